This is an optimization exercise on Yosys and OpenROAD, whose aim is small area, not a production implementation. At most, simulation tests tie the RTL to the original design; equivalence was not proved. Order is by start time. A run may have started before the one above it ended, and the first run may already hold edits. Some runs may be left out. An edit can pass the tests and still lose a function that they never use. No functional check of the RTL was part of run 2. Power is estimated from default activity; no workload was simulated.

## design/flow/run.sh

```bash
#!/bin/bash
# synth_recipe.tcl (not shown) runs the flow's synth.tcl, then flattens the netlist and writes it again
# the make line also repeats each setting of config.mk as NAME=value (left out here)
make -C /OpenROAD-flow-scripts/flow DESIGN_CONFIG=/design/flow/config.mk WORK_HOME=/design/flow/orfs CLKGATE_MAP_FILE= SYNTH_SCRIPT=/design/flow/synth_recipe.tcl finish
```

## design/flow/config.mk

```make
export PLATFORM = sky130hd
export DESIGN_NAME = hub75_engine
export DESIGN_NICKNAME = hub75_engine
export VERILOG_FILES = /design/flow/design.v
export SDC_FILE = /design/flow/constraint.sdc
export NUM_CORES = 4
export LEC_CHECK = 0
export CAP_MARGIN = 20
export CORE_MARGIN = 2
export CORE_UTILIZATION = 40
export SLEW_MARGIN = 20
```

## design/flow/constraint.sdc

```tcl
create_clock -name core_clock -period 18.0 [get_ports {clk}]
set_input_delay 3.6000 -clock core_clock [delete_from_list [all_inputs] [get_ports {clk}]]
set_output_delay 3.6000 -clock core_clock [all_outputs]
set_load 0.01 [all_outputs]
```

## design/flow/design.v

```verilog
module hub75_engine #(
    parameter [31:0] FLICKER_BUDGET_TICKS = 32'd500000
) (
    input  wire        clk,
    input  wire        rst,           
    input  wire        cmd_valid,
    output wire        cmd_ready,
    input  wire [63:0] cmd_data,
    output reg         rsp_valid,
    output wire [63:0] rsp_data,
    input  wire        timeout,
    output wire        mem_rd_en,
    output wire        mem_rd_buf,
    output wire [24:0] mem_rd_addr,
    input  wire [5:0]  mem_rd_data,
    output reg  [5:0]  hub_data,
    output reg         hub_clk,
    output reg         hub_lat,
    output wire        hub_oe_n,
    output reg  [4:0]  hub_addr,
    output wire        irq_fault
);
    function integer bits_for(input [31:0] v);
        integer k;
        begin
            bits_for = 1;
            for (k = 1; k < 32; k = k + 1)
                if (v >= (32'd1 << k)) bits_for = k + 1;
        end
    endfunction
    localparam integer TW = bits_for(FLICKER_BUDGET_TICKS);
    localparam [1:0] ST_UNINIT  = 2'd0,
                     ST_READY   = 2'd1,
                     ST_RUNNING = 2'd2,
                     ST_STOPPED = 2'd3;
    localparam [2:0] S_OFF   = 3'd0,
                     S_FETCH = 3'd1,
                     S_SH0   = 3'd2,
                     S_LATCH = 3'd3,
                     S_HOLD  = 3'd4,
                     S_DONE  = 3'd5,
                     S_SH1   = 3'd6,
                     S_SH2   = 3'd7;
    localparam [7:0] OP_WRCFG  = 8'h01,
                     OP_RDREG  = 8'h02,
                     OP_INIT   = 8'h03,
                     OP_COMMIT = 8'h12,
                     OP_START  = 8'h20,
                     OP_STOP   = 8'h21;
    reg  [1:0]  st;
    reg         active;
    reg         pending;
    reg         stop_req;
    reg         retry_used;
    reg         fault;
    reg  [2:0]  sq;
    reg  [8:0]  cur;
    reg  [4:0]  n_row;
    reg  [3:0]  n_plane;
    reg  [24:0] addr;
    reg  [TW-1:0] cnt;
    reg  [31:0] cfg [0:6];
    reg  [6:0]  cfg_v;
    reg         act_v;
    reg  [5:0]  a_hrows;          
    reg  [15:0] a_cols;
    reg  [4:0]  a_depth;
    reg  [15:0] a_gam [0:2];
    reg  [TW-1:0] a_tick;
    reg  [31:0] fcnt;             
    reg         fc_inc;           
    reg  [11:0] finfo;            
    reg  [2:0]  r_stat;
    reg  [10:0] r_lo;
    reg  [2:0]  r_hi;
    reg  [1:0]  r_grp;            
    reg  [2:0]  r_idx;
    wire [2:0] ph = (sq == S_SH1 || sq == S_SH2) ? 3'd2 : sq;
    wire running  = (st == ST_RUNNING);
    wire        cmd_fire = cmd_valid & cmd_ready;
    wire [7:0]  op  = cmd_data[63:56];
    wire [7:0]  idx = cmd_data[55:48];
    wire        z55 = (cmd_data[55:0] == 56'd0);
    wire idx_cfg = (idx[7:3] == 5'd0) && (idx[2:0] != 3'd7);
    wire idx_act = (idx[7:3] == 5'd3) && (idx[2:0] != 3'd7);
    wire idx_sts = (idx[7:3] == 5'd2) && (idx[2:0] <= 3'd4);
    wire is_wrcfg  = (op == OP_WRCFG)  && (cmd_data[47:32] == 16'd0) && idx_cfg;
    wire is_rdreg  = (op == OP_RDREG)  && (cmd_data[47:0] == 48'd0) && (idx_cfg | idx_act | idx_sts);
    wire is_init   = (op == OP_INIT)   && z55;
    wire is_commit = (op == OP_COMMIT) && z55;
    wire is_start  = (op == OP_START)  && z55;
    wire is_stop   = (op == OP_STOP)   && z55;
    wire legal     = is_wrcfg | is_rdreg | is_init | is_commit | is_start | is_stop;
    wire state_ok = ((is_wrcfg | is_init) & ~running) |
                    is_rdreg |
                    (is_commit & (st != ST_UNINIT)) |
                    (is_start & ((st == ST_READY) | (st == ST_STOPPED))) |
                    (is_stop & running);
    wire [31:0] c_rows  = cfg[0];
    wire [31:0] c_cols  = cfg[1];
    wire [31:0] c_depth = cfg[2];
    wire [31:0] c_tick  = cfg[6];
    wire ok1 = cfg_v[0] && (c_rows[31:7] == 25'd0) && !c_rows[0] &&
               (c_rows[6:1] != 6'd0) && (!c_rows[6] || c_rows[5:1] == 5'd0);
    wire ok2 = cfg_v[1] && (c_cols[31:16] == 16'd0) && (c_cols[15:0] != 16'd0);
    wire ok3 = cfg_v[2] && (c_depth[31:5] == 27'd0) && (c_depth[4:0] != 5'd0) &&
               (!c_depth[4] || c_depth[3:0] == 4'd0);
    wire ok4 = cfg_v[3] && (cfg[3][31:16] == 16'd0) && (cfg[3][15:0] != 16'd0) &&
               cfg_v[4] && (cfg[4][31:16] == 16'd0) && (cfg[4][15:0] != 16'd0) &&
               cfg_v[5] && (cfg[5][31:16] == 16'd0) && (cfg[5][15:0] != 16'd0);
    wire ok5 = cfg_v[6] && (c_tick != 32'd0);
    function [TW-1:0] budget_lim(input [4:0] n);
        reg [63:0] q;
        begin
            q = {32'd0, FLICKER_BUDGET_TICKS} / ((64'd1 << n) - 64'd1);
            budget_lim = q[TW-1:0];
        end
    endfunction
    reg [TW-1:0] lim;
    always @(*) begin
        case (c_depth[4:0])
            5'd1:  lim = budget_lim(5'd1);
            5'd2:  lim = budget_lim(5'd2);
            5'd3:  lim = budget_lim(5'd3);
            5'd4:  lim = budget_lim(5'd4);
            5'd5:  lim = budget_lim(5'd5);
            5'd6:  lim = budget_lim(5'd6);
            5'd7:  lim = budget_lim(5'd7);
            5'd8:  lim = budget_lim(5'd8);
            5'd9:  lim = budget_lim(5'd9);
            5'd10: lim = budget_lim(5'd10);
            5'd11: lim = budget_lim(5'd11);
            5'd12: lim = budget_lim(5'd12);
            5'd13: lim = budget_lim(5'd13);
            5'd14: lim = budget_lim(5'd14);
            5'd15: lim = budget_lim(5'd15);
            default: lim = budget_lim(5'd16);
        endcase
    end
    wire [TW+5:0] c_load = c_rows[6:1] * c_tick[TW-1:0];
    wire ok6 = (c_tick[31:TW] == 0) && (c_load <= {6'd0, lim});
    wire [2:0] init_err = !ok1 ? 3'd1 : !ok2 ? 3'd2 : !ok3 ? 3'd3 :
                          !ok4 ? 3'd4 : !ok5 ? 3'd5 : !ok6 ? 3'd6 : 3'd0;
    wire acc       = cmd_fire & legal & state_ok;
    wire do_wrcfg  = acc & is_wrcfg;
    wire do_init   = acc & is_init & (init_err == 3'd0);
    wire do_commit = acc & is_commit;
    wire do_start  = acc & is_start;
    wire do_stop   = acc & is_stop;
    assign cmd_ready = ~rst & ~rsp_valid & ~stop_req;
    assign irq_fault = fault;
    wire stop_req_m = stop_req | do_stop;
    wire pending_m  = pending | do_commit;
    wire in_flight  = (sq != S_OFF) && (sq != S_FETCH);
    wire tmo        = timeout & running & in_flight;
    wire adopt      = (sq == S_FETCH) & ~stop_req_m & (cur == 9'd0) & pending_m;
    wire cnt_last   = (cnt == {{(TW-1){1'b0}}, 1'b1});
    wire last_row   = (n_row == a_hrows - 6'd1);
    wire last_plane = ({1'b0, n_plane} == a_depth - 5'd1);
    wire fetch_stop = (sq == S_FETCH) & stop_req_m;
    wire esc        = tmo & retry_used;
    wire [TW-1:0] hold_len = a_tick << n_plane;
    assign mem_rd_en   = (sq == S_SH0);
    assign mem_rd_buf  = active;
    assign mem_rd_addr = addr;
    assign hub_oe_n    = ~(((sq == S_HOLD) & ~hub_lat) | (sq == S_DONE));
    integer i;
    always @(posedge clk) begin
        for (i = 0; i < 7; i = i + 1)
            if (do_wrcfg && idx[2:0] == i)
                cfg[i] <= cmd_data[31:0];
        if (do_init) begin
            a_hrows  <= cfg[0][6:1];
            a_cols   <= cfg[1][15:0];
            a_depth  <= cfg[2][4:0];
            a_gam[0] <= cfg[3][15:0];
            a_gam[1] <= cfg[4][15:0];
            a_gam[2] <= cfg[5][15:0];
            a_tick   <= cfg[6][TW-1:0];
        end
    end
    always @(posedge clk) begin
        if (rst) begin
            cfg_v <= 7'd0;
            act_v <= 1'b0;
        end else begin
            for (i = 0; i < 7; i = i + 1)
                if (do_wrcfg && idx[2:0] == i)
                    cfg_v[i] <= 1'b1;
            if (do_init)
                act_v <= 1'b1;
        end
    end
    always @(posedge clk) begin
        if (rst || do_init) begin
            fcnt   <= 32'd0;
            fc_inc <= 1'b0;
        end else begin
            if (fc_inc && fcnt != 32'hFFFFFFFF)
                fcnt <= fcnt + 32'd1;
            fc_inc <= tmo;
        end
    end
    always @(posedge clk) begin
        r_stat <= 3'd0;
        r_lo   <= 11'd0;
        r_hi   <= 3'd0;
        r_grp  <= 2'd0;
        r_idx  <= idx[2:0];
        if (!legal) begin
            r_stat <= 3'd5;
        end else if (!state_ok) begin
            r_stat <= 3'd4;
            r_lo   <= {9'd0, st};
        end else if (is_rdreg) begin
            if (idx_cfg)
                r_grp <= cfg_v[idx[2:0]] ? 2'd1 : 2'd0;
            else if (idx_act)
                r_grp <= act_v ? 2'd2 : 2'd0;
            else case (idx[2:0])
                3'd0: r_lo <= {ph, 2'b00, fault, retry_used, active, pending, st};
                3'd2: r_grp <= 2'd3;
                3'd3: begin r_lo <= {2'd0, finfo[8:0]}; r_hi <= finfo[11:9]; end
                3'd4: r_lo <= {2'd0, cur};
                default: ;
            endcase
        end else if (is_init && init_err != 3'd0) begin
            r_stat <= 3'd1;
            r_lo   <= {8'd0, init_err};
        end
        if ((esc && stop_req_m) || fetch_stop) begin
            r_stat <= esc ? 3'd3 : 3'd0;
            r_lo   <= 11'd0;
            r_hi   <= 3'd0;
            r_grp  <= 2'd0;
        end
    end
    reg [31:0] rd_static;
    always @(*) begin
        case (r_grp)
            2'd1: rd_static = cfg[r_idx];
            2'd2: case (r_idx)
                      3'd0: rd_static = {25'd0, a_hrows, 1'b0};
                      3'd1: rd_static = {16'd0, a_cols};
                      3'd2: rd_static = {27'd0, a_depth};
                      3'd3: rd_static = {16'd0, a_gam[0]};
                      3'd4: rd_static = {16'd0, a_gam[1]};
                      3'd5: rd_static = {16'd0, a_gam[2]};
                      default: rd_static = {{(32-TW){1'b0}}, a_tick};
                  endcase
            2'd3: rd_static = fcnt;
            default: rd_static = 32'd0;
        endcase
    end
    assign rsp_data = {5'd0, r_stat, 24'd0,
                       rd_static | {13'd0, r_hi, 5'd0, r_lo}};
    always @(posedge clk) begin
        if (rst) begin
            st          <= ST_UNINIT;
            active      <= 1'b0;
            pending     <= 1'b0;
            stop_req    <= 1'b0;
            retry_used  <= 1'b0;
            fault       <= 1'b0;
            cur         <= 9'd0;
            sq          <= S_OFF;
            finfo       <= 12'd0;
            n_row       <= 5'd0;
            n_plane     <= 4'd0;
            rsp_valid   <= 1'b0;
            hub_data    <= 6'd0;
            hub_clk     <= 1'b0;
            hub_lat     <= 1'b0;
            hub_addr    <= 5'd0;
        end else begin
            rsp_valid <= cmd_fire & ~do_stop;
            if (do_init) begin
                active      <= 1'b0;
                pending     <= 1'b0;
                cur         <= 9'd0;
                stop_req    <= 1'b0;
                retry_used  <= 1'b0;
                fault       <= 1'b0;
                finfo       <= 12'd0;
                st          <= ST_READY;
            end
            if (do_commit)
                pending <= 1'b1;
            if (do_start) begin
                fault      <= 1'b0;
                retry_used <= 1'b0;
                cur        <= 9'd0;
                n_row      <= 5'd0;
                n_plane    <= 4'd0;
                addr       <= 25'd0;
                st         <= ST_RUNNING;
                sq         <= S_FETCH;
            end
            if (do_stop)
                stop_req <= 1'b1;
            if (tmo) begin
                finfo    <= {ph, cur};
                hub_data <= 6'd0;
                hub_clk  <= 1'b0;
                hub_lat  <= 1'b0;
                if (!retry_used) begin
                    retry_used <= 1'b1;
                    cur        <= 9'd0;
                    n_row      <= 5'd0;
                    n_plane    <= 4'd0;
                    addr       <= 25'd0;
                    sq         <= S_FETCH;
                end else begin
                    fault <= 1'b1;
                    st    <= ST_STOPPED;
                    sq    <= S_OFF;
                    if (stop_req_m) begin
                        stop_req  <= 1'b0;
                        rsp_valid <= 1'b1;
                    end
                end
            end else begin
                case (sq)
                    S_FETCH: begin
                        if (stop_req_m) begin
                            stop_req  <= 1'b0;
                            st        <= ST_STOPPED;
                            sq        <= S_OFF;
                            rsp_valid <= 1'b1;
                        end else begin
                            if (adopt) begin
                                active  <= ~active;
                                pending <= 1'b0;
                            end
                            cnt <= a_cols;
                            sq  <= S_SH0;
                        end
                    end
                    S_SH0: begin
                        hub_clk <= 1'b0;
                        sq      <= S_SH1;
                    end
                    S_SH1: begin
                        hub_data <= mem_rd_data;
                        sq       <= S_SH2;
                    end
                    S_SH2: begin
                        hub_clk <= 1'b1;
                        addr    <= addr + 25'd1;
                        cnt     <= cnt - 1'b1;
                        sq      <= cnt_last ? S_LATCH : S_SH0;
                    end
                    S_LATCH: begin
                        hub_data <= 6'd0;
                        hub_clk  <= 1'b0;
                        hub_addr <= n_row;
                        hub_lat  <= 1'b1;
                        cnt      <= hold_len;
                        sq       <= S_HOLD;
                    end
                    S_HOLD: begin
                        hub_lat <= 1'b0;
                        cnt     <= cnt - 1'b1;
                        if (cnt_last)
                            sq <= S_DONE;
                    end
                    S_DONE: begin
                        if (last_row && last_plane) begin
                            cur        <= 9'd0;
                            retry_used <= 1'b0;
                            n_row      <= 5'd0;
                            n_plane    <= 4'd0;
                            addr       <= 25'd0;
                        end else begin
                            cur <= cur + 9'd1;
                            if (last_plane) begin
                                n_plane <= 4'd0;
                                n_row   <= n_row + 5'd1;
                            end else begin
                                n_plane <= n_plane + 4'd1;
                            end
                        end
                        sq <= S_FETCH;
                    end
                    default: ;
                endcase
            end
            if (do_init)
                sq <= S_OFF;
        end
    end
endmodule
```

==> impl_metrics.json, run 1 <==
{
  "status": "timing/DRC/antenna clean",
  "ys_ff_latch": 497,
  "grtUsageMet1_pct": 36.66,
  "crit_type": "in -> out",
  "p_int_mw": 1.892,
  "areaGrowthSynthToFinish_pct": 14.79,
  "start_util_pct": 40.38,
  "synth_area_per_cell_sq_um": 10.23,
  "cts_tree": "done",
  "ys_top_cells_by_count": "edfxtp_1 (362), nor2_1 (234), nand2_1 (232)",
  "synth_top_area_share_pct": 39.25,
  "path_cells": "clkdlybuf4s50_1 -> buf_4 -> nor3_1 -> clkdlybuf4s50_1",
  "worst_path_most_repeated_cell": "clkdlybuf4s50_1",
  "antenna_found_initial": 3,
  "htreeDepth": 2,
  "hold_buffers": 0,
  "relSlewSlack_pct": 19.06,
  "drc": 0,
  "r2r_setup_slack_ns": 9.95,
  "clkPwrFrac_pct": 44.4,
  "clockBufferDepth": 3,
  "worstPathRequired_ns": 14.40,
  "pre_cts_slack_ns": 8.694,
  "die_width_um": 267.1,
  "tns_ns": 0,
  "p_comb_share_pct": 5.1,
  "rows": 96,
  "hp-class": "reg -> reg",
  "dp_hpwl_um": 70120,
  "grt_setup_unrepaired": "no",
  "grt_pass1_wl_um": 141100,
  "leakage_nw": 11.08,
  "layout.nets": 3024,
  "synthTopCellsByArea": "edfxtp_1 (39%), dfxtp_1 (9.8%), fa_1 (5.0%)",
  "layout-drive-gt1-share_pct": 6.618,
  "worst_pin_slew_ns": 1.203,
  "power_mw": 2.447,
  "setup_viol_count_final": 0,
  "vias_per_cell": 6.007,
  "placed_cell_area_sq_um": 30060,
  "cp-start-kind": "primary input",
  "max_stage_delay_ns": 0.61,
  "post_drt_wl_per_cell_um": 25.07,
  "post_cts_buffers": 0,
  "fin_crit_ns": 8.827,
  "maxCapViolations": 0,
  "synth-edff-count": 362,
  "die_area_sq_um": 71360,
  "worstPathArrival_ns": 5.23,
  "cp_top_family": "buffers and inverters",
  "r2r_start": "cfg[0][6]",
  "place_congestion": 0.9158,
  "routed_wl_um": 95000,
  "core_sq_um": 68590,
  "worst_slack_ns": 9.173,
  "clk-insertion-delay-late_ns": 0.61,
  "path_buf_inv": 3,
  "grt_usage_pct": 26.28,
  "crit_start": "rst",
  "clock_sink_count": 497,
  "ys_warn_count": 3,
  "hold_viol_final": 0,
  "grt_pass1_vias": 21710,
  "synth_cells": 2708,
  "netlist_area_sq_um": 27700,
  "synth_most_common_cell": "edfxtp_1",
  "numPortBuffers": 152,
  "fin_crit_sh_pct": 49.04,
  "busiest_layer": "met2",
  "finClkSkew_ns": 0.02675,
  "whs_ns": 0.4685,
  "synth-async-reset-ratio_pct": 0,
  "vias": 22770,
  "seq_area_frac_synth_pct": 49.01,
  "grt.met2_usage_pct": 41.25,
  "dr.pass1.iters": 5,
  "final_area_sq_um": 31790,
  "root_buffer": "clkbuf_16",
  "seq_power_share_pct": 50.4,
  "yosys.area.top_type": "edfxtp_1",
  "ant_nets": 0,
  "gr-total-overflow": 0,
  "drtIter0Drc": 3079,
  "drv_slew": 0,
  "pwr_density_cell_nw_per_um2": 76.95,
  "netSwitchingPower_mw": 0.5546,
  "cts_made_buffers": 53,
  "p_sw_share_pct": 22.67,
  "max_freq_mhz": 113.3,
  "ir_drop_mv": 0.08276,
  "crit_path_top_delay_cell": "clkdlybuf4s50_1",
  "ys.flop_type": "edfxtp_1",
  "n_fill_cell": 6423,
  "gr-usage-met3_pct": 4.561,
  "cts.repair.resized": 0,
  "endpoint_kind": "output pin",
  "fp.dieH_um": 267.1,
  "grt_max_degree": 76,
  "pin_count": 182,
  "min_from": "hub_addr[4]",
  "clkTransAtPathRegs_ns": 0.06,
  "synth_cell_types": 90,
  "path_max_fanout": 26
}
-- final cells by class --
type / count / area [sq um] / share of cell area, %
Antenna cell: 3 / 7.507 / 0.02361
Clock buffer: 65 / 1421 / 4.471
Clock inverter: 32 / 291.5 / 0.9170
Inverter: 117 / 439.2 / 1.381
Multi-Input combinational cell: 1950 / 13040 / 41.02
Sequential cell: 497 / 13580 / 42.72
Tap cell: 931 / 1165 / 3.664
Timing Repair Buffer: 195 / 1844 / 5.801
-- state kept, by name, indices dropped and copies added (netlist names), 3 cells and up, named ones only --
name / cells
a_cols: 16
a_depth: 5
cnt: 19
a_hrows: 6
r_lo: 11
hub_addr: 5
cfg: 224
cur: 9
hub_data: 6
fcnt: 32
a_gam: 48
a_tick: 19
sq: 3
r_idx: 3
n_row: 5
cfg_v: 7
finfo: 12
addr: 25
n_plane: 4
r_stat: 3
r_hi: 3
-- power groups by stage --
stage	Sequential (mW)	Clock (mW)	Combinational (mW)
detailed placement	1.26	0	0.122
global placement	1.26	0	0.121
finish	1.23	1.09	0.126
floorplan	1.26	0	0.0640
CTS	1.23	1.10	0.123
global route	1.23	1.14	0.134
-- layer usage --
layer  up-vias  wire [um]
met5         -         15
met4         2       3329
met3       193       9048
met2      1200      43280
met1     11250      39330
li1      10130          -
-- logic make-up after synthesis --
| kind of cell | count (synthesis) | synth area share (%) |
|---|---|---|
| muxes | 91 | 3.560 |
| other | 1 | 0.01354 |
| buffers and inverters | 289 | 4.436 |
| xor gates and xnor gates | 83 | 2.625 |
| adders and majority gates | 137 | 8.050 |
| DFF | 497 | 49.01 |
| AOI/OAI and AO/OA | 627 | 14.41 |
| and+or+nand+nor | 983 | 17.90 |
-- through the flow --
step           util [%]  std cells
2_1_floorplan         -       2736
3_3_place_gp      43.83       3690
3_5_place_dp      43.83       3690
4_1_cts           46.33       3787
5_1_grt           46.35       3788
6_report          46.36       3790
-- cells in the final DEF (no fill, tap or decap), types with 17 or more instances in the layout --
cell type	synthesis	layout
and2_1	102	102
xor2_1	45	45
mux2_2	29	29
a22oi_1	21	21
a31oi_1	20	20
nor2b_1	28	27
nand2_1	232	232
mux2i_1	58	58
a21oi_1	158	157
xnor2_1	38	38
clkdlybuf4s50_1	0	152
a22o_1	17	17
nor2_1	234	230
clkbuf_16	0	53
nand4_1	48	48
ha_1	67	67
nor3_1	67	67
o21ai_0	152	152
fa_1	69	69
o22ai_1	31	31
o21ai_1	40	40
conb_1	1	29
buf_4	30	43
nand3_1	61	61
inv_1	113	112
edfxtp_1	362	362
a221oi_1	26	26
and3_1	21	20
dfxtp_1	135	132
nor4_1	71	71
a211oi_1	17	17
nand2b_1	38	38
or3_1	19	19
-- tightest hold or removal path, stage by stage, from the launching register on --
cell,delay [ns]
dfxtp_1,0.31
nand2_1,0.06
a21oi_1,0.06
-- worst paths after layout --
check	endpoint	depth (start not counted)
max	cmd_ready	4
min	hub_addr[4]	2
max reg2reg	a_tick[2]	22
min reg2reg	hub_addr[4]	2
==> inputs of run 2 (changes only) <==
--- a/design/flow/design.v
+++ b/design/flow/design.v
@@ -31,2 +31,24 @@
     localparam integer TW = bits_for(FLICKER_BUDGET_TICKS);
+    function [31:0] rinc(input [31:0] a);
+        integer k;
+        reg c;
+        begin
+            c = 1'b1;
+            for (k = 0; k < 32; k = k + 1) begin
+                rinc[k] = a[k] ^ c;
+                c = c & a[k];
+            end
+        end
+    endfunction
+    function [31:0] rdec(input [31:0] a);
+        integer k;
+        reg b;
+        begin
+            b = 1'b1;
+            for (k = 0; k < 32; k = k + 1) begin
+                rdec[k] = a[k] ^ b;
+                b = b & ~a[k];
+            end
+        end
+    endfunction
     localparam [1:0] ST_UNINIT  = 2'd0,
@@ -62,3 +84,3 @@
     reg  [31:0] cfg [0:6];
-    reg  [6:0]  cfg_v;
+    reg  [7:0]  cfg_ok;           
     reg         act_v;
@@ -85,3 +107,3 @@
     wire idx_act = (idx[7:3] == 5'd3) && (idx[2:0] != 3'd7);
-    wire idx_sts = (idx[7:3] == 5'd2) && (idx[2:0] <= 3'd4);
+    wire idx_sts = (idx[7:3] == 5'd2) && (!idx[2] || idx[1:0] == 2'd0);
     wire is_wrcfg  = (op == OP_WRCFG)  && (cmd_data[47:32] == 16'd0) && idx_cfg;
@@ -102,41 +124,65 @@
     wire [31:0] c_tick  = cfg[6];
-    wire ok1 = cfg_v[0] && (c_rows[31:7] == 25'd0) && !c_rows[0] &&
-               (c_rows[6:1] != 6'd0) && (!c_rows[6] || c_rows[5:1] == 5'd0);
-    wire ok2 = cfg_v[1] && (c_cols[31:16] == 16'd0) && (c_cols[15:0] != 16'd0);
-    wire ok3 = cfg_v[2] && (c_depth[31:5] == 27'd0) && (c_depth[4:0] != 5'd0) &&
-               (!c_depth[4] || c_depth[3:0] == 4'd0);
-    wire ok4 = cfg_v[3] && (cfg[3][31:16] == 16'd0) && (cfg[3][15:0] != 16'd0) &&
-               cfg_v[4] && (cfg[4][31:16] == 16'd0) && (cfg[4][15:0] != 16'd0) &&
-               cfg_v[5] && (cfg[5][31:16] == 16'd0) && (cfg[5][15:0] != 16'd0);
-    wire ok5 = cfg_v[6] && (c_tick != 32'd0);
-    function [TW-1:0] budget_lim(input [4:0] n);
-        reg [63:0] q;
+    wire [31:0] wd = cmd_data[31:0];
+    wire wz_31_19 = (wd[31:19] == 13'd0);
+    wire wz_31_16 = wz_31_19 && (wd[18:16] == 3'd0);
+    wire wz_31_7  = wz_31_16 && (wd[15:7] == 9'd0);
+    wire wz_31_5  = wz_31_7  && (wd[6:5] == 2'd0);
+    wire wnz_15_0 = (wd[15:0] != 16'd0);
+    wire w_rows   = wz_31_7 && !wd[0] && (wd[6:1] != 6'd0) && (!wd[6] || wd[5:1] == 5'd0);
+    wire w_16     = wz_31_16 && wnz_15_0;
+    wire w_depth  = wz_31_5 && (wd[4:0] != 5'd0) && (!wd[4] || wd[3:0] == 4'd0);
+    wire w_nz     = wnz_15_0 || !wz_31_16;
+    reg  [7:0] w_ok;
+    always @(*) begin
+        w_ok = {wz_31_19, 7'd0};
+        case (idx[2:0])
+            3'd0: w_ok[0] = w_rows;
+            3'd2: w_ok[0] = w_depth;
+            3'd6: w_ok[0] = w_nz;
+            default: w_ok[0] = w_16;
+        endcase
+    end
+    wire ok1 = cfg_ok[0];
+    wire ok2 = cfg_ok[1];
+    wire ok3 = cfg_ok[2];
+    wire ok4 = cfg_ok[3] & cfg_ok[4] & cfg_ok[5];
+    wire ok5 = cfg_ok[6];
+    function [TW-1:0] budget_div(input [5:0] h);
+        reg [31:0] q;
         begin
-            q = {32'd0, FLICKER_BUDGET_TICKS} / ((64'd1 << n) - 64'd1);
-            budget_lim = q[TW-1:0];
+            q = FLICKER_BUDGET_TICKS / {26'd0, h};
+            budget_div = q[TW-1:0];
         end
     endfunction
-    reg [TW-1:0] lim;
+    reg [TW-1:0] blim;
+    integer j;
     always @(*) begin
-        case (c_depth[4:0])
-            5'd1:  lim = budget_lim(5'd1);
-            5'd2:  lim = budget_lim(5'd2);
-            5'd3:  lim = budget_lim(5'd3);
-            5'd4:  lim = budget_lim(5'd4);
-            5'd5:  lim = budget_lim(5'd5);
-            5'd6:  lim = budget_lim(5'd6);
-            5'd7:  lim = budget_lim(5'd7);
-            5'd8:  lim = budget_lim(5'd8);
-            5'd9:  lim = budget_lim(5'd9);
-            5'd10: lim = budget_lim(5'd10);
-            5'd11: lim = budget_lim(5'd11);
-            5'd12: lim = budget_lim(5'd12);
-            5'd13: lim = budget_lim(5'd13);
-            5'd14: lim = budget_lim(5'd14);
-            5'd15: lim = budget_lim(5'd15);
-            default: lim = budget_lim(5'd16);
-        endcase
+        blim = budget_div(6'd32);
+        for (j = 1; j < 32; j = j + 1)
+            if (c_rows[5:1] == j) blim = budget_div(j);
     end
-    wire [TW+5:0] c_load = c_rows[6:1] * c_tick[TW-1:0];
-    wire ok6 = (c_tick[31:TW] == 0) && (c_load <= {6'd0, lim});
+    wire [31:0]   c_dm1_w = rdec({28'd0, c_depth[3:0]});
+    wire [3:0]    c_dm1 = c_dm1_w[3:0];
+    wire [3:0]    sh_amt = running ? n_plane : c_dm1;
+    wire [TW-1:0] sh_in  = running ? a_tick  : c_tick[TW-1:0];
+    wire [2*TW-1:0] sh_full = {{TW{1'b0}}, sh_in} << sh_amt;
+    wire [TW-1:0] sh_out = sh_full[TW-1:0];
+    wire          sh_ovf = (sh_full[2*TW-1:TW] != 0);
+    reg          c6_ge;
+    reg          cy, ps, pc, x, y, z;
+    integer      m;
+    always @(*) begin
+        cy = 1'b1;
+        pc = 1'b0;
+        for (m = 0; m <= TW + 1; m = m + 1) begin
+            x  = (m < TW) ? blim[m]  : 1'b0;
+            y  = (m < TW) ? sh_in[m] : 1'b0;
+            z  = (m == 0) ? 1'b1 : (m <= TW) ? ~sh_out[m-1] : 1'b1;
+            ps = x ^ y ^ z;
+            if (m == TW + 1)
+                c6_ge = ~(ps ^ pc ^ cy);
+            {pc, cy} = {(x & y) | (x & z) | (y & z), (ps & pc) | (ps & cy) | (pc & cy)};
+        end
+    end
+    wire ok6 = cfg_ok[7] && !sh_ovf && c6_ge;
     wire [2:0] init_err = !ok1 ? 3'd1 : !ok2 ? 3'd2 : !ok3 ? 3'd3 :
@@ -157,7 +203,13 @@
     wire cnt_last   = (cnt == {{(TW-1){1'b0}}, 1'b1});
-    wire last_row   = (n_row == a_hrows - 6'd1);
-    wire last_plane = ({1'b0, n_plane} == a_depth - 5'd1);
+    wire [31:0] row_p1   = rinc({27'd0, n_row});
+    wire [31:0] plane_p1 = rinc({28'd0, n_plane});
+    wire [31:0] cur_p1   = rinc({23'd0, cur});
+    wire [31:0] addr_p1  = rinc({7'd0, addr});
+    wire [31:0] cnt_m1   = rdec({{(32-TW){1'b0}}, cnt});
+    wire [31:0] fcnt_p1  = rinc(fcnt);
+    wire last_row   = (row_p1[5:0] == a_hrows);
+    wire last_plane = (plane_p1[4:0] == a_depth);
     wire fetch_stop = (sq == S_FETCH) & stop_req_m;
     wire esc        = tmo & retry_used;
-    wire [TW-1:0] hold_len = a_tick << n_plane;
+    wire [TW-1:0] hold_len = sh_out;
     assign mem_rd_en   = (sq == S_SH0);
@@ -167,6 +219,22 @@
     integer i;
+    genvar g;
+    wire [31:0] cfg_wd = wd & {32{~rst}};
+    wire [6:0]  cfg_we;
+    generate
+        for (g = 0; g < 7; g = g + 1) begin : g_cfg
+            assign cfg_we[g] = rst | (do_wrcfg && idx[2:0] == g);
+            always @(posedge clk)
+                if (cfg_we[g])
+                    cfg[g] <= cfg_wd;
+        end
+    endgenerate
+    wire [7:0] ok_wd = w_ok & {8{~rst}};
     always @(posedge clk) begin
         for (i = 0; i < 7; i = i + 1)
-            if (do_wrcfg && idx[2:0] == i)
-                cfg[i] <= cmd_data[31:0];
+            if (cfg_we[i])
+                cfg_ok[i] <= ok_wd[0];
+        if (cfg_we[6])
+            cfg_ok[7] <= ok_wd[7];
+    end
+    always @(posedge clk) begin
         if (do_init) begin
@@ -182,12 +250,6 @@
     always @(posedge clk) begin
-        if (rst) begin
-            cfg_v <= 7'd0;
+        if (rst)
             act_v <= 1'b0;
-        end else begin
-            for (i = 0; i < 7; i = i + 1)
-                if (do_wrcfg && idx[2:0] == i)
-                    cfg_v[i] <= 1'b1;
-            if (do_init)
-                act_v <= 1'b1;
-        end
+        else if (do_init)
+            act_v <= 1'b1;
     end
@@ -199,3 +261,3 @@
             if (fc_inc && fcnt != 32'hFFFFFFFF)
-                fcnt <= fcnt + 32'd1;
+                fcnt <= fcnt_p1;
             fc_inc <= tmo;
@@ -216,3 +278,3 @@
             if (idx_cfg)
-                r_grp <= cfg_v[idx[2:0]] ? 2'd1 : 2'd0;
+                r_grp <= 2'd1;
             else if (idx_act)
@@ -237,19 +299,22 @@
     end
-    reg [31:0] rd_static;
-    always @(*) begin
-        case (r_grp)
-            2'd1: rd_static = cfg[r_idx];
-            2'd2: case (r_idx)
-                      3'd0: rd_static = {25'd0, a_hrows, 1'b0};
-                      3'd1: rd_static = {16'd0, a_cols};
-                      3'd2: rd_static = {27'd0, a_depth};
-                      3'd3: rd_static = {16'd0, a_gam[0]};
-                      3'd4: rd_static = {16'd0, a_gam[1]};
-                      3'd5: rd_static = {16'd0, a_gam[2]};
-                      default: rd_static = {{(32-TW){1'b0}}, a_tick};
-                  endcase
-            2'd3: rd_static = fcnt;
-            default: rd_static = 32'd0;
-        endcase
-    end
+    wire [6:0] sel_c, sel_a;
+    generate
+        for (g = 0; g < 7; g = g + 1) begin : g_sel
+            assign sel_c[g] = (r_grp == 2'd1) && (r_idx == g);
+            assign sel_a[g] = (r_grp == 2'd2) && (r_idx == g);
+        end
+    endgenerate
+    wire sel_f = (r_grp == 2'd3);
+    wire [31:0] rd_static =
+        ({32{sel_c[0]}} & cfg[0]) | ({32{sel_c[1]}} & cfg[1]) |
+        ({32{sel_c[2]}} & cfg[2]) | ({32{sel_c[3]}} & cfg[3]) |
+        ({32{sel_c[4]}} & cfg[4]) | ({32{sel_c[5]}} & cfg[5]) |
+        ({32{sel_c[6]}} & cfg[6]) | ({32{sel_f}} & fcnt) |
+        ({32{sel_a[0]}} & {25'd0, a_hrows, 1'b0}) |
+        ({32{sel_a[1]}} & {16'd0, a_cols}) |
+        ({32{sel_a[2]}} & {27'd0, a_depth}) |
+        ({32{sel_a[3]}} & {16'd0, a_gam[0]}) |
+        ({32{sel_a[4]}} & {16'd0, a_gam[1]}) |
+        ({32{sel_a[5]}} & {16'd0, a_gam[2]}) |
+        ({32{sel_a[6]}} & {{(32-TW){1'b0}}, a_tick});
     assign rsp_data = {5'd0, r_stat, 24'd0,
@@ -348,4 +413,4 @@
                         hub_clk <= 1'b1;
-                        addr    <= addr + 25'd1;
-                        cnt     <= cnt - 1'b1;
+                        addr    <= addr_p1[24:0];
+                        cnt     <= cnt_m1[TW-1:0];
                         sq      <= cnt_last ? S_LATCH : S_SH0;
@@ -362,3 +427,3 @@
                         hub_lat <= 1'b0;
-                        cnt     <= cnt - 1'b1;
+                        cnt     <= cnt_m1[TW-1:0];
                         if (cnt_last)
@@ -374,8 +439,8 @@
                         end else begin
-                            cur <= cur + 9'd1;
+                            cur <= cur_p1[8:0];
                             if (last_plane) begin
                                 n_plane <= 4'd0;
-                                n_row   <= n_row + 5'd1;
+                                n_row   <= row_p1[4:0];
                             end else begin
-                                n_plane <= n_plane + 4'd1;
+                                n_plane <= plane_p1[3:0];
                             end
--- a/design/flow/config.mk
+++ b/design/flow/config.mk
@@ -9,3 +9,5 @@
 export CORE_MARGIN = 2
-export CORE_UTILIZATION = 40
+export CORE_UTILIZATION = 70
+export CTS_BUF_LIST = sky130_fd_sc_hd__clkbuf_4 sky130_fd_sc_hd__clkbuf_8
+export CTS_CLUSTER_SIZE = 20
 export SLEW_MARGIN = 20
==> impl_metrics.json, run 2 <==
{
  "fin_crit_sh_pct": 45.99,
  "setup_viol_count_final": 0,
  "synth_cell_types": 90,
  "clockBufferDepth": 3,
  "routed_wl_um": 78800,
  "multi_input_comb_area_sq_um": 9985,
  "rows": 67,
  "leakage_nw": 10.04,
  "place_congestion": 0.9980,
  "cts_made_buffers": 75,
  "clkTransAtPathRegs_ns": 0.07,
  "hold_viol_final": 0,
  "worstPathArrival_ns": 4.68,
  "ys_top_cells_by_count": "edfxtp_1 (370), nand2_1 (150), nor2_1 (123)",
  "netSwitchingPower_mw": 0.6914,
  "worst_pin_slew_ns": 1.144,
  "endpoint_kind": "output pin",
  "synth_compound_area_share_pct": 15.20,
  "dp_hpwl_um": 50850,
  "cts.repair.resized": 0,
  "start_util_pct": 71.40,
  "relSlewSlack_pct": 23.71,
  "fp.dieH_um": 189.4,
  "p_int_mw": 1.890,
  "grtUsageMet1_pct": 54.96,
  "path_cells": "buf_4 -> nor3_1 -> clkdlybuf4s50_1",
  "layout-drive-gt1-share_pct": 9.982,
  "synth_top_area_share_pct": 46.18,
  "core_sq_um": 33700,
  "final_area_sq_um": 27490,
  "max_stage_delay_ns": 0.58,
  "layout.nets": 2404,
  "die_area_sq_um": 35870,
  "placed_cell_area_sq_um": 25840,
  "ff2ff_path_depth": 18,
  "status": "timing/DRC/antenna clean",
  "yosys.area_share.simple_pct": 12.73,
  "synth-xor-area-share_pct": 0.5824,
  "tns_ns": 0,
  "ant_nets": 0,
  "ys.flop_type": "edfxtp_1",
  "hold_buffers": 0,
  "die_width_um": 189.4,
  "vias": 19950,
  "whs_ns": 0.4324,
  "busiest_layer": "met2",
  "fin_crit_ns": 8.277,
  "grt_pass1_wl_um": 117200,
  "ys_ff_latch": 480,
  "ys_warn_count": 3,
  "cp-start-kind": "primary input",
  "root_buffer": "clkbuf_8",
  "p_sw_share_pct": 26.78,
  "drc": 0,
  "seq_area_frac_synth_pct": 55.33,
  "numPortBuffers": 152,
  "grt.met2_usage_pct": 68.30,
  "synth_comb_area_leader": "compound AO/OA/AOI/OAI gates",
  "post_drt_wl_per_cell_um": 28.81,
  "hold_depth": 0,
  "pin_count": 182,
  "synth-adder-area-share_pct": 6.303,
  "vias_per_cell": 7.294,
  "path_max_fanout": 33,
  "grt_max_degree": 73,
  "seq_area_sq_um": 13310,
  "clock_sink_count": 480,
  "muxShareOfSynthArea_pct": 5.861,
  "netlist_area_sq_um": 24060,
  "hp-class": "reg -> reg",
  "synth_area_per_cell_sq_um": 11.53,
  "areaGrowthSynthToFinish_pct": 14.24,
  "finClkSkew_ns": 0.05479,
  "pwr_density_cell_nw_per_um2": 93.92,
  "synth_cells": 2086,
  "crit_path_top_delay_cell": "clkdlybuf4s50_1",
  "seq_power_share_pct": 49.6,
  "final_cell_mix": "edfxtp_1 (370), clkdlybuf4s50_1 (151), nand2_1 (150)",
  "gr-total-overflow": 0,
  "synth-async-reset-ratio_pct": 0,
  "final_common_cell": "edfxtp_1",
  "n_fill_cell": 1822,
  "grt_usage_pct": 43.83,
  "synthTopCellsByArea": "edfxtp_1 (46%), dfxtp_1 (9.2%), mux2i_1 (4.9%)",
  "clkPwrFrac_pct": 39.1,
  "drtIter0Drc": 3157,
  "p_comb_share_pct": 11.3,
  "grt_pass1_vias": 19290,
  "yosys.area.top_type": "edfxtp_1",
  "cts_tree": "done",
  "crit_type": "in -> out",
  "antenna_found_initial": 1,
  "maxCapViolations": 0,
  "grt_setup_unrepaired": "no",
  "largest_register_ffs": 224,
  "drv_slew": 0,
  "synth-edff-count": 370,
  "regMostFlops": "cfg",
  "synth_most_common_cell": "edfxtp_1",
  "max_freq_mhz": 120.8,
  "clk-insertion-delay-late_ns": 0.70,
  "gr-usage-met3_pct": 12.33,
  "dr.pass1.iters": 10,
  "post_cts_buffers": 0,
  "reg_top3": "cfg (224), a_gam (48), fcnt (32)",
  "ir_drop_mv": 0.08968,
  "worstPathRequired_ns": 14.40,
  "htreeDepth": 3
}
## run 2: final timing paths
path,start,to,slack [ns]
worst max-delay path,rst,cmd_ready,9.72
worst min-delay path,cfg[3][5],a_gam[0][5],0.43
worst max register to register,cfg[2][0],a_gam[2][11],10.38
worst min register to register,cfg[3][5],a_gam[0][5],0.43
## run 2: area by class of cell
| type | instances | share of cell area [%] |
|---|---|---|
| Sequential cell | 480 | 48.44 |
| Multi-Input combinational cell | 1419 | 36.33 |
| Timing Repair Buffer | 186 | 6.455 |
| Clock buffer | 107 | 4.766 |
| Tap cell | 448 | 2.039 |
| Clock inverter | 32 | 1.129 |
| Inverter | 60 | 0.8194 |
| Antenna cell | 3 | 0.02731 |
## run 2: cells by family (layout without fill, tap and decap cells)
| group | count (synthesis) | in the layout |
|---|---|---|
| simple gates | 612 | 612 |
| buf+inv | 215 | 385 |
| mux | 137 | 137 |
| compound gates | 514 | 514 |
| other cells | 1 | 32 |
| fa+ha+maj | 111 | 111 |
| xor+xnor | 16 | 16 |
| flops | 480 | 480 |
## run 2: routing by layer
layer / part of all wire (%) / vias to the layer above
met5: 0 / -
met4: 7.0 / 0
met3: 13 / 410
met2: 45 / 1781
met1: 34 / 9445
li1: - / 8313
## run 2: critical path: cells and delay by family
| kind | cells | cell delay (ns) |
|---|---|---|
| buffers and inverters | 2 | 0.80 |
| and+or+nand+nor | 1 | 0.27 |
## run 2: through the flow
stage               util, %  instances  setup slack, ns  power, mW
floorplan                 -       2114            6.469      1.476
global placement      76.68       2593            9.703      1.567
detailed placement    76.68       2593            9.627      1.578
CTS                   81.49       2732            9.709      2.557
global route          81.54       2732            9.656      2.638
finish                81.56       2735            9.723      2.581
## run 2: power by group through the flow
stage | Sequential [mW] | Clock, mW | Combinational, mW
after floorplan | 1.28 | 0 | 0.191
after CTS | 1.28 | 0.996 | 0.283
after global routing | 1.28 | 1.04 | 0.313
final | 1.28 | 1.01 | 0.291
after global placement | 1.29 | 0 | 0.273
after detailed placement | 1.30 | 0 | 0.279
==> inputs of run 3 (changes only) <==
--- a/design/flow/design.v
+++ b/design/flow/design.v
@@ -80,5 +80,5 @@
     reg  [4:0]  n_row;
-    reg  [3:0]  n_plane;
+    reg  [3:0]  n_plane;          
     reg  [24:0] addr;
-    reg  [TW-1:0] cnt;
+    reg  [TW-1:0] cnt;            
     reg  [31:0] cfg [0:6];
@@ -97,6 +97,9 @@
     reg  [2:0]  r_hi;
-    reg  [1:0]  r_grp;            
-    reg  [2:0]  r_idx;
+    reg  [6:0]  r_sc;             
+    reg  [6:0]  r_sa;             
+    reg         r_sf;             
     wire [2:0] ph = (sq == S_SH1 || sq == S_SH2) ? 3'd2 : sq;
     wire running  = (st == ST_RUNNING);
+    integer i;
+    genvar g;
     wire        cmd_fire = cmd_valid & cmd_ready;
@@ -120,6 +123,2 @@
                     (is_stop & running);
-    wire [31:0] c_rows  = cfg[0];
-    wire [31:0] c_cols  = cfg[1];
-    wire [31:0] c_depth = cfg[2];
-    wire [31:0] c_tick  = cfg[6];
     wire [31:0] wd = cmd_data[31:0];
@@ -161,11 +160,7 @@
         for (j = 1; j < 32; j = j + 1)
-            if (c_rows[5:1] == j) blim = budget_div(j);
+            if (cfg[0][5:1] == j) blim = budget_div(j);
     end
-    wire [31:0]   c_dm1_w = rdec({28'd0, c_depth[3:0]});
-    wire [3:0]    c_dm1 = c_dm1_w[3:0];
-    wire [3:0]    sh_amt = running ? n_plane : c_dm1;
-    wire [TW-1:0] sh_in  = running ? a_tick  : c_tick[TW-1:0];
-    wire [2*TW-1:0] sh_full = {{TW{1'b0}}, sh_in} << sh_amt;
-    wire [TW-1:0] sh_out = sh_full[TW-1:0];
-    wire          sh_ovf = (sh_full[2*TW-1:TW] != 0);
+    wire [TW-1:0] sh_out = cnt << n_plane;
+    wire [TW-1:0] sh_msk = ~({TW{1'b1}} >> n_plane);
+    wire          sh_ovf = |(cnt & sh_msk);
     reg          c6_ge;
@@ -176,5 +171,6 @@
         pc = 1'b0;
+        c6_ge = 1'b0;
         for (m = 0; m <= TW + 1; m = m + 1) begin
-            x  = (m < TW) ? blim[m]  : 1'b0;
-            y  = (m < TW) ? sh_in[m] : 1'b0;
+            x  = (m < TW) ? blim[m] : 1'b0;
+            y  = (m < TW) ? cnt[m]  : 1'b0;
             z  = (m == 0) ? 1'b1 : (m <= TW) ? ~sh_out[m-1] : 1'b1;
@@ -203,2 +199,4 @@
     wire cnt_last   = (cnt == {{(TW-1){1'b0}}, 1'b1});
+    wire fetch_stop = (sq == S_FETCH) & stop_req_m;
+    wire esc        = tmo & retry_used;
     wire [31:0] row_p1   = rinc({27'd0, n_row});
@@ -208,8 +206,5 @@
     wire [31:0] cnt_m1   = rdec({{(32-TW){1'b0}}, cnt});
-    wire [31:0] fcnt_p1  = rinc(fcnt);
+    wire [31:0] cdep_m1  = rdec({28'd0, cfg[2][3:0]});
     wire last_row   = (row_p1[5:0] == a_hrows);
     wire last_plane = (plane_p1[4:0] == a_depth);
-    wire fetch_stop = (sq == S_FETCH) & stop_req_m;
-    wire esc        = tmo & retry_used;
-    wire [TW-1:0] hold_len = sh_out;
     assign mem_rd_en   = (sq == S_SH0);
@@ -218,4 +213,2 @@
     assign hub_oe_n    = ~(((sq == S_HOLD) & ~hub_lat) | (sq == S_DONE));
-    integer i;
-    genvar g;
     wire [31:0] cfg_wd = wd & {32{~rst}};
@@ -255,12 +248,16 @@
     end
-    always @(posedge clk) begin
-        if (rst || do_init) begin
-            fcnt   <= 32'd0;
-            fc_inc <= 1'b0;
-        end else begin
-            if (fc_inc && fcnt != 32'hFFFFFFFF)
-                fcnt <= fcnt_p1;
-            fc_inc <= tmo;
+    reg [32:0] fc_c;
+    reg [31:0] fc_nx;
+    always @(*) begin
+        fc_c[0] = fc_inc & ~(&fcnt);
+        for (i = 0; i < 32; i = i + 1) begin
+            fc_nx[i]   = fcnt[i] ^ fc_c[i];
+            fc_c[i+1]  = fcnt[i] & fc_c[i];
         end
     end
+    wire fc_clr = rst | do_init;
+    always @(posedge clk) begin
+        fcnt   <= fc_nx & {32{~fc_clr}};
+        fc_inc <= tmo & ~fc_clr;
+    end
     always @(posedge clk) begin
@@ -269,4 +266,5 @@
         r_hi   <= 3'd0;
-        r_grp  <= 2'd0;
-        r_idx  <= idx[2:0];
+        r_sc   <= 7'd0;
+        r_sa   <= 7'd0;
+        r_sf   <= 1'b0;
         if (!legal) begin
@@ -277,9 +275,9 @@
         end else if (is_rdreg) begin
-            if (idx_cfg)
-                r_grp <= 2'd1;
-            else if (idx_act)
-                r_grp <= act_v ? 2'd2 : 2'd0;
-            else case (idx[2:0])
+            for (i = 0; i < 7; i = i + 1) begin
+                r_sc[i] <= idx_cfg && (idx[2:0] == i);
+                r_sa[i] <= idx_act && act_v && (idx[2:0] == i);
+            end
+            if (idx_sts) case (idx[2:0])
                 3'd0: r_lo <= {ph, 2'b00, fault, retry_used, active, pending, st};
-                3'd2: r_grp <= 2'd3;
+                3'd2: r_sf <= 1'b1;
                 3'd3: begin r_lo <= {2'd0, finfo[8:0]}; r_hi <= finfo[11:9]; end
@@ -296,25 +294,19 @@
             r_hi   <= 3'd0;
-            r_grp  <= 2'd0;
+            r_sc   <= 7'd0;
+            r_sa   <= 7'd0;
+            r_sf   <= 1'b0;
         end
     end
-    wire [6:0] sel_c, sel_a;
-    generate
-        for (g = 0; g < 7; g = g + 1) begin : g_sel
-            assign sel_c[g] = (r_grp == 2'd1) && (r_idx == g);
-            assign sel_a[g] = (r_grp == 2'd2) && (r_idx == g);
-        end
-    endgenerate
-    wire sel_f = (r_grp == 2'd3);
     wire [31:0] rd_static =
-        ({32{sel_c[0]}} & cfg[0]) | ({32{sel_c[1]}} & cfg[1]) |
-        ({32{sel_c[2]}} & cfg[2]) | ({32{sel_c[3]}} & cfg[3]) |
-        ({32{sel_c[4]}} & cfg[4]) | ({32{sel_c[5]}} & cfg[5]) |
-        ({32{sel_c[6]}} & cfg[6]) | ({32{sel_f}} & fcnt) |
-        ({32{sel_a[0]}} & {25'd0, a_hrows, 1'b0}) |
-        ({32{sel_a[1]}} & {16'd0, a_cols}) |
-        ({32{sel_a[2]}} & {27'd0, a_depth}) |
-        ({32{sel_a[3]}} & {16'd0, a_gam[0]}) |
-        ({32{sel_a[4]}} & {16'd0, a_gam[1]}) |
-        ({32{sel_a[5]}} & {16'd0, a_gam[2]}) |
-        ({32{sel_a[6]}} & {{(32-TW){1'b0}}, a_tick});
+        ({32{r_sc[0]}} & cfg[0]) | ({32{r_sc[1]}} & cfg[1]) |
+        ({32{r_sc[2]}} & cfg[2]) | ({32{r_sc[3]}} & cfg[3]) |
+        ({32{r_sc[4]}} & cfg[4]) | ({32{r_sc[5]}} & cfg[5]) |
+        ({32{r_sc[6]}} & cfg[6]) | ({32{r_sf}} & fcnt) |
+        ({32{r_sa[0]}} & {25'd0, a_hrows, 1'b0}) |
+        ({32{r_sa[1]}} & {16'd0, a_cols}) |
+        ({32{r_sa[2]}} & {27'd0, a_depth}) |
+        ({32{r_sa[3]}} & {16'd0, a_gam[0]}) |
+        ({32{r_sa[4]}} & {16'd0, a_gam[1]}) |
+        ({32{r_sa[5]}} & {16'd0, a_gam[2]}) |
+        ({32{r_sa[6]}} & {{(32-TW){1'b0}}, a_tick});
     assign rsp_data = {5'd0, r_stat, 24'd0,
@@ -332,4 +324,2 @@
             finfo       <= 12'd0;
-            n_row       <= 5'd0;
-            n_plane     <= 4'd0;
             rsp_valid   <= 1'b0;
@@ -357,5 +347,2 @@
                 cur        <= 9'd0;
-                n_row      <= 5'd0;
-                n_plane    <= 4'd0;
-                addr       <= 25'd0;
                 st         <= ST_RUNNING;
@@ -373,5 +360,2 @@
                     cur        <= 9'd0;
-                    n_row      <= 5'd0;
-                    n_plane    <= 4'd0;
-                    addr       <= 25'd0;
                     sq         <= S_FETCH;
@@ -399,4 +383,3 @@
                             end
-                            cnt <= a_cols;
-                            sq  <= S_SH0;
+                            sq <= S_SH0;
                         end
@@ -413,4 +396,2 @@
                         hub_clk <= 1'b1;
-                        addr    <= addr_p1[24:0];
-                        cnt     <= cnt_m1[TW-1:0];
                         sq      <= cnt_last ? S_LATCH : S_SH0;
@@ -422,3 +403,2 @@
                         hub_lat  <= 1'b1;
-                        cnt      <= hold_len;
                         sq       <= S_HOLD;
@@ -427,3 +407,2 @@
                         hub_lat <= 1'b0;
-                        cnt     <= cnt_m1[TW-1:0];
                         if (cnt_last)
@@ -435,13 +414,4 @@
                             retry_used <= 1'b0;
-                            n_row      <= 5'd0;
-                            n_plane    <= 4'd0;
-                            addr       <= 25'd0;
                         end else begin
                             cur <= cur_p1[8:0];
-                            if (last_plane) begin
-                                n_plane <= 4'd0;
-                                n_row   <= row_p1[4:0];
-                            end else begin
-                                n_plane <= plane_p1[3:0];
-                            end
                         end
@@ -455,2 +425,38 @@
         end
+    end
+    wire restart = do_start | (tmo & ~retry_used);
+    wire to_idle = ~running | esc | fetch_stop;
+    always @(posedge clk) begin
+        if (to_idle) begin
+            n_plane <= cdep_m1[3:0];
+            cnt     <= cfg[6][TW-1:0];
+        end
+        if (restart) begin
+            n_row   <= 5'd0;
+            n_plane <= 4'd0;
+            addr    <= 25'd0;
+        end else if (!tmo && !fetch_stop) begin
+            case (sq)
+                S_FETCH: cnt <= a_cols;
+                S_SH2: begin
+                    addr <= addr_p1[24:0];
+                    cnt  <= cnt_last ? a_tick : cnt_m1[TW-1:0];
+                end
+                S_LATCH: cnt <= sh_out;
+                S_HOLD:  cnt <= cnt_m1[TW-1:0];
+                S_DONE: begin
+                    if (last_row && last_plane) begin
+                        n_row   <= 5'd0;
+                        n_plane <= 4'd0;
+                        addr    <= 25'd0;
+                    end else if (last_plane) begin
+                        n_plane <= 4'd0;
+                        n_row   <= row_p1[4:0];
+                    end else begin
+                        n_plane <= plane_p1[3:0];
+                    end
+                end
+                default: ;
+            endcase
+        end
     end
==> design/flow/flow/run.sh (new file) <==
#!/bin/bash
# Layout flow: the standard flow (standard.sh: ORFS from synthesis to
# the final layout), with two changes:
#  - the port buffers that global placement inserts are the smallest
#    buffer (buf_1) instead of the resizer's default choice;
#  - clock tree synthesis makes larger sink clusters and inserts no dummy
#    loads (all sinks still reach the clock through buffers).
# The make output goes to standard.log here; ORFS writes each step's log
# under orfs/logs.
set -euo pipefail
export BUFFER_PORTS_ARGS="-buffer_cell sky130_fd_sc_hd__buf_1"
export CTS_ARGS="-sink_clustering_enable -repair_clock_nets -dont_use_dummy_load -sink_clustering_size 20 -sink_clustering_max_diameter 60 -buf_list sky130_fd_sc_hd__clkbuf_16"
bash standard.sh > standard.log 2>&1
==> design/flow/standard.sh (new file) <==
#!/bin/bash
# synth_recipe.tcl (not shown) runs the flow's synth.tcl, then flattens the netlist and writes it again
# the make line also repeats each setting of config.mk as NAME=value (left out here)
make -C /OpenROAD-flow-scripts/flow DESIGN_CONFIG=/design/flow/config.mk WORK_HOME=/design/flow/orfs CLKGATE_MAP_FILE= SYNTH_SCRIPT=/design/flow/synth_recipe.tcl "${@:-finish}"
--- a/design/flow/config.mk
+++ b/design/flow/config.mk
@@ -9,5 +9,3 @@
 export CORE_MARGIN = 2
-export CORE_UTILIZATION = 70
-export CTS_BUF_LIST = sky130_fd_sc_hd__clkbuf_4 sky130_fd_sc_hd__clkbuf_8
-export CTS_CLUSTER_SIZE = 20
+export CORE_UTILIZATION = 55
 export SLEW_MARGIN = 20
removed: design/flow/run.sh
==> impl_metrics.json, run 3 <==
{
  "endpoint_kind": "output pin",
  "ys_ff_latch": 490,
  "drtIter0Drc": 1897,
  "synth-adder-area-share_pct": 6.855,
  "setup_viol_count_final": 0,
  "antenna_found_initial": 5,
  "fin_util_pct": 60.84,
  "multi_input_comb_area_sq_um": 9200,
  "synth-async-reset-ratio_pct": 0,
  "n_fill_cell": 3374,
  "whs_ns": 0.4519,
  "dr.pass1.iters": 6,
  "status": "timing/DRC/antenna clean",
  "vias": 17290,
  "seq_area_sq_um": 13070,
  "drc": 0,
  "path_max_fanout": 72,
  "dp_hpwl_um": 47940,
  "yosys.area_share.simple_pct": 13.23,
  "synth-xor-area-share_pct": 0.5740,
  "worst_pin_slew_ns": 1.112,
  "fin_crit_ns": 8.219,
  "place_congestion": 0.9569,
  "pwr_density_cell_nw_per_um2": 91.27,
  "maxCapViolations": 0,
  "tns_ns": 0,
  "gr-total-overflow": 0,
  "final_cell_mix": "edfxtp_1 (326), dfxtp_1 (164), a21oi_1 (151), buf_1 (151), nor2_1 (140)",
  "crit_type": "in -> out",
  "r2r_end": "fcnt[31]",
  "r2r_setup_slack_ns": 10.34,
  "die_area_sq_um": 43260,
  "reg_top3": "cfg (224), a_gam (48), fcnt (32)",
  "ir_drop_mv": 0.09368,
  "max_freq_mhz": 121.7,
  "yosys.area.top_type": "edfxtp_1",
  "r2r_start": "fcnt[31]",
  "grt_usage_pct": 31.57,
  "synth_most_common_cell": "edfxtp_1",
  "fin_crit_sh_pct": 45.66,
  "htreeDepth": 2,
  "synth-edff-count": 326,
  "synthTopCellsByArea": "edfxtp_1 (43%), dfxtp_1 (14%), ha_1 (5.2%)",
  "cts.repair.resized": 0,
  "synth_cells": 2002,
  "ff2ff_path_depth": 36,
  "rows": 74,
  "netlist_area_sq_um": 22890,
  "clock_sink_count": 490,
  "numPortBuffers": 152,
  "grt_pass1_wl_um": 103800,
  "synth_cell_types": 80,
  "routed_wl_um": 69210,
  "ys_top_cells_by_count": "edfxtp_1 (326), dfxtp_1 (164), a21oi_1 (151)",
  "hold_buffers": 0,
  "hp-class": "reg -> reg",
  "finClkSkew_ns": 0.09932,
  "die_width_um": 208,
  "fp.dieH_um": 208,
  "seq_area_frac_synth_pct": 57.11,
  "post_drt_wl_per_cell_um": 26.21,
  "layout-drive-gt1-share_pct": 5.695,
  "hold_viol_final": 0,
  "cts_made_buffers": 37,
  "relSlewSlack_pct": 25.76,
  "ys_warn_count": 3,
  "clockBufferDepth": 3,
  "start_util_pct": 55.93,
  "clk-insertion-delay-late_ns": 0.59,
  "root_buffer": "clkbuf_16",
  "muxShareOfSynthArea_pct": 1.787,
  "layout.nets": 2296,
  "post_cts_buffers": 0,
  "cts_tree": "done",
  "synth_top_area_share_pct": 42.77,
  "grt_setup_unrepaired": "no",
  "cp-start-kind": "primary input",
  "drv_slew": 0,
  "areaGrowthSynthToFinish_pct": 8.784,
  "pin_count": 182,
  "crit_path_end": "cmd_ready",
  "synth_compound_area_share_pct": 16.77,
  "grt_max_degree": 73,
  "worstPathRequired_ns": 14.40,
  "synth_area_per_cell_sq_um": 11.43,
  "crit_start": "rst",
  "final_common_cell": "edfxtp_1",
  "largest_register_ffs": 224,
  "ant_nets": 0,
  "clkTransAtPathRegs_ns": 0.08,
  "synth_comb_area_leader": "compound AO/OA/AOI/OAI gates",
  "grt_pass1_vias": 16580,
  "vias_per_cell": 6.546,
  "leakage_nw": 8.903,
  "ys.flop_type": "edfxtp_1",
  "core_sq_um": 40920,
  "regMostFlops": "cfg",
  "worstPathArrival_ns": 4.62
}
run 3: stage by stage:
step / cells / setup slack [ns] / cell area, sq um / power (mW)
floorplan: 2030 / 9.767 / 22990 / 1.472
global placement: 2600 / 9.781 / 23920 / 1.555
detailed placement: 2600 / 9.613 / 23920 / 1.560
CTS: 2637 / 9.780 / 24850 / 2.275
global route: 2640 / 9.700 / 24900 / 2.343
finish: 2641 / 9.781 / 24900 / 2.273
run 3: worst max-delay path, cell delays in order:
cell and delay [ns]:
buf_2 0.07, buf_4 0.68, nor3_1 0.08, buf_1 0.16
run 3: worst min path at each step:
stage / start / endpoint / slack, ns / cells past startpoint
2_1_floorplan: finfo[10] / r_hi[1] / 0.42 / 1
3_3_place_gp: cfg[4][0] / a_gam[1][0] / 0.43 / 0
3_5_place_dp: cfg[3][6] / a_gam[0][6] / 0.44 / 0
4_1_cts: cfg[1][14] / a_cols[14] / 0.46 / 0
5_1_grt: cfg[4][0] / a_gam[1][0] / 0.47 / 0
6_report: cfg[4][14] / a_gam[1][14] / 0.45 / 0
run 3: per-layer routing:
metal  GRT usage (%)  share of wire [%]  up-vias
met3           6.415                8.5      147
met1           43.05                 42     8538
met2           50.06                 46      789
met5               0              0.053        -
li1                -                  -     7808
met4           11.98                3.8        6
run 3: cell type report:
| cell class | count | share of cell area (%) |
|---|---|---|
| flip-flops and latches | 490 | 52.50 |
| clock buffers | 37 | 3.718 |
| well taps | 532 | 2.673 |
| repair buffers | 188 | 3.477 |
| multi-input cells | 1348 | 36.95 |
| diodes | 2 | 0.02010 |
| inverters | 44 | 0.6633 |
run 3: report_power, final:
part	internal, mW	switching [mW]	leakage [nW]	total (mW)
registers	1.25	0.0329	4.41	1.29
logic	0.0893	0.166	4.04	0.255
clock network	0.364	0.368	0.456	0.732
run 3: kinds of logic after synthesis:
| family | count (synthesis) |
|---|---|
| mux | 30 |
| simple gates | 599 |
| flops | 490 |
| fa+ha+maj | 115 |
| xor+xnor | 15 |
| compound gates | 560 |
| buf+inv | 192 |
| other cells | 1 |
==> inputs of run 4 (changes only) <==
==> design/flow/flow/run.sh (replaced) <==
#!/bin/bash
# Layout flow: the standard flow (standard.sh: ORFS from synthesis to
# the final layout), with three changes:
#  - synthesis is the standard flow's own script, except that ABC maps the logic with
#    the area-oriented script flow/area.abc instead of ORFS's speed script
#    (the clock period leaves ample slack); flip-flops are mapped before
#    ABC runs, so the registers are those of the standard synthesis;
#  - the port buffers that global placement inserts are the smallest
#    buffer (buf_1) instead of the resizer's default choice;
#  - clock tree synthesis makes larger sink clusters and inserts no dummy
#    loads (all sinks still reach the clock through buffers).
# The make output goes to standard.log here; ORFS writes each step's log
# under orfs/logs.
set -euo pipefail
HERE=$(pwd)
cat > "$HERE/area_synth.tcl" <<EOF
proc abc {args} {
  set i [lsearch -exact \$args -script]
  if {\$i >= 0} { lset args [expr {\$i + 1}] $HERE/flow/area.abc }
  yosys abc {*}\$args
}
source $HERE/synth_recipe.tcl
EOF
export BUFFER_PORTS_ARGS="-buffer_cell sky130_fd_sc_hd__buf_1"
export CTS_ARGS="-sink_clustering_enable -repair_clock_nets -dont_use_dummy_load -sink_clustering_size 26 -sink_clustering_max_diameter 60 -buf_list sky130_fd_sc_hd__clkbuf_16"
bash standard.sh SYNTH_SCRIPT="$HERE/area_synth.tcl" finish > standard.log 2>&1
==> design/flow/flow/area.abc (new file) <==
strash
&get -n
&fraig -x
&put
scorr
dc2
strash
&get -n
&synch2
&dch -f
&nf -a -R 1000
&put
==> impl_metrics.json, run 4 <==
{
  "max_stage_delay_ns": 0.79,
  "synth-edff-count": 326,
  "netSwitchingPower_mw": 0.5354,
  "largest_register_ffs": 224,
  "place_congestion": 0.9672,
  "layout-drive-gt1-share_pct": 3.926,
  "grt_pass1_wl_um": 97500,
  "ys_top_cells_by_count": "edfxtp_1 (326), nand2_1 (171), dfxtp_1 (164)",
  "pre_cts_slack_ns": 8.869,
  "synth_area_per_cell_sq_um": 12.18,
  "netlist_area_sq_um": 21580,
  "gr-total-overflow": 0,
  "antenna_found_initial": 0,
  "routed_wl_um": 64100,
  "fin_crit_sh_pct": 48.63,
  "ir_drop_mv": 0.06731,
  "post_drt_wl_per_cell_um": 25.59,
  "multi_input_comb_area_sq_um": 8285,
  "synth_most_common_cell": "edfxtp_1",
  "clkPwrFrac_pct": 31.4,
  "synth_cells": 1771,
  "root_buffer": "clkbuf_16",
  "vias": 16230,
  "worstPathArrival_ns": 9.15,
  "drv_slew": 0,
  "seq_area_sq_um": 13070,
  "die_width_um": 202.1,
  "fin_crit_ns": 8.754,
  "crit_type": "in -> reg",
  "seq_power_share_pct": 58.5,
  "finClkSkew_ns": 0.08237,
  "grt_setup_unrepaired": "no",
  "reg_top3": "cfg (224), a_gam (48), fcnt (32)",
  "cts_made_buffers": 34,
  "path_buf_inv": 2,
  "grt_usage_pct": 31.62,
  "ant_nets": 0,
  "hold_viol_final": 0,
  "hold_buffers": 0,
  "dp_hpwl_um": 43590,
  "worst_slack_ns": 9.246,
  "post_cts_buffers": 0,
  "clk-insertion-delay-late_ns": 0.57,
  "placed_cell_area_sq_um": 22950,
  "maxCapViolations": 0,
  "cp_top_family": "simple AND/OR/NAND/NOR gates",
  "drtIter0Drc": 1955,
  "p_comb_share_pct": 10.2,
  "synth_cell_types": 58,
  "cp-start-kind": "primary input",
  "vias_per_cell": 6.479,
  "final_area_sq_um": 23840,
  "cts.repair.resized": 0,
  "clockBufferDepth": 3,
  "worstPathRequired_ns": 18.40,
  "diodes": 0,
  "clkTransAtPathRegs_ns": 0.09,
  "clock_sink_count": 490,
  "ys.flop_type": "edfxtp_1",
  "path_cells": "buf_1 -> or4_1 -> nor4_1 -> and3_1 -> nand2_1 -> nor2_1 -> nand3_1 -> nor3_1 -> nor2_1 -> nor2_1 -> a211oi_1 -> and2_0 -> nor3_1 -> a21oi_1 -> nand2b_1 -> and2_0 -> nand2_1 -> nor3_2 -> buf_4 -> o22ai_1",
  "p_sw_share_pct": 24.37,
  "whs_ns": 0.4383,
  "layout.nets": 2176,
  "dr.pass1.iters": 6,
  "grt_pass1_vias": 15650,
  "synth-async-reset-ratio_pct": 0,
  "worst_path_most_repeated_cell": "nor2_1",
  "synthTopCellsByArea": "edfxtp_1 (45%), dfxtp_1 (15%), ha_1 (5.5%)",
  "relSlewSlack_pct": 23.35,
  "endpoint_kind": "flip-flop",
  "htreeDepth": 2,
  "crit_path_top_delay_cell": "nor4_1",
  "numPortBuffers": 152,
  "grt_max_degree": 57,
  "core_sq_um": 38650,
  "rows": 72,
  "path_max_fanout": 20,
  "cts_tree": "done",
  "seq_area_frac_synth_pct": 60.58,
  "tns_ns": 0,
  "pwr_density_cell_nw_per_um2": 92.17,
  "n_fill_cell": 3198,
  "leakage_nw": 8.735,
  "start_util_pct": 55.83,
  "synth_top_area_share_pct": 45.37,
  "regMostFlops": "cfg",
  "final_common_cell": "edfxtp_1",
  "p_int_mw": 1.662,
  "hp-class": "reg -> reg",
  "ys_warn_count": 3,
  "max_freq_mhz": 114.2,
  "status": "timing/DRC/antenna clean",
  "final_cell_mix": "edfxtp_1 (326), nand2_1 (165), dfxtp_1 (163)",
  "worst_pin_slew_ns": 1.148,
  "pin_count": 182,
  "areaGrowthSynthToFinish_pct": 10.46,
  "yosys.area.top_type": "edfxtp_1",
  "die_area_sq_um": 40830,
  "setup_viol_count_final": 0,
  "ys_ff_latch": 490,
  "fp.dieH_um": 202.1,
  "drc": 0
}
## run 4: changes by cell type in the layout (fill, tap and decap cells not counted), sizes merged, moves of 16 or more
cell    previous run  this run
nand3             61        42
nand4             46        22
clkinv             2        41
a221oi            36        20
a222oi            11        66
and2              40        13
and3              15        43
o211ai            21         3
a21oi            151       106
inv               42         1
mux2i             15        37
nand2            139       171
a22oi            128        84
o22ai             12        32
## run 4: path summary, 6_finish.rpt
path | cells past startpoint | start | slack [ns] | to
setup / recovery | 20 | cmd_data[29] | 9.25 | cnt[2]
hold / removal | 0 | cfg[5][13] | 0.44 | a_gam[2][13]
setup reg to reg | 36 | fcnt[31] | 10.66 | fcnt[31]
hold reg to reg | 0 | cfg[5][13] | 0.44 | a_gam[2][13]
## run 4: power groups by stage
stage | registers (mW) | logic (mW) | clock network, mW
5_1_grt | 1.29 | 0.247 | 0.740
2_1_floorplan | 1.30 | 0.140 | 0
3_5_place_dp | 1.31 | 0.219 | 0
6_report | 1.28 | 0.223 | 0.690
4_1_cts | 1.28 | 0.220 | 0.701
3_3_place_gp | 1.31 | 0.216 | 0
## run 4: area by class of cell
type | count | area share (%)
Tap cell | 518 | 2.719
Timing Repair Buffer | 183 | 3.428
Inverter | 42 | 0.6719
Multi-Input combinational cell | 1238 | 34.76
Sequential cell | 490 | 54.85
Clock buffer | 34 | 3.570
## run 4: kinds of logic after synthesis
kind of cell / after synthesis / share of synthesized area (%)
mux: 38 / 1.769
buf+inv: 71 / 1.740
compound gates: 452 / 14.88
other cells: 1 / 0.01738
simple gates: 588 / 13.10
xor+xnor: 18 / 0.7306
fa+ha+maj: 113 / 7.178
flops: 490 / 60.58
## run 4: per-stage QoR
stage          total power [mW]  utilization [%]  instances
4_1_cts                   2.204            61.58       2503
5_1_grt                   2.276            61.67       2505
3_5_place_dp              1.528            59.38       2469
6_report                  2.197            61.67       2505
3_3_place_gp              1.523            59.34       2469
2_1_floorplan             1.444                -       1799
## run 4: routing by layer
layer | vias to the layer above | track usage, % | share of wire [%]
met3 | 105 | 4.740 | 9.4
met5 | - | 0 | 0
met2 | 832 | 50.21 | 47
li1 | 7330 | - | -
met4 | 0 | 9.611 | 2.6
met1 | 7963 | 45.21 | 41
==> inputs of run 5 (changes only) <==
--- a/design/flow/flow/run.sh
+++ b/design/flow/flow/run.sh
@@ -24,3 +24,3 @@
 export BUFFER_PORTS_ARGS="-buffer_cell sky130_fd_sc_hd__buf_1"
-export CTS_ARGS="-sink_clustering_enable -repair_clock_nets -dont_use_dummy_load -sink_clustering_size 26 -sink_clustering_max_diameter 60 -buf_list sky130_fd_sc_hd__clkbuf_16"
+export CTS_ARGS="-sink_clustering_enable -repair_clock_nets -dont_use_dummy_load -sink_clustering_size 32 -sink_clustering_max_diameter 80 -buf_list sky130_fd_sc_hd__clkbuf_16"
 bash standard.sh SYNTH_SCRIPT="$HERE/area_synth.tcl" finish > standard.log 2>&1
==> design/flow/flow/area.abc (replaced) <==
strash
&get -n
&fraig -x
&put
scorr
dc2
strash
&get -n
&deepsyn -T 60
&synch2
&dch -f
&nf -a -R 1000
&put
==> impl_metrics.json, run 5 <==
{
  "clkTransAtPathRegs_ns": 0.12,
  "multi_input_comb_area_sq_um": 8112,
  "seq_area_frac_synth_pct": 61.21,
  "tns_ns": 0,
  "finClkSkew_ns": 0.04933,
  "max_freq_mhz": 116.2,
  "gr-total-overflow": 0,
  "die_area_sq_um": 40430,
  "grt_usage_pct": 31.19,
  "root_buffer": "clkbuf_16",
  "endpoint_kind": "flip-flop",
  "drtIter0Drc": 1843,
  "vias_per_cell": 6.516,
  "n_fill_cell": 3148,
  "dr.pass1.iters": 6,
  "setup_viol_count_final": 0,
  "grt_setup_unrepaired": "no",
  "p_comb_share_pct": 10.8,
  "post_cts_buffers": 0,
  "clkPwrFrac_pct": 27.0,
  "layout.cells.non_filler": 2447,
  "grt_pass1_vias": 15340,
  "ys.flop_type": "edfxtp_1",
  "layout-drive-gt1-share_pct": 3.836,
  "numPortBuffers": 152,
  "yosys.area_share.simple_pct": 12.38,
  "regMostFlops": "cfg",
  "synth-edff-count": 326,
  "hold_viol_final": 0,
  "hp-class": "reg -> reg",
  "crit_type": "in -> reg",
  "ir_drop_mv": 0.07751,
  "reg_top3": "cfg (224), a_gam (48), fcnt (32)",
  "p_int_mw": 1.556,
  "synth-adder-area-share_pct": 7.252,
  "synth_top_area_share_pct": 45.83,
  "htreeDepth": 1,
  "routed_wl_um": 63350,
  "ys_top_cells_by_count": "edfxtp_1 (326), dfxtp_1 (164), nand2_1 (150)",
  "ant_nets": 0,
  "seq_area_sq_um": 13070,
  "worst_pin_slew_ns": 1.190,
  "clock_sink_count": 490,
  "layout.nets": 2118,
  "die_width_um": 201.1,
  "diodes": 0,
  "place_congestion": 0.9578,
  "cts_tree": "done",
  "rows": 72,
  "synth_cells": 1721,
  "synth_cell_types": 61,
  "status": "timing/DRC/antenna clean",
  "hold_buffers": 0,
  "drv_slew": 0,
  "start_util_pct": 55.52,
  "clockBufferDepth": 3,
  "relSlewSlack_pct": 20.67,
  "yosys.area.top_type": "edfxtp_1",
  "antenna_found_initial": 0,
  "ys_ff_latch": 490,
  "cts.repair.resized": 0,
  "grt_max_degree": 70,
  "leakage_nw": 8.226,
  "synth_most_common_cell": "edfxtp_1",
  "netSwitchingPower_mw": 0.5054,
  "netlist_area_sq_um": 21360,
  "synthTopCellsByArea": "edfxtp_1 (46%), dfxtp_1 (15%), ha_1 (5.6%)",
  "synth_area_per_cell_sq_um": 12.41,
  "final_cell_mix": "edfxtp_1 (326), dfxtp_1 (164), buf_1 (151)",
  "worstPathRequired_ns": 18.49,
  "grt_pass1_wl_um": 95420,
  "p_sw_share_pct": 24.52,
  "synth-xor-area-share_pct": 0.5331,
  "cts_made_buffers": 23,
  "vias": 15950,
  "seq_power_share_pct": 62.2,
  "drc": 0,
  "muxShareOfSynthArea_pct": 0.6854,
  "dp_hpwl_um": 43310,
  "clk-insertion-delay-late_ns": 0.57,
  "dp_cells": 2424,
  "worstPathArrival_ns": 9.09,
  "maxCapViolations": 0,
  "core_sq_um": 38470,
  "fin_crit_ns": 8.604,
  "synth-async-reset-ratio_pct": 0,
  "post_drt_wl_per_cell_um": 25.89,
  "ys_warn_count": 3,
  "pwr_density_cell_nw_per_um2": 88.05,
  "fin_crit_sh_pct": 47.80,
  "fp.dieH_um": 201.1,
  "final_common_cell": "edfxtp_1",
  "cp-start-kind": "primary input",
  "synth_comb_area_leader": "compound AO/OA/AOI/OAI gates",
  "synth_compound_area_share_pct": 16.06,
  "areaGrowthSynthToFinish_pct": 9.631,
  "path_max_fanout": 20,
  "pin_count": 182,
  "largest_register_ffs": 224
}
## run 5: changes by cell type after synthesis, sizes merged, moves of 14 or more
cell and change:
nand2 -21, nor2 -24, and2 +27, nor3 -14, and3 -35, mux2i -28
## run 5: metal layers
metal	global-route usage, %	part of all wire [%]	vias to the layer above
li1	-	-	7156
met1	43.89	41	7892
met2	51.37	47	802
met3	3.003	8.2	95
met4	10.11	3.1	0
met5	0	0	-
## run 5: metrics by stage
stage	power, mW	setup WS [ns]	hold slack [ns]	area [sq um]	utilization [%]
after detailed placement	1.525	8.876	0.4333	22830	59.34
after global routing	2.131	8.953	0.4386	23420	60.87
after global placement	1.520	9.098	0.4286	22820	59.33
after floorplan	1.443	3.823	0.4182	21470	-
after CTS	2.067	9.467	0.4299	23400	60.84
final	2.062	9.396	0.4338	23420	60.87
## run 5: cell type report
| class | instances | share of cell area (%) |
|---|---|---|
| repair buffers | 186 | 3.532 |
| flip-flops and latches | 490 | 55.83 |
| clock buffers | 23 | 2.458 |
| inverters | 48 | 0.7695 |
| multi-input cells | 1182 | 34.64 |
| well taps | 518 | 2.768 |
## run 5: worst max-delay path, stage by stage
cell	delay, ns
buf_1	0.07
or4_1	0.50
nor3_1	0.25
nand3_1	0.18
nor4_1	0.36
and3_1	0.37
and3b_1	0.27
nand3_1	0.11
or3_1	0.41
and2_0	0.16
o211ai_1	0.44
a31oi_1	0.20
buf_4	0.21
nor2_1	0.22
a21oi_1	0.11
nand2_1	0.38
and2_0	0.90
a221oi_1	0.20
o211ai_1	0.14
## run 5: path summary, 6_finish.rpt
check,start,to,slack [ns],cells past startpoint
worst max-delay path,cmd_data[28],cnt[9],9.40,19
worst min-delay path,cfg[4][8],a_gam[1][8],0.43,0
worst max register to register,fcnt[23],fcnt[31],10.47,36
worst min register to register,cfg[4][8],a_gam[1][8],0.43,0
## run 5: logic make-up after synthesis
group / after synthesis
xor gates and xnor gates: 13
adders and majority gates: 113
DFF: 490
buffers and inverters: 77
muxes: 12
AOI/OAI and AO/OA: 476
other: 1
and+or+nand+nor: 539
## run 5: power groups by stage
stage / clock, mW / combinational [mW] / sequential (mW)
3_5_place_dp: 0 / 0.217 / 1.31
5_1_grt: 0.601 / 0.243 / 1.29
4_1_cts: 0.567 / 0.218 / 1.28
2_1_floorplan: 0 / 0.140 / 1.30
6_report: 0.557 / 0.222 / 1.28
3_3_place_gp: 0 / 0.215 / 1.31
==> inputs of run 6 (changes only) <==
--- a/design/flow/flow/run.sh
+++ b/design/flow/flow/run.sh
@@ -24,3 +24,3 @@
 export BUFFER_PORTS_ARGS="-buffer_cell sky130_fd_sc_hd__buf_1"
-export CTS_ARGS="-sink_clustering_enable -repair_clock_nets -dont_use_dummy_load -sink_clustering_size 32 -sink_clustering_max_diameter 80 -buf_list sky130_fd_sc_hd__clkbuf_16"
+export CTS_ARGS="-sink_clustering_enable -repair_clock_nets -dont_use_dummy_load -sink_clustering_size 14 -sink_clustering_max_diameter 50 -buf_list sky130_fd_sc_hd__clkbuf_8"
 bash standard.sh SYNTH_SCRIPT="$HERE/area_synth.tcl" finish > standard.log 2>&1
==> impl_metrics.json, run 6 <==
{
  "hold_viol_final": 0,
  "cts_tree": "done",
  "fin_util_pct": 61.09,
  "rows": 72,
  "fin_crit_sh_pct": 47.60,
  "grt_setup_unrepaired": "no",
  "ys_ff_latch": 490,
  "diodes": 0,
  "gr-total-overflow": 0,
  "dp_hpwl_um": 43310,
  "grt_pass1_vias": 15520,
  "path_buf_inv": 2,
  "whs_ns": 0.4384,
  "drc": 0,
  "p_sw_share_pct": 25.26,
  "final_common_cell": "edfxtp_1",
  "vias_per_cell": 6.517,
  "max_stage_delay_ns": 0.92,
  "die_width_um": 201.1,
  "placed_cell_area_sq_um": 22830,
  "crit_type": "in -> reg",
  "cp_top_family": "simple AND/OR/NAND/NOR gates",
  "tns_ns": 0,
  "grt_pass1_wl_um": 96160,
  "netSwitchingPower_mw": 0.5287,
  "core_sq_um": 38470,
  "hold_buffers": 0,
  "areaGrowthSynthToFinish_pct": 10.03,
  "power_mw": 2.093,
  "worst-path-stages": 19,
  "leakage_nw": 8.288,
  "drv_slew": 0,
  "fin_crit_ns": 8.567,
  "start_util_pct": 55.52,
  "status": "timing/DRC/antenna clean",
  "path_cells": "buf_1 -> or4_1 -> nor3_1 -> nand3_1 -> nor4_1 -> and3_1 -> and3b_1 -> nand3_1 -> or3_1 -> and2_0 -> o211ai_1 -> a31oi_1 -> buf_4 -> nor2_1 -> a21oi_1 -> nand2_1 -> and2_0 -> a221oi_1 -> o21ai_0",
  "place_congestion": 0.9578,
  "layout-drive-gt1-share_pct": 5.067,
  "largest_register_ffs": 224,
  "p_int_mw": 1.564,
  "maxCapViolations": 0,
  "seq_power_share_pct": 61.3,
  "synth-edff-count": 326,
  "pre_cts_slack_ns": 8.876,
  "ant_nets": 0,
  "dp_cells": 2424,
  "cts_made_buffers": 48,
  "synth_most_common_cell": "edfxtp_1",
  "yosys.area.top_type": "edfxtp_1",
  "n_fill_cell": 3144,
  "worst_slack_ns": 9.433,
  "synth_area_per_cell_sq_um": 12.41,
  "endpoint_kind": "flip-flop",
  "pwr_density_cell_nw_per_um2": 89.06,
  "ys_warn_count": 3,
  "hp-class": "reg -> reg",
  "ys.flop_type": "edfxtp_1",
  "post_cts_buffers": 0,
  "layout.nets": 2143,
  "numPortBuffers": 152,
  "post_drt_wl_per_cell_um": 25.90,
  "antenna_found_initial": 0,
  "worstPathRequired_ns": 18.54,
  "die_area_sq_um": 40430,
  "synthTopCellsByArea": "edfxtp_1 (46%), dfxtp_1 (15%), ha_1 (5.6%)",
  "netlist_area_sq_um": 21360,
  "regMostFlops": "cfg",
  "clockBufferDepth": 3,
  "clk-insertion-delay-late_ns": 0.65,
  "hold_depth": 0,
  "drtIter0Drc": 1762,
  "reg_top3": "cfg (224), a_gam (48), fcnt (32)",
  "vias": 16110,
  "path_max_fanout": 20,
  "clkPwrFrac_pct": 28.1,
  "relSlewSlack_pct": 22.53,
  "synth-async-reset-ratio_pct": 0,
  "clock_sink_count": 490,
  "crit_path_top_delay_cell": "and2_0",
  "final_area_sq_um": 23500,
  "worstPathArrival_ns": 9.10,
  "ff2ff_path_depth": 36,
  "grt_usage_pct": 31.64,
  "worst_pin_slew_ns": 1.162,
  "seq_area_frac_synth_pct": 61.21,
  "ys_top_cells_by_count": "edfxtp_1 (326), dfxtp_1 (164), nand2_1 (150)",
  "ir_drop_mv": 0.06472,
  "fp.dieH_um": 201.1,
  "layout.cells.non_filler": 2472,
  "synth_cell_types": 61,
  "cts.repair.resized": 0,
  "pin_count": 182,
  "routed_wl_um": 64030,
  "synth_top_area_share_pct": 45.83,
  "final_cell_mix": "edfxtp_1 (326), dfxtp_1 (164), buf_1 (151)",
  "clkTransAtPathRegs_ns": 0.09,
  "root_buffer": "clkbuf_8",
  "dr.pass1.iters": 8,
  "grt_max_degree": 70,
  "setup_viol_count_final": 0,
  "p_comb_share_pct": 10.6,
  "max_freq_mhz": 116.7,
  "finClkSkew_ns": 0.07823,
  "cp-start-kind": "primary input",
  "htreeDepth": 2,
  "synth_cells": 1721
}
run 6: cell counts after synthesis:
Identical to the previous run, type by type.
run 6: worst paths after layout:
path	start	endpoint	slack, ns
setup / recovery	cmd_data[28]	cnt[8]	9.43
hold / removal	cfg[1][7]	a_cols[7]	0.44
setup reg to reg	fcnt[1]	fcnt[31]	10.44
hold reg to reg	cfg[1][7]	a_cols[7]	0.44
run 6: power groups by stage:
stage / combinational (mW) / sequential, mW / clock, mW
floorplan: 0.140 / 1.30 / 0
global placement: 0.215 / 1.31 / 0
detailed placement: 0.217 / 1.31 / 0
CTS: 0.218 / 1.28 / 0.595
global route: 0.243 / 1.29 / 0.634
finish: 0.223 / 1.28 / 0.588
run 6: layout make-up:
type                            instances  area, sq um  share of cell area [%]
Inverter                               48        180.2                  0.7667
Sequential cell                       490        13070                   55.63
Timing Repair Buffer                  186        827.0                   3.519
Tap cell                              518        648.1                   2.758
Clock buffer                           48        660.6                   2.811
Multi-Input combinational cell       1182         8112                   34.52
run 6: routing by layer:
| metal | track usage [%] | share of wire, % | up-vias |
|---|---|---|---|
| li1 | - | - | 7193 |
| met1 | 43.93 | 41 | 7972 |
| met2 | 51.66 | 47 | 828 |
| met3 | 4.545 | 8.7 | 117 |
| met4 | 10.26 | 3.0 | 0 |
| met5 | 0 | 0 | - |
run 6: logic make-up after synthesis:
logic type,share of synthesized area (%)
other,0.01756
adders and majority gates,7.253
buffers and inverters,1.863
xor gates and xnor gates,0.5331
muxes,0.6854
DFF,61.21
and+or+nand+nor,12.38
AOI/OAI and AO/OA,16.06
==> inputs of run 7 (changes only) <==
--- a/design/flow/flow/run.sh
+++ b/design/flow/flow/run.sh
@@ -24,3 +24,3 @@
 export BUFFER_PORTS_ARGS="-buffer_cell sky130_fd_sc_hd__buf_1"
-export CTS_ARGS="-sink_clustering_enable -repair_clock_nets -dont_use_dummy_load -sink_clustering_size 14 -sink_clustering_max_diameter 50 -buf_list sky130_fd_sc_hd__clkbuf_8"
+export CTS_ARGS="-sink_clustering_enable -repair_clock_nets -dont_use_dummy_load -sink_clustering_size 18 -sink_clustering_max_diameter 60 -buf_list sky130_fd_sc_hd__clkbuf_8"
 bash standard.sh SYNTH_SCRIPT="$HERE/area_synth.tcl" finish > standard.log 2>&1
==> impl_metrics.json, run 7 <==
{
  "power_mw": 2.035,
  "grt_pass1_vias": 15470,
  "pwr_density_cell_nw_per_um2": 87.10,
  "p_int_mw": 1.517,
  "synth_most_common_cell": "edfxtp_1",
  "synth_area_per_cell_sq_um": 12.41,
  "clk-insertion-delay-late_ns": 0.63,
  "synth-edff-count": 326,
  "maxCapViolations": 0,
  "start_util_pct": 55.52,
  "root_buffer": "clkbuf_8",
  "routed.top_layer": "met4",
  "routed-wl-met3_um": 5052,
  "finClkSkew_ns": 0.06720,
  "gr-total-overflow": 0,
  "layout.cells.non_filler": 2462,
  "htreeDepth": 2,
  "regMostFlops": "cfg",
  "clkPwrFrac_pct": 26.1,
  "whs_ns": 0.4508,
  "hold_buffers": 0,
  "grt_usage_pct": 31.60,
  "die_area_sq_um": 40430,
  "fp.dieH_um": 201.1,
  "place_congestion": 0.9578,
  "worstPathRequired_ns": 18.50,
  "final_common_cell": "edfxtp_1",
  "r2r_end": "fcnt[31]",
  "ys_warn_count": 3,
  "path_cells": "buf_1 -> or4_1 -> nor3_1 -> nand3_1 -> nor4_1 -> and3_1 -> and3b_1 -> nand3_1 -> or3_1 -> and2_0 -> o211ai_1 -> a31oi_1 -> buf_4 -> nor2_1 -> a21oi_1 -> nand2_1 -> and2_0 -> a221oi_1 -> o21ai_0",
  "netlist_area_sq_um": 21360,
  "dr.pass1.iters": 7,
  "min_from": "cfg[3][0]",
  "crit_path_top_delay_cell": "and2_0",
  "core_sq_um": 38470,
  "r2r_start": "fcnt[1]",
  "synthTopCellsByArea": "edfxtp_1 (46%), dfxtp_1 (15%), ha_1 (5.6%)",
  "diodes": 0,
  "synth_top_area_share_pct": 45.83,
  "synth-async-reset-ratio_pct": 0,
  "cts_tree": "done",
  "p_comb_share_pct": 10.9,
  "ys.flop_type": "edfxtp_1",
  "reg_top3": "cfg (224), a_gam (48), fcnt (32)",
  "wl_met2_um": 30610,
  "drc": 0,
  "path_buf_inv": 2,
  "die_width_um": 201.1,
  "cp-start-kind": "primary input",
  "endpoint_kind": "flip-flop",
  "cts.repair.resized": 0,
  "fin_crit_ns": 8.580,
  "dp_cells": 2424,
  "hp-class": "reg -> reg",
  "synth_cells": 1721,
  "ant_nets": 0,
  "grt_max_degree": 70,
  "final_cell_mix": "edfxtp_1 (326), dfxtp_1 (164), buf_1 (151)",
  "layout-drive-gt1-share_pct": 4.578,
  "fin_crit_sh_pct": 47.67,
  "clock_sink_count": 490,
  "post_cts_buffers": 0,
  "drv_slew": 0,
  "hold_end": "a_gam[0][0]",
  "vias": 15940,
  "grt_setup_unrepaired": "no",
  "relSlewSlack_pct": 22.94,
  "worst-path-stages": 19,
  "yosys.area.top_type": "edfxtp_1",
  "cts_made_buffers": 38,
  "post_drt_wl_per_cell_um": 25.87,
  "routed_wl_um": 63700,
  "clkTransAtPathRegs_ns": 0.10,
  "areaGrowthSynthToFinish_pct": 9.385,
  "worst_pin_slew_ns": 1.156,
  "max_freq_mhz": 116.5,
  "netSwitchingPower_mw": 0.5178,
  "drtIter0Drc": 1817,
  "ys_top_cells_by_count": "edfxtp_1 (326), dfxtp_1 (164), nand2_1 (150)",
  "antenna_found_initial": 0,
  "dp_hpwl_um": 43310,
  "p_sw_share_pct": 25.45,
  "setup_viol_count_final": 0,
  "clockBufferDepth": 3,
  "crit_type": "in -> reg",
  "numPortBuffers": 152,
  "hold_viol_final": 0,
  "worstPathArrival_ns": 9.08,
  "tns_ns": 0,
  "max_stage_delay_ns": 0.90,
  "cp_top_family": "simple AND/OR/NAND/NOR gates",
  "synth_cell_types": 61,
  "layout.nets": 2133,
  "vias_per_cell": 6.474,
  "r2r_setup_slack_ns": 10.43,
  "path_max_fanout": 20,
  "hold_depth": 0,
  "ir_drop_mv": 0.07043,
  "status": "timing/DRC/antenna clean",
  "ys_ff_latch": 490,
  "seq_area_frac_synth_pct": 61.21,
  "leakage_nw": 8.216,
  "wl_met1_um": 26430,
  "seq_power_share_pct": 63.0,
  "largest_register_ffs": 224,
  "grt_pass1_wl_um": 96120,
  "rows": 72,
  "ff2ff_path_depth": 36,
  "pin_count": 182
}
## run 7: cell counts after synthesis
No cell type changed its count.
## run 7: per-layer routing
metal	vias up	track usage [%]
li1	7172	-
met1	7929	43.93
met2	745	52.36
met3	93	3.766
met4	0	9.735
met5	-	0
## run 7: how the worst max path moves through the flow
stage / startpoint / end
after floorplan: cmd_data[28] / cur[1]
after global placement: cmd_data[28] / finfo[9]
after detailed placement: cmd_data[28] / finfo[9]
after CTS: cmd_data[28] / cnt[8]
after global routing: cmd_data[28] / cnt[8]
final: cmd_data[28] / cnt[8]
## run 7: worst register-to-register path, delay by kind of cell (launching register included)
family          cells  cell delay (ns)
simple gates        3             0.72
compound gates      1             0.17
flops               1             0.45
fa+ha+maj          31             5.75
xor+xnor            1             0.29
## run 7: area by class of cell
| cell class | instances | area, sq um |
|---|---|---|
| multi-input cells | 1182 | 8112 |
| repair buffers | 186 | 827.0 |
| inverters | 48 | 180.2 |
| clock buffers | 38 | 523.0 |
| fillers | 3166 | 15100 |
| well taps | 518 | 648.1 |
| flip-flops and latches | 490 | 13070 |
## run 7: through the flow
| step | setup WS, ns | util (%) | instance area, sq um |
|---|---|---|---|
| final | 9.420 | 60.73 | 23360 |
| after detailed placement | 8.876 | 59.34 | 22830 |
| after CTS | 9.504 | 60.70 | 23350 |
| after floorplan | 3.823 | - | 21470 |
| after global routing | 8.978 | 60.73 | 23360 |
| after global placement | 9.098 | 59.33 | 22820 |
## run 7: cell families (layout without fill, tap and decap cells)
group / after synthesis / count (layout) / share of synthesized area [%]
XOR/XNOR: 13 / 13 / 0.5331
AO/OA/AOI/OAI: 476 / 476 / 16.06
other: 1 / 29 / 0.01756
multiplexers: 12 / 12 / 0.6854
AND/OR/NAND/NOR: 539 / 539 / 12.38
buffers and inverters: 77 / 272 / 1.863
adder cells (fa/ha/maj): 113 / 113 / 7.253
flip-flops: 490 / 490 / 61.21
## run 7: power by group through the flow
stage	clock network, mW	registers (mW)	logic [mW]
final	0.531	1.28	0.222
after global routing	0.575	1.29	0.243
after CTS	0.541	1.28	0.218
after detailed placement	0	1.31	0.217
after global placement	0	1.31	0.215
after floorplan	0	1.30	0.140
==> inputs of run 8 (changes only) <==
--- a/design/flow/flow/run.sh
+++ b/design/flow/flow/run.sh
@@ -24,3 +24,3 @@
 export BUFFER_PORTS_ARGS="-buffer_cell sky130_fd_sc_hd__buf_1"
-export CTS_ARGS="-sink_clustering_enable -repair_clock_nets -dont_use_dummy_load -sink_clustering_size 18 -sink_clustering_max_diameter 60 -buf_list sky130_fd_sc_hd__clkbuf_8"
+export CTS_ARGS="-sink_clustering_enable -repair_clock_nets -dont_use_dummy_load -sink_clustering_size 16 -sink_clustering_max_diameter 55 -buf_list sky130_fd_sc_hd__clkbuf_8"
 bash standard.sh SYNTH_SCRIPT="$HERE/area_synth.tcl" finish > standard.log 2>&1
==> impl_metrics.json, run 8 <==
{
  "ys_top_cells_by_count": "edfxtp_1 (326), nand2_1 (168), dfxtp_1 (164)",
  "ys_ff_latch": 490,
  "worst_pin_slew_ns": 1.233,
  "dp_hpwl_um": 44820,
  "antenna_found_initial": 4,
  "maxCapViolations": 0,
  "synth_top_area_share_pct": 45.72,
  "yosys.area_share.simple_pct": 13.03,
  "synth_compound_area_share_pct": 15.01,
  "cts_tree": "done",
  "regMostFlops": "cfg",
  "dr.pass1.iters": 10,
  "die_width_um": 201.3,
  "r2r_start": "fcnt[1]",
  "drv_slew": 0,
  "cts_made_buffers": 41,
  "path_max_fanout": 13,
  "numPortBuffers": 152,
  "clockBufferDepth": 3,
  "synth-adder-area-share_pct": 7.234,
  "clk-insertion-delay-late_ns": 0.64,
  "tns_ns": 0,
  "fp.dieH_um": 201.3,
  "reg_top3": "cfg (224), a_gam (48), fcnt (32)",
  "worstPathRequired_ns": 18.46,
  "start_util_pct": 55.53,
  "clock_sink_count": 490,
  "yosys.area.top_type": "edfxtp_1",
  "vias": 16050,
  "synth_cells": 1737,
  "max_freq_mhz": 107.9,
  "endpoint_kind": "flip-flop",
  "ff2ff_path_depth": 37,
  "r2r_end": "fcnt[31]",
  "vias_per_cell": 6.463,
  "routed_wl_um": 65500,
  "drtIter0Drc": 1738,
  "place_congestion": 0.9245,
  "pwr_density_cell_nw_per_um2": 87.91,
  "min_from": "cfg[1][9]",
  "grt_usage_pct": 32.21,
  "ir_drop_mv": 0.07091,
  "post_drt_wl_per_cell_um": 26.38,
  "htreeDepth": 2,
  "worstPathArrival_ns": 9.73,
  "fin_crit_sh_pct": 51.50,
  "grt_setup_unrepaired": "no",
  "synth_area_per_cell_sq_um": 12.33,
  "pin_count": 182,
  "drc": 0,
  "ys_warn_count": 3,
  "hold_buffers": 0,
  "synthTopCellsByArea": "edfxtp_1 (46%), dfxtp_1 (15%), ha_1 (5.6%)",
  "crit_type": "in -> reg",
  "placed_cell_area_sq_um": 22870,
  "hold_end": "a_cols[9]",
  "cp-start-kind": "primary input",
  "layout.nets": 2152,
  "clkTransAtPathRegs_ns": 0.10,
  "synth_cell_types": 60,
  "finClkSkew_ns": 0.06164,
  "setup_viol_count_final": 0,
  "hold_depth": 0,
  "synth_most_common_cell": "edfxtp_1",
  "power_mw": 2.062,
  "netlist_area_sq_um": 21410,
  "post_cts_buffers": 0,
  "root_buffer": "clkbuf_8",
  "synth-edff-count": 326,
  "hp-class": "reg -> reg",
  "status": "timing/DRC/antenna clean",
  "final_cell_mix": "edfxtp_1 (326), nand2_1 (168), dfxtp_1 (164)",
  "muxShareOfSynthArea_pct": 1.052,
  "grt_pass1_vias": 15500,
  "grt_max_degree": 52,
  "gr-total-overflow": 0,
  "die_area_sq_um": 40530,
  "fin_crit_ns": 9.270,
  "ant_nets": 0,
  "synth_comb_area_leader": "compound AO/OA/AOI/OAI gates",
  "largest_register_ffs": 224,
  "grt_pass1_wl_um": 97150,
  "synth-xor-area-share_pct": 0.6545,
  "cts.repair.resized": 0,
  "relSlewSlack_pct": 17.68,
  "synth-async-reset-ratio_pct": 0,
  "hold_viol_final": 0,
  "r2r_setup_slack_ns": 10.25,
  "final_common_cell": "edfxtp_1",
  "areaGrowthSynthToFinish_pct": 9.525,
  "leakage_nw": 8.301,
  "final_area_sq_um": 23450,
  "layout-drive-gt1-share_pct": 4.687,
  "seq_area_frac_synth_pct": 61.05,
  "ys.flop_type": "edfxtp_1",
  "rows": 72,
  "core_sq_um": 38560
}
-- run 8: changes by cell type in the layout (fill, tap and decap cells not counted), moves of 5 or more --
cell      delta
nand2_1     +18
clkinv_1     +5
o22a_1       -5
xor2_1       +5
nor3_1       +9
a22o_1       +9
a22oi_1     -22
o22ai_1     -13
a21o_1       -5
nor2_1      +18
a221o_1      +6
and2_0       +5
-- run 8: metrics by stage --
| step | utilization (%) | std cells | setup WS (ns) | hold WS [ns] |
|---|---|---|---|---|
| floorplan | - | 1765 | 7.630 | 0.4182 |
| global placement | 59.29 | 2439 | 8.372 | 0.4296 |
| detailed placement | 59.30 | 2439 | 8.200 | 0.4336 |
| CTS | 60.77 | 2480 | 8.791 | 0.4382 |
| global route | 60.81 | 2481 | 8.107 | 0.4437 |
| finish | 60.82 | 2483 | 8.730 | 0.4335 |
-- run 8: cell type report --
type | instances | area (sq um)
flip-flops and latches | 490 | 13070
fillers | 3300 | 15110
repair buffers | 186 | 830.8
diodes | 2 | 5.005
well taps | 518 | 648.1
inverters | 53 | 198.9
clock buffers | 41 | 564.3
multi-input cells | 1193 | 8132
-- run 8: worst max path at each step --
stage,from,endpoint,cells after the start
after global placement,cmd_data[29],cnt[18],19
after detailed placement,cmd_data[29],cnt[18],19
after CTS,cmd_data[29],cnt[18],19
final,cmd_data[29],cnt[18],19
after floorplan,cmd_data[28],fcnt[0],14
after global routing,cmd_data[29],cnt[18],19
-- run 8: worst max-delay path, cell delays in order --
cell and delay, ns:
buf_1 0.10, or4_1 0.51, nor3_1 0.25, nand3_1 0.19
nor4_1 0.58, nand4_1 0.21, or4_1 0.55, or4_1 0.58
or3_1 0.38, a21oi_1 0.17, a221oi_1 0.23, nor2_1 0.21
a31oi_1 0.22, o21ai_0 0.28, nand2b_1 0.40, or2_0 0.73
o21ai_0 0.19, a221oi_1 0.25, nand2_1 0.09
-- run 8: power by group --
part / internal [mW] / total (mW) / switching, mW
clock network: 0.205 / 0.549 / 0.345
logic: 0.0779 / 0.226 / 0.148
registers: 1.25 / 1.29 / 0.0345
-- run 8: per-layer routing --
metal	share of wire (%)	routed length (um)	vias to the layer above	GRT usage [%]
li1	-	-	7190	-
met1	40	26090	7881	44.12
met2	45	29580	855	50.15
met3	11	7507	117	7.580
met4	3.5	2286	4	12.42
met5	0.043	28	-	0
-- run 8: cell families after synthesis --
logic type / after synthesis
AND/OR/NAND/NOR: 577
buffers and inverters: 82
XOR/XNOR: 16
other: 1
flip-flops: 490
AO/OA/AOI/OAI: 442
multiplexers: 16
adder cells (fa/ha/maj): 113
==> inputs of run 9 (changes only) <==
==> design/flow/flow/area.abc (replaced) <==
strash
&get -n
&fraig -x
&put
scorr
dc2
strash
&get -n
&deepsyn -T 60
&dch -f
&nf -a -R 2000
&put
==> impl_metrics.json, run 9 <==
{
  "antenna_found_initial": 1,
  "worst_slack_ns": 9.007,
  "grt_pass1_wl_um": 94190,
  "pin_count": 182,
  "layout.cells.non_filler": 2379,
  "layout-drive-gt1-share_pct": 4.231,
  "cts_tree": "done",
  "pwr_density_cell_nw_per_um2": 88.07,
  "fin_util_pct": 61.25,
  "synthTopCellsByArea": "edfxtp_1 (46%), dfxtp_1 (16%), ha_1 (5.6%)",
  "synth_most_common_cell": "edfxtp_1",
  "regMostFlops": "cfg",
  "routed_wl_um": 63410,
  "post_cts_buffers": 0,
  "max_stage_delay_ns": 0.72,
  "ys_warn_count": 3,
  "final_cell_mix": "edfxtp_1 (326), dfxtp_1 (163), buf_1 (151)",
  "dp_hpwl_um": 43490,
  "dr.pass1.iters": 8,
  "relSlewSlack_pct": 22.73,
  "pre_cts_slack_ns": 8.572,
  "clkTransAtPathRegs_ns": 0.10,
  "path_buf_inv": 1,
  "maxCapViolations": 0,
  "cp-start-kind": "primary input",
  "gr-total-overflow": 0,
  "synth_top_area_share_pct": 46.24,
  "leakage_nw": 8.259,
  "drv_slew": 0,
  "worst_pin_slew_ns": 1.145,
  "setup_viol_count_final": 0,
  "r2r_start": "fcnt[2]",
  "place_congestion": 0.9504,
  "post_drt_wl_per_cell_um": 26.65,
  "tns_ns": 0,
  "crit_path_top_delay_cell": "or2_0",
  "worst_path_most_repeated_cell": "or3_1",
  "cp_top_family": "simple AND/OR/NAND/NOR gates",
  "min_from": "finfo[8]",
  "grt_setup_unrepaired": "no",
  "core_sq_um": 37760,
  "status": "timing/DRC/antenna clean",
  "vias_per_cell": 6.567,
  "n_fill_cell": 3067,
  "layout.nets": 2056,
  "dp_cells": 2338,
  "ys_ff_latch": 490,
  "fin_crit_sh_pct": 49.96,
  "grt_max_degree": 74,
  "seq_area_frac_synth_pct": 61.75,
  "ir_drop_mv": 0.07841,
  "worstPathArrival_ns": 9.43,
  "largest_register_ffs": 224,
  "synth_cells": 1650,
  "fin_crit_ns": 8.993,
  "ant_nets": 0,
  "worstPathRequired_ns": 18.44,
  "crit_type": "in -> reg",
  "finClkSkew_ns": 0.06989,
  "synth_cell_types": 62,
  "drtIter0Drc": 1805,
  "clk-insertion-delay-late_ns": 0.61,
  "max_freq_mhz": 111.2,
  "grt_pass1_vias": 15010,
  "clockBufferDepth": 3,
  "cts.repair.resized": 0,
  "final_common_cell": "edfxtp_1",
  "clock_sink_count": 490,
  "grt_usage_pct": 31.10,
  "hold_viol_final": 0,
  "numPortBuffers": 152,
  "root_buffer": "clkbuf_8",
  "start_util_pct": 56.08,
  "netlist_area_sq_um": 21170,
  "hp-class": "reg -> reg",
  "crit_start": "cmd_data[15]",
  "ys.flop_type": "edfxtp_1",
  "synth-edff-count": 326,
  "cts_made_buffers": 40,
  "vias": 15620,
  "die_area_sq_um": 40080,
  "hold_buffers": 0,
  "reg_top3": "cfg (224), a_gam (48), fcnt (32)",
  "endpoint_kind": "flip-flop",
  "htreeDepth": 2,
  "areaGrowthSynthToFinish_pct": 9.219,
  "die_width_um": 200.2,
  "fp.dieH_um": 200.2,
  "synth_area_per_cell_sq_um": 12.83,
  "drc": 0,
  "synth-async-reset-ratio_pct": 0,
  "yosys.area.top_type": "edfxtp_1",
  "path_cells": "buf_1 -> or4_1 -> nor3_1 -> and3_1 -> nor4b_1 -> nand3_1 -> or3_1 -> a211oi_1 -> a221o_1 -> nand4_1 -> nor2b_1 -> nor2_1 -> or3_1 -> or2_0 -> o32ai_1 -> a221oi_1 -> o21ai_0",
  "path_max_fanout": 14,
  "rows": 71,
  "ys_top_cells_by_count": "edfxtp_1 (326), dfxtp_1 (164), nor2_1 (128)"
}
==> run 9: changes by cell type in the layout (fill, tap and decap cells not counted), sizes merged, moves of 9 or more <==
cell    previous run  this run
nor2             139       128
nand3             47        36
a21oi            103        52
nand2            168       108
a221oi            28        37
a22o              34        68
==> run 9: worst paths after layout <==
kind,slack (ns),cells past startpoint,endpoint
hold / removal,0.44,2,r_lo[8]
hold reg to reg,0.44,2,r_lo[8]
setup / recovery,9.01,17,cnt[0]
setup reg to reg,10.41,36,fcnt[31]
==> run 9: area by class of cell <==
type	count	area [sq um]	area share, %
Tap cell	511	639.4	2.765
Antenna cell	1	2.502	0.01082
Clock buffer	40	550.5	2.381
Inverter	56	210.2	0.9090
Sequential cell	490	13070	56.54
Multi-Input combinational cell	1103	7880	34.08
Timing Repair Buffer	178	767.0	3.317
==> run 9: per-layer routing <==
| layer | share of wire [%] | wire [um] | vias up | track usage, % |
|---|---|---|---|---|
| li1 | - | - | 6946 | - |
| met1 | 40 | 25670 | 7694 | 43.62 |
| met2 | 47 | 29580 | 858 | 49.55 |
| met3 | 9.6 | 6073 | 122 | 5.044 |
| met4 | 3.3 | 2079 | 2 | 10.61 |
| met5 | 0.019 | 12 | - | 0 |
==> run 9: report_power, final <==
part           total [mW]  internal (mW)  switching, mW
Clock               0.540          0.200          0.340
Combinational       0.212         0.0717          0.140
Sequential           1.29           1.25         0.0338
Total                2.04           1.52          0.514
==> run 9: cell families after synthesis <==
family	share of synthesized area (%)
other	0.01771
adders and majority gates	7.316
and+or+nand+nor	11.71
buffers and inverters	2.021
DFF	61.75
xor gates and xnor gates	0.4550
AOI/OAI and AO/OA	15.96
muxes	0.7742
==> run 9: tightest hold or removal path: stages (launching register included) <==
cell and delay [ns]:
dfxtp_1 0.32, nand2_1 0.06, nand2_1 0.04
==> run 9: per-stage QoR <==
| stage | total power [mW] | instance area, sq um | hold slack [ns] |
|---|---|---|---|
| floorplan | 1.437 | 21280 | 0.4165 |
| global placement | 1.516 | 22560 | 0.4287 |
| detailed placement | 1.518 | 22560 | 0.4323 |
| finish | 2.037 | 23120 | 0.4406 |
| CTS | 2.040 | 23110 | 0.4434 |
| global route | 2.109 | 23120 | 0.4521 |
==> inputs of run 10 (changes only) <==
--- a/design/flow/design.v
+++ b/design/flow/design.v
@@ -79,3 +79,3 @@
     reg  [8:0]  cur;
-    reg  [4:0]  n_row;
+    reg         row_first;        
     reg  [3:0]  n_plane;          
@@ -201,3 +201,3 @@
     wire esc        = tmo & retry_used;
-    wire [31:0] row_p1   = rinc({27'd0, n_row});
+    wire [31:0] row_p1   = rinc({27'd0, hub_addr});
     wire [31:0] plane_p1 = rinc({28'd0, n_plane});
@@ -401,3 +401,6 @@
                         hub_clk  <= 1'b0;
-                        hub_addr <= n_row;
+                        if (row_first)
+                            hub_addr <= 5'd0;
+                        else if (n_plane == 4'd0)
+                            hub_addr <= row_p1[4:0];
                         hub_lat  <= 1'b1;
@@ -434,3 +437,3 @@
         if (restart) begin
-            n_row   <= 5'd0;
+            row_first <= 1'b1;
             n_plane <= 4'd0;
@@ -444,3 +447,6 @@
                 end
-                S_LATCH: cnt <= sh_out;
+                S_LATCH: begin
+                    cnt       <= sh_out;
+                    row_first <= 1'b0;
+                end
                 S_HOLD:  cnt <= cnt_m1[TW-1:0];
@@ -448,3 +454,3 @@
                     if (last_row && last_plane) begin
-                        n_row   <= 5'd0;
+                        row_first <= 1'b1;
                         n_plane <= 4'd0;
@@ -453,3 +459,2 @@
                         n_plane <= 4'd0;
-                        n_row   <= row_p1[4:0];
                     end else begin
==> impl_metrics.json, run 10 <==
{
  "worst_pin_slew_ns": 1.199,
  "numPortBuffers": 152,
  "status": "timing/DRC/antenna clean",
  "hold_depth": 0,
  "synth_top_area_share_pct": 46.37,
  "cp_top_family": "simple AND/OR/NAND/NOR gates",
  "worst_path_most_repeated_cell": "a21oi_1",
  "maxCapViolations": 0,
  "grt_setup_unrepaired": "no",
  "placed_cell_area_sq_um": 22530,
  "grt_pass1_vias": 15300,
  "yosys.area.top_type": "edfxtp_1",
  "clockBufferDepth": 3,
  "clk-insertion-delay-late_ns": 0.65,
  "leakage_nw": 8.271,
  "die_area_sq_um": 39970,
  "grt.met2_usage_pct": 52.87,
  "r2r_setup_slack_ns": 9.51,
  "grt_usage_pct": 33.12,
  "dp_hpwl_um": 45010,
  "min_from": "cfg[5][3]",
  "seq_area_frac_synth_pct": 61.54,
  "cts_made_buffers": 41,
  "synth_most_common_cell": "edfxtp_1",
  "place_congestion": 0.9683,
  "final_area_sq_um": 23100,
  "crit_path_top_delay_cell": "edfxtp_1",
  "ys.flop_type": "edfxtp_1",
  "synth_area_per_cell_sq_um": 12.80,
  "synth-edff-count": 326,
  "fp.dieH_um": 199.9,
  "r2r_start": "cfg[0][1]",
  "hold_viol_final": 0,
  "regMostFlops": "cfg",
  "diodes": 0,
  "netlist_area_sq_um": 21110,
  "gr-total-overflow": 0,
  "hold_end": "a_gam[2][3]",
  "largest_register_ffs": 224,
  "max_stage_delay_ns": 0.77,
  "grt_max_degree": 55,
  "final_cell_mix": "edfxtp_1 (326), dfxtp_1 (160), buf_1 (151)",
  "max_freq_mhz": 117.7,
  "fin_crit_sh_pct": 47.19,
  "power_mw": 2.048,
  "cts.repair.resized": 0,
  "busiest_layer": "met2",
  "r2r_end": "active",
  "synth_cells": 1649,
  "antenna_found_initial": 0,
  "htreeDepth": 2,
  "hold_buffers": 0,
  "finClkSkew_ns": 0.08932,
  "drtIter0Drc": 2046,
  "n_fill_cell": 3055,
  "endpoint_kind": "flip-flop",
  "post_cts_buffers": 0,
  "die_width_um": 199.9,
  "drv_slew": 0,
  "vias": 15810,
  "ys_top_cells_by_count": "edfxtp_1 (326), dfxtp_1 (160), nor2_1 (134)",
  "cp-start-kind": "flip-flop",
  "ys_warn_count": 3,
  "clock_sink_count": 486,
  "layout.nets": 2060,
  "path_max_fanout": 50,
  "reg_top3": "cfg (224), a_gam (48), fcnt (32)",
  "crit_type": "reg -> reg",
  "grtUsageMet1_pct": 47.26,
  "root_buffer": "clkbuf_8",
  "fin_crit_ns": 8.494,
  "pin_count": 182,
  "synth-async-reset-ratio_pct": 0,
  "hp-class": "reg -> reg",
  "worstPathArrival_ns": 8.97,
  "cts_tree": "done",
  "grt_pass1_wl_um": 96890,
  "path_buf_inv": 5,
  "final_common_cell": "edfxtp_1",
  "core_sq_um": 37760,
  "tns_ns": 0,
  "gr-usage-met3_pct": 4.637,
  "worstPathRequired_ns": 18.48,
  "dr.pass1.iters": 8,
  "post_drt_wl_per_cell_um": 27.43,
  "synth_cell_types": 62,
  "vias_per_cell": 6.637,
  "routed_wl_um": 65340,
  "ant_nets": 0,
  "drc": 0,
  "areaGrowthSynthToFinish_pct": 9.393,
  "setup_viol_count_final": 0,
  "pwr_density_cell_nw_per_um2": 88.68,
  "start_util_pct": 55.92,
  "layout-drive-gt1-share_pct": 4.490,
  "ff2ff_path_depth": 34,
  "ir_drop_mv": 0.06903,
  "clkTransAtPathRegs_ns": 0.10,
  "ys_ff_latch": 486,
  "relSlewSlack_pct": 19.96,
  "synthTopCellsByArea": "edfxtp_1 (46%), dfxtp_1 (15%), ha_1 (5.6%)",
  "rows": 71
}
-- run 10: cell types whose count changed after synthesis, sizes merged, moves of 5 or more --
cell | previous run | this run
a221oi | 37 | 21
a222oi | 83 | 73
a22oi | 50 | 79
and2 | 44 | 34
and3 | 9 | 14
clkinv | 56 | 49
mux2i | 13 | 7
nand4 | 25 | 30
nor2 | 128 | 134
nor3 | 35 | 25
o21ai | 53 | 66
-- run 10: routing by layer --
layer | wire length (um) | up-vias
met5 | 0 | -
met1 | 26780 | 7864
met3 | 6220 | 99
met2 | 30550 | 886
met4 | 1785 | 0
li1 | - | 6961
-- run 10: how the worst max path moves through the flow --
stage                 start      end  slack (ns)  cells after the start
2_1_floorplan   cmd_data[2]  fcnt[0]        3.10                      9
3_3_place_gp   cmd_data[29]  cnt[15]        8.85                     15
3_5_place_dp   cmd_data[28]  cnt[14]        8.75                     16
4_1_cts        cmd_data[28]  cnt[10]        9.35                     16
5_1_grt        cmd_data[28]  cnt[12]        8.97                     16
6_report          cfg[0][1]   active        9.51                     34
-- run 10: area by class of cell --
cell class                      instances  area (sq um)  share of cell area, %
Sequential cell                       486         12990                  56.25
Clock buffer                           41         564.3                  2.443
Inverter                               49         183.9                 0.7964
Tap cell                              511         639.4                  2.768
Timing Repair Buffer                  182         797.0                  3.451
Multi-Input combinational cell       1113          7919                  34.29
-- run 10: cells by family after synthesis --
logic type,count (synthesis),synth area share [%]
AOI/OAI and AO/OA,458,16.40
xor gates and xnor gates,17,0.7053
adders and majority gates,113,7.337
buffers and inverters,78,1.902
DFF,486,61.54
muxes,13,0.7052
other,1,0.01776
and+or+nand+nor,483,11.39
-- run 10: through the flow --
step                      instances  worst slack (ns)  hold WS [ns]  util (%)
after floorplan                1677             3.104        0.4168         -
after global placement         2341             8.849        0.4295     59.67
after detailed placement       2341             8.748        0.4341     59.68
after CTS                      2382             9.353        0.4344     61.17
after global routing           2382             8.965        0.4490     61.17
final                          2382             9.506        0.4368     61.17
-- run 10: power by group --
group | internal, mW | total (mW) | switching (mW)
Combinational | 0.0744 | 0.218 | 0.144
Sequential | 1.24 | 1.28 | 0.0356
Clock | 0.204 | 0.552 | 0.347

==> afterwards: timing with drivers on the ports <==
In the flow no input, the clock included, has a driving cell. The finished layouts below were timed again as built, in two steps. Step 1 sets driving cells, clkbuf_16 on the clock port and buf_2 on the other inputs (assumed; they add their load-dependent delay and slew). Step 2 times the ports against the registers' clock, not the clock port: input delays grow and output delays shrink by t, the midpoint of the rising clock arrivals with the driver on. Slacks: ideal / step 1 / step 2; pairs: ideal / step 1.
run	shift t [ns]	setup WS [ns]	worst hold slack (ns)	worst setup path at the end
run 1	0.669	9.173 / 9.151 / 8.885	0.468 / 0.468 / 0.468	input to register
run 2	0.724	9.723 / 9.699 / 9.429	0.432 / 0.432 / 0.432	input to register
run 3	0.603	9.781 / 9.761 / 9.523	0.452 / 0.452 / 0.452	input to register
run 4	0.581	9.246 / 9.283 / 8.702	0.438 / 0.438 / 0.438	input to register
run 5	0.600	9.396 / 9.430 / 8.830	0.434 / 0.434 / 0.434	input to register
run 6	0.668	9.433 / 9.469 / 8.800	0.438 / 0.438 / 0.438	input to register
run 7	0.653	9.420 / 9.452 / 8.799	0.451 / 0.451 / 0.451	input to register
run 8	0.663	8.730 / 8.761 / 8.098	0.434 / 0.434 / 0.434	input to register
run 9	0.627	9.007 / 9.039 / 8.413	0.441 / 0.441 / 0.441	input to register
run 10	0.654	9.506 / 9.506 / 8.947	0.437 / 0.437 / 0.437	input to register
After both steps every run listed still meets setup and hold. The setup slack of run 6, which loses most, moves by +0.036 ns with the drivers and by -0.633 ns with both steps.
